From an optimization exercise on the open Yosys and OpenROAD flow, aimed at small area; shortcuts taken in it are not production practice.
Where RTL was checked, it was by simulation tests only, not by an equivalence proof against the original.
Runs are listed by start time; runs that overlapped did not see each other's results, and the first one shown may already differ from the original design.
Some runs may be left out. An edit can pass the tests and still lose a function that they never use.
The RTL of runs 1 and 2 was laid out without a check of its function.
Power figures rest on the tool's default switching activity, not on a simulated workload.

## flow/design.v

```verilog
module slip_deframer #(
    parameter FRAME_CAP = 128
) (
    input  wire        clk,
    input  wire        rst,
    input  wire        rx_valid,
    input  wire [7:0]  rx_data,
    output wire        frame_done,    
    output wire [7:0]  plen,          
    output wire [7:0]  p0,            
    output wire [7:0]  p1,            
    output wire [7:0]  p2,            
    output wire [31:0] value,         
    output wire        bad_esc,       
    output wire        ovf            
);
    localparam [7:0] END     = 8'hC0;
    localparam [7:0] ESC     = 8'hDB;
    localparam [7:0] ESC_END = 8'hDC;
    localparam [7:0] ESC_ESC = 8'hDD;
    localparam [1:0] S_IDLE     = 2'd0;
    localparam [1:0] S_IN_FRAME = 2'd1;
    localparam [1:0] S_ESC      = 2'd2;
    reg [1:0] state;
    reg [7:0] len;                    
    reg       trunc;                  
    reg [7:0] frame [0:FRAME_CAP-1];  
    reg       do_append;
    reg [7:0] app_byte;
    reg       do_end;
    reg       do_bad;
    reg [1:0] next_state;
    always @(*) begin
        do_append  = 1'b0;
        app_byte   = rx_data;
        do_end     = 1'b0;
        do_bad     = 1'b0;
        next_state = state;
        if (rx_valid) begin
            case (state)
                S_IDLE: begin
                    if (rx_data == END) begin
                        do_append  = 1'b1;
                        next_state = S_IN_FRAME;
                    end
                end
                S_IN_FRAME: begin
                    if (rx_data == ESC) begin
                        next_state = S_ESC;
                    end else if (rx_data == END) begin
                        if (len != 8'd1) begin
                            do_append  = 1'b1;
                            do_end     = 1'b1;
                            next_state = S_IDLE;
                        end
                    end else begin
                        do_append = 1'b1;
                    end
                end
                S_ESC: begin
                    if (rx_data == ESC_END) begin
                        do_append  = 1'b1;
                        app_byte   = END;
                        next_state = S_IN_FRAME;
                    end else if (rx_data == ESC_ESC) begin
                        do_append  = 1'b1;
                        app_byte   = ESC;
                        next_state = S_IN_FRAME;
                    end else begin
                        do_bad     = 1'b1;
                        next_state = S_IDLE;
                    end
                end
                default: next_state = S_IDLE;
            endcase
        end
    end
    wire room = (len < FRAME_CAP);
    always @(posedge clk) begin
        if (rst) begin
            state <= S_IDLE;
            len   <= 8'd0;
            trunc <= 1'b0;
        end else begin
            state <= next_state;
            if (do_end || do_bad) begin
                len   <= 8'd0;
                trunc <= 1'b0;
            end else if (do_append) begin
                if (room)
                    len <= len + 8'd1;
                else
                    trunc <= 1'b1;
            end
        end
    end
    always @(posedge clk) begin
        if (do_append && room)
            frame[len[6:0]] <= app_byte;
    end
    assign frame_done = do_end;
    assign plen       = len - 8'd1;
    assign p0         = frame[1];
    assign p1         = frame[2];
    assign p2         = frame[3];
    assign value      = {frame[8], frame[7], frame[6], frame[5]};
    assign bad_esc    = do_bad;
    assign ovf        = do_append && !room;
endmodule
module rom_req_tx (
    input  wire        clk,
    input  wire        rst,
    input  wire        start,         
    input  wire [1:0]  kind,          
    input  wire [31:0] arg0,          
    input  wire [31:0] arg1,          
    output wire        busy,
    output reg         tx_valid,
    output reg  [7:0]  tx_data,
    input  wire        tx_ready
);
    localparam [1:0] K_SYNC   = 2'd0;
    localparam [1:0] K_READ   = 2'd1;
    localparam [1:0] K_FBEGIN = 2'd2;
    localparam [1:0] K_FEND   = 2'd3;
    localparam [31:0] FLASH_BLOCK_SIZE = 32'h0000_0400;
    localparam [31:0] SYNC_MARKER      = 32'h0707_1220;
    localparam [31:0] FEND_ARG         = 32'h0000_0000;
    localparam [1:0] P_IDLE  = 2'd0;
    localparam [1:0] P_OPEN  = 2'd1;
    localparam [1:0] P_BODY  = 2'd2;
    localparam [1:0] P_CLOSE = 2'd3;
    reg [1:0]  phase;
    reg        esc2;        
    reg [7:0]  idx;         
    reg [1:0]  r_kind;
    reg [31:0] r_arg0;
    reg [31:0] r_arg1;
    reg [31:0] r_nblk;
    reg [7:0] opcode;
    reg [7:0] paylen;
    always @(*) begin
        case (r_kind)
            K_SYNC:   begin opcode = 8'h08; paylen = 8'd36; end
            K_READ:   begin opcode = 8'h0A; paylen = 8'd4;  end
            K_FBEGIN: begin opcode = 8'h02; paylen = 8'd16; end
            default:  begin opcode = 8'h04; paylen = 8'd4;  end
        endcase
    end
    wire [7:0] pktlen = paylen + 8'd8;
    function [7:0] be_byte;
        input [31:0] w;
        input [1:0]  i;
        begin
            case (i)
                2'd0: be_byte = w[31:24];
                2'd1: be_byte = w[23:16];
                2'd2: be_byte = w[15:8];
                default: be_byte = w[7:0];
            endcase
        end
    endfunction
    reg [7:0] pbyte;
    reg [7:0] p;
    always @(*) begin
        p = idx - 8'd8;
        if (idx == 8'd0)
            pbyte = 8'h00;             
        else if (idx == 8'd1)
            pbyte = opcode;
        else if (idx == 8'd2)
            pbyte = paylen;            
        else if (idx < 8'd8)
            pbyte = 8'h00;             
        else begin
            case (r_kind)
                K_SYNC:
                    pbyte = (p < 8'd4) ? be_byte(SYNC_MARKER, p[1:0]) : 8'h55;
                K_READ:
                    pbyte = be_byte(r_arg0, p[1:0]);
                K_FBEGIN:
                    case (p[3:2])
                        2'd0:    pbyte = be_byte(r_arg0, p[1:0]);
                        2'd1:    pbyte = be_byte(r_nblk, p[1:0]);
                        2'd2:    pbyte = be_byte(FLASH_BLOCK_SIZE, p[1:0]);
                        default: pbyte = be_byte(r_arg1, p[1:0]);
                    endcase
                default:
                    pbyte = be_byte(FEND_ARG, p[1:0]);
            endcase
        end
    end
    wire special = (pbyte == 8'hC0) || (pbyte == 8'hDB);
    always @(*) begin
        tx_valid = (phase != P_IDLE);
        case (phase)
            P_BODY: begin
                if (esc2)
                    tx_data = (pbyte == 8'hC0) ? 8'hDC : 8'hDD;
                else if (special)
                    tx_data = 8'hDB;
                else
                    tx_data = pbyte;
            end
            default: tx_data = 8'hC0;
        endcase
    end
    assign busy = (phase != P_IDLE);
    wire [32:0] size_round = {1'b0, arg0} + {1'b0, FLASH_BLOCK_SIZE} - 33'd1;
    always @(posedge clk) begin
        if (rst) begin
            phase <= P_IDLE;
            esc2  <= 1'b0;
            idx   <= 8'd0;
        end else begin
            case (phase)
                P_IDLE: begin
                    if (start) begin
                        phase <= P_OPEN;
                        idx   <= 8'd0;
                        esc2  <= 1'b0;
                    end
                end
                P_OPEN: begin
                    if (tx_ready)
                        phase <= P_BODY;
                end
                P_BODY: begin
                    if (tx_ready) begin
                        if (!esc2 && special) begin
                            esc2 <= 1'b1;
                        end else begin
                            esc2 <= 1'b0;
                            if (idx == pktlen - 8'd1)
                                phase <= P_CLOSE;
                            else
                                idx <= idx + 8'd1;
                        end
                    end
                end
                default: begin
                    if (tx_ready)
                        phase <= P_IDLE;
                end
            endcase
        end
    end
    always @(posedge clk) begin
        if (!busy && start) begin
            r_kind <= kind;
            r_arg0 <= arg0;
            r_arg1 <= arg1;
            r_nblk <= {9'd0, size_round[32:10]};
        end
    end
endmodule
module slip_rom_link (
    input  wire        clk,
    input  wire        rst,
    input  wire        req_valid,
    output wire        req_ready,
    input  wire [1:0]  req_kind,      
    input  wire [31:0] req_arg0,
    input  wire [31:0] req_arg1,
    input  wire        cancel,        
    output wire        tx_valid,
    output wire [7:0]  tx_data,
    input  wire        tx_ready,
    input  wire        rx_valid,
    input  wire [7:0]  rx_data,
    output reg         cpl_valid,
    output reg  [4:0]  cpl_code,
    output reg  [7:0]  cpl_op,
    output reg  [7:0]  cpl_status,
    output reg  [31:0] cpl_value,
    output reg  [3:0]  diag,
    input  wire        diag_clr
);
    localparam [4:0] C_OK          = 5'd0;
    localparam [4:0] C_STATUS_FAIL = 5'd16;
    localparam [4:0] C_PROTOCOL    = 5'd17;
    localparam [4:0] C_FRAMING     = 5'd18;
    localparam [4:0] C_TIMEOUT     = 5'd19;
    localparam [7:0] OP_READ_REG   = 8'h0A;
    localparam [7:0] STATUS_OFFSET = 8'd2;
    localparam [7:0] VALUE_OFFSET  = 8'd4;
    reg       pend_await;
    reg [7:0] pend_op;
    wire tx_busy;
    wire accept = req_valid && req_ready;
    assign req_ready = !pend_await && !tx_busy;
    rom_req_tx u_tx (
        .clk      (clk),
        .rst      (rst),
        .start    (accept),
        .kind     (req_kind),
        .arg0     (req_arg0),
        .arg1     (req_arg1),
        .busy     (tx_busy),
        .tx_valid (tx_valid),
        .tx_data  (tx_data),
        .tx_ready (tx_ready)
    );
    reg [7:0] req_opcode;
    always @(*) begin
        case (req_kind)
            2'd0:    req_opcode = 8'h08;
            2'd1:    req_opcode = 8'h0A;
            2'd2:    req_opcode = 8'h02;
            default: req_opcode = 8'h04;
        endcase
    end
    wire        frame_done;
    wire [7:0]  plen;
    wire [7:0]  p0, p1, p2;
    wire [31:0] pvalue;
    wire        bad_esc;
    wire        ovf;
    slip_deframer #(.FRAME_CAP(128)) u_rx (
        .clk        (clk),
        .rst        (rst),
        .rx_valid   (rx_valid),
        .rx_data    (rx_data),
        .frame_done (frame_done),
        .plen       (plen),
        .p0         (p0),
        .p1         (p1),
        .p2         (p2),
        .value      (pvalue),
        .bad_esc    (bad_esc),
        .ovf        (ovf)
    );
    reg        c_fire;
    reg [4:0]  c_code;
    reg [7:0]  c_op;
    reg [7:0]  c_status;
    reg [31:0] c_value;
    reg        set_proto, set_late;
    reg        clear_pend;
    always @(*) begin
        c_fire     = 1'b0;
        c_code     = C_OK;
        c_op       = pend_op;
        c_status   = 8'h00;
        c_value    = 32'd0;
        set_proto  = 1'b0;
        set_late   = 1'b0;
        clear_pend = 1'b0;
        if (bad_esc) begin
            if (pend_await) begin
                c_fire     = 1'b1;
                c_code     = C_FRAMING;
                clear_pend = 1'b1;
            end
        end else if (frame_done) begin
            if (plen < STATUS_OFFSET + 8'd1 || p0 != 8'h01) begin
                set_proto = 1'b1;
                if (pend_await) begin
                    c_fire     = 1'b1;
                    c_code     = C_PROTOCOL;
                    clear_pend = 1'b1;
                end
            end else if (!pend_await || p1 != pend_op) begin
                set_late = 1'b1;
            end else begin
                c_fire     = 1'b1;
                clear_pend = 1'b1;
                c_op       = p1;
                if (p2 != 8'h00) begin
                    c_code   = C_STATUS_FAIL;
                    c_status = p2;
                end else if (p1 == OP_READ_REG && plen < VALUE_OFFSET + 8'd4) begin
                    set_proto = 1'b1;
                    c_code    = C_PROTOCOL;
                end else if (p1 == OP_READ_REG) begin
                    c_value = pvalue;
                end
            end
        end
        if (cancel && pend_await && !clear_pend) begin
            c_fire     = 1'b1;
            c_code     = C_TIMEOUT;
            c_op       = pend_op;
            c_status   = 8'h00;
            c_value    = 32'd0;
            clear_pend = 1'b1;
        end
    end
    always @(posedge clk) begin
        if (rst) begin
            pend_await <= 1'b0;
            pend_op    <= 8'h00;
            cpl_valid  <= 1'b0;
            cpl_code   <= 5'd0;
            cpl_op     <= 8'h00;
            cpl_status <= 8'h00;
            cpl_value  <= 32'd0;
            diag       <= 4'b0000;
        end else begin
            if (accept) begin
                pend_await <= 1'b1;
                pend_op    <= req_opcode;
            end else if (clear_pend) begin
                pend_await <= 1'b0;
            end
            cpl_valid <= c_fire;
            if (c_fire) begin
                cpl_code   <= c_code;
                cpl_op     <= c_op;
                cpl_status <= c_status;
                cpl_value  <= c_value;
            end
            diag <= (diag & {4{~diag_clr}}) | {set_late, set_proto, bad_esc, ovf};
        end
    end
endmodule
```

## flow/run.sh

```bash
#!/bin/bash
# synth_recipe.tcl (not shown) runs the flow's synth.tcl, then flattens the netlist and writes it again
# the make line also repeats each setting of config.mk as NAME=value (left out here)
make -C /OpenROAD-flow-scripts/flow DESIGN_CONFIG=/design/flow/config.mk WORK_HOME=/design/flow/orfs CLKGATE_MAP_FILE= SYNTH_SCRIPT=/design/flow/synth_recipe.tcl finish
```

## flow/config.mk

```make
export PLATFORM = sky130hd
export DESIGN_NAME = slip_rom_link
export DESIGN_NICKNAME = slip_rom_link
export VERILOG_FILES = /design/flow/design.v
export SDC_FILE = /design/flow/constraint.sdc
export NUM_CORES = 4
export LEC_CHECK = 0
export CAP_MARGIN = 20
export CORE_MARGIN = 2
export CORE_UTILIZATION = 40
export PLACE_DENSITY = 0.6
export SLEW_MARGIN = 20
```

## flow/constraint.sdc

```tcl
create_clock -name core_clock -period 10.0 [get_ports {clk}]
set_input_delay 2.0000 -clock core_clock [delete_from_list [all_inputs] [get_ports {clk}]]
set_output_delay 2.0000 -clock core_clock [all_outputs]
set_load 0.01 [all_outputs]
```

==> results.json, run 1 <==
{
  "clk_latency_ns": 0.52,
  "ant_nets": 0,
  "p_int_uw": 1770,
  "fp.dieW_um": 160,
  "holdPathStages": 1,
  "io_pins": 149,
  "hp-class": "reg2reg",
  "ys.flop_type": "edfxtp_1",
  "cp.arrival_ns": 4.54,
  "hold_viol_final": 0,
  "rrSetupSlack_ns": 6.06,
  "first_pass_iters": 7,
  "htreeDepth": 1,
  "yosysSeqAreaShare_pct": 61.2,
  "root_buffer": "clkbuf_16",
  "status": "timing/DRC/antenna clean",
  "final_cell_area_um2": 12300,
  "routed_wl_mm": 24.4,
  "report.final.slew_viol_count": 0,
  "synth_top_area_share_pct": 44.6,
  "netlist_instances": 815,
  "critPathBufInv": 2,
  "die_area_um2": 25700,
  "ys_async_sr_fraction_pct": 0,
  "cp-end-kind": "primary output",
  "fin_crit_ns": 6.54,
  "worst_pin_slew_ns": 1.02,
  "grt_pass1_wl_mm": 37.7,
  "synth_area_leader_cell": "edfxtp_1",
  "fmax_ghz": 0.153,
  "gp_congestion": 0.869,
  "drc_errors": 0,
  "grt.overflow.total": 0,
  "grt_pass1_vias": 6651,
  "tns_ns": 0,
  "dr_total_vias": 6958,
  "setup_violations": 0,
  "yosys_register_bits": 226,
  "rsz0062_at_grt": "false",
  "whs_endpoint": "cpl_value[8]$_SDFFE_PP0P_",
  "start_kind": "flip-flop",
  "start_util_pct": 40.4,
  "min_from": "u_rx.frame[6][0]$_DFFE_PP_",
  "p_leak_uw": 0.00414,
  "syn_avg_cell_area_um2": 12.0,
  "vdd_drop_max_v": 0.000112,
  "syn_area_um2": 9770,
  "cts_sinks": 226,
  "synth-edff-count": 145,
  "antenna_found_initial": 1,
  "dp_hpwl_mm": 17.3,
  "reg2reg_from": "u_tx.idx[3]$_SDFFE_PP0P_",
  "r2r.worst_path.cells": 10,
  "vias_per_cell": 5.39,
  "grt_max_degree": 49,
  "cpPeakStageDelay_ns": 0.86,
  "combPwrFrac_pct": 12.1,
  "p_per_area_nw_per_um2": 191,
  "crit_path_cell_trace": "inv_1 -> ha_1 -> nand2b_1 -> a2111o_1 -> o21a_1 -> o32ai_1 -> and3_1 -> nor2_1 -> a21boi_0 -> clkdlybuf4s50_1",
  "seqPwrFrac_pct": 48.5,
  "drive_above_1_share_pct": 6.31,
  "yosys_warnings": 3,
  "critPathRequiredTime_ns": 8.00,
  "cts-resized-gates": 0,
  "dpl_cell_area_um2": 11500,
  "cap_violations": 0,
  "timing_worst_setup_path_type": "reg2out",
  "p_sw_uw": 578,
  "final_core_util_pct": 51.0,
  "core.rowCount": 57,
  "postCtsHoldBufs": 0,
  "cp_top_family": "compound AO/OA/AOI/OAI gates",
  "n_antenna_cell": 0,
  "final_nets": 1050,
  "period_share_pct": 65.4,
  "cts_tree": "done",
  "die_h_um": 160,
  "syn_to_final_growth_pct": 26.1,
  "yosysUniqueCellTypes": 73,
  "clockPowerShare_pct": 39.4,
  "p_sw_share_pct": 24.6,
  "numCtsBuffers": 25,
  "wl_per_cell_um": 18.9,
  "final.setup_skew_ns": 0.0153,
  "clock_path_buffers": 3,
  "synthTopCellsByCount": "edfxtp_1, dfxtp_1, nor2_1, nand2_1, a22o_1",
  "max_slew_margin_pct": 31.7,
  "clkTransAtPathRegs_ns": 0.06,
  "drt-initial-drc-count": 660,
  "yosysMostFrequentCell": "edfxtp_1",
  "track_usage_pct": 18.7,
  "power.total_uw": 2350,
  "io_buffers": 146,
  "fin_hold_ws_ns": 0.454,
  "core_um2": 24200,
  "post_cts_buffers": 0,
  "worst-path-max-fanout": 21,
  "synthTopCellsByArea": "edfxtp_1, dfxtp_1, a22o_1",
  "crit_path_top_delay_cell": "dfxtp_1",
  "rr_endpoint": "u_tx.idx[7]$_SDFFE_PP0P_"
}
## cells in the final DEF (no fill, tap or decap), types with 13 or more instances in the layout
cell type	instances
clkbuf_16	25
nand3_1	16
a22o_1	42
ha_1	22
clkdlybuf4s50_1	146
a21oi_1	38
and2_1	13
nand2b_1	14
o21ai_0	19
xnor2_1	17
edfxtp_1	145
inv_1	25
dfxtp_1	81
xor2_1	16
nor2_1	56
nor2b_1	20
nand2_1	55
nor3_1	15
## final cells by class
| type | instances | area [µm²] |
|---|---|---|
| clock buffer | 33 | 686 |
| clock inverter | 13 | 156 |
| fill | 2093 | 11900 |
| inverter | 27 | 103 |
| multi-input combinational | 515 | 3490 |
| sequential | 226 | 5980 |
| tap | 324 | 405 |
| timing repair buffer | 152 | 1510 |
## flip-flops by register name (all words and copies together), names as in the netlist, 8 cells and up
signal and cells:
u_rx.frame 56, cpl_value 32, u_tx.r_arg0 32, u_tx.r_arg1 32, u_tx.r_nblk 23, cpl_op 8, cpl_status 8, u_rx.len 8
u_tx.idx 8
## worst register-to-register path, stage by stage, from the launching register on
cell	delay [ns]
dfxtp_1	0.86
inv_1	0.25
ha_1	0.36
nand2b_1	0.05
a2111o_1	0.43
o21a_1	0.26
a311oi_2	0.40
nor4_1	0.17
o2111a_1	0.40
or4_1	0.54
a21oi_1	0.14
## cells by family after synthesis
logic type / Yosys count / share of synthesized area, %
buffers and inverters: 75 / 3.24
DFF: 226 / 61.2
muxes: 8 / 0.819
and+or+nand+nor: 257 / 13.9
xor gates and xnor gates: 33 / 2.96
AOI/OAI and AO/OA: 193 / 15.1
other: 1 / 0.0384
adders and majority gates: 22 / 2.82
## power by group through the flow
stage                     registers (µW)  clock network (µW)  logic (µW)
after global placement              1160                   0         286
final                               1140                 927         285
after detailed placement            1160                   0         286
after CTS                           1140                 952         288
after global routing                1150                 988         316
after floorplan                     1150                   0         167
## through the flow
stage	setup slack [ns]	std cells
6_report	3.46	1290
5_1_grt	3.20	1290
4_1_cts	3.49	1290
3_5_place_dp	4.08	1244
3_3_place_gp	3.93	1244
2_1_floorplan	4.77	816
## worst max-delay path by stage
stage	slack [ns]	to	depth (start not counted)	from
after CTS	3.49	tx_data[4]	10	u_tx.idx[3]$_SDFFE_PP0P_
after global routing	3.20	tx_data[4]	10	u_tx.idx[3]$_SDFFE_PP0P_
after detailed placement	4.08	tx_data[4]	10	u_tx.idx[3]$_SDFFE_PP0P_
after floorplan	4.77	u_tx.idx[7]$_SDFFE_PP0P_	7	req_valid
after global placement	3.93	cpl_value[21]$_SDFFE_PP0P_	9	rx_data[0]
final	3.46	tx_data[4]	10	u_tx.idx[3]$_SDFFE_PP0P_
## metal layers
layer	track usage (%)	vias to the layer above	part of all wire, %
met5	0	-	0
met4	4.67	0	2.1
met3	4.21	32	7.4
met2	27.8	275	42
met1	27.7	3300	48
li1	-	3351	-
==> inputs of run 2 (changes only) <==
==> flow/design.v (replaced) <==
module slip_deframer (
    input  wire        clk,
    input  wire        rst,
    input  wire        rx_valid,
    input  wire [7:0]  rx_data,
    output wire        frame_done,    
    output wire        short_pkt,     
    output wire        short_val,     
    output wire        p1_ok,         
    output wire [1:0]  p1_kind,       
    output reg  [7:0]  p2,            
    output reg  [31:0] value,         
    output wire        bad_esc,       
    output wire        ovf            
);
    reg [7:0] len;
    reg       esc;
    reg       p0_ok;
    reg [2:0] p1c;
    wire idle  = (len == 8'd0);
    wire is_c0 = (rx_data == 8'hC0);
    wire is_db = (rx_data == 8'hDB);
    wire is_dc = (rx_data == 8'hDC);
    wire is_dd = (rx_data == 8'hDD);
    wire in_frame = rx_valid && !idle && !esc;
    wire in_esc   = rx_valid && !idle && esc;
    wire do_end   = in_frame && is_c0 && (len != 8'd1);
    wire do_bad   = in_esc && !(is_dc || is_dd);
    wire do_app   = (in_frame && !is_db && !(is_c0 && len == 8'd1)) ||
                    (in_esc && (is_dc || is_dd));
    wire full     = len[7];
    wire store    = do_app && !full;
    wire [7:0] app_byte = esc ? {2'b11, 1'b0, rx_data[0], rx_data[0], 1'b0,
                                 rx_data[0], rx_data[0]} : rx_data;
    always @(posedge clk) begin
        if (rst) begin
            len <= 8'd0;
        end else if (rx_valid) begin
            if (idle) begin
                if (is_c0)
                    len <= 8'd1;
            end else if (do_end || do_bad) begin
                len <= 8'd0;
            end else if (store) begin
                len <= len + 8'd1;
            end
        end
    end
    always @(posedge clk) begin
        if (rx_valid)
            esc <= !idle && !esc && is_db;
    end
    always @(posedge clk) begin
        if (store && len == 8'd1)
            p0_ok <= (app_byte == 8'h01);
        if (store && len == 8'd2) begin
            p1c[2] <= (app_byte == 8'h08) || (app_byte == 8'h0A) ||
                      (app_byte == 8'h02) || (app_byte == 8'h04);
            p1c[1] <= !app_byte[3];
            p1c[0] <= app_byte[2] || (app_byte[3] && app_byte[1]);
        end
        if (store && len == 8'd3)
            p2 <= app_byte;
        if (store && len[7:2] == 6'd1 && len[1:0] != 2'd0 || store && len == 8'd8)
            value <= {app_byte, value[31:8]};
    end
    assign frame_done = do_end;
    assign short_pkt  = (len < 8'd4) || !p0_ok;
    assign short_val  = (len < 8'd9);
    assign p1_ok      = p1c[2];
    assign p1_kind    = p1c[1:0];
    assign bad_esc    = do_bad;
    assign ovf        = do_app && full;
endmodule
module rom_req_tx (
    input  wire        clk,
    input  wire        rst,
    input  wire        start,
    input  wire [1:0]  kind,          
    input  wire [31:0] arg0,
    input  wire [31:0] arg1,
    output wire        busy,
    output wire        tx_valid,
    output reg  [7:0]  tx_data,
    input  wire        tx_ready
);
    reg [5:0] pos;
    reg       esc2;
    assign busy     = (pos != 6'd0);
    assign tx_valid = busy;
    wire [22:0] nblk = {1'b0, arg0[31:10]} + {22'd0, (arg0[9:0] != 10'd0)};
    function [7:0] be_byte;
        input [31:0] w;
        input [1:0]  i;
        begin
            case (i)
                2'd0: be_byte = w[31:24];
                2'd1: be_byte = w[23:16];
                2'd2: be_byte = w[15:8];
                default: be_byte = w[7:0];
            endcase
        end
    endfunction
    reg [7:0] pbyte;
    always @(*) begin
        pbyte = 8'h00;
        if (pos[5:3] == 3'b001) begin
            case (pos[2:0])
                3'd1: pbyte = {4'h0, ~kind[1], kind[1] & kind[0],
                               kind[1] ^ kind[0], 1'b0};
                3'd2: pbyte = (kind == 2'd0) ? 8'h24 : (kind == 2'd2) ? 8'h10 : 8'h04;
                default: pbyte = 8'h00;
            endcase
        end else if (pos[5:4] == 2'b01) begin
            case (kind)
                2'd0: pbyte = (pos[3:2] != 2'd0) ? 8'h55 :
                              be_byte(32'h0707_1220, pos[1:0]);
                2'd1: pbyte = be_byte(arg0, pos[1:0]);
                2'd2: case (pos[3:2])
                          2'd0: pbyte = be_byte(arg0, pos[1:0]);
                          2'd1: pbyte = be_byte({9'd0, nblk}, pos[1:0]);
                          2'd2: pbyte = be_byte(32'h0000_0400, pos[1:0]);
                          default: pbyte = be_byte(arg1, pos[1:0]);
                      endcase
                default: pbyte = 8'h00;
            endcase
        end else begin
            pbyte = 8'h55;
        end
    end
    wire special = (pbyte == 8'hC0) || (pbyte == 8'hDB);
    wire delim   = (pos[5:1] == 5'd3);    
    reg last;
    always @(*) begin
        case (kind)
            2'd0:    last = (pos == 6'd51);
            2'd2:    last = (pos == 6'd31);
            default: last = (pos == 6'd19);
        endcase
    end
    always @(*) begin
        if (delim)
            tx_data = 8'hC0;
        else if (esc2)
            tx_data = {7'b1101110, pbyte[0]};
        else if (special)
            tx_data = 8'hDB;
        else
            tx_data = pbyte;
    end
    always @(posedge clk) begin
        if (rst) begin
            pos <= 6'd0;
        end else if (start) begin
            pos <= 6'd7;
        end else if (busy && tx_ready) begin
            if (pos == 6'd6)
                pos <= 6'd0;
            else if (pos == 6'd7)
                pos <= 6'd8;
            else if (esc2 || !special) begin
                if (last)
                    pos <= 6'd6;
                else
                    pos <= pos + 6'd1;
            end
        end
    end
    always @(posedge clk) begin
        if (start)
            esc2 <= 1'b0;
        else if (busy && tx_ready && !delim)
            esc2 <= !esc2 && special;
    end
endmodule
module slip_rom_link (
    input  wire        clk,
    input  wire        rst,
    input  wire        req_valid,
    output wire        req_ready,
    input  wire [1:0]  req_kind,      
    input  wire [31:0] req_arg0,
    input  wire [31:0] req_arg1,
    input  wire        cancel,        
    output wire        tx_valid,
    output wire [7:0]  tx_data,
    input  wire        tx_ready,
    input  wire        rx_valid,
    input  wire [7:0]  rx_data,
    output reg         cpl_valid,
    output wire [4:0]  cpl_code,
    output wire [7:0]  cpl_op,
    output wire [7:0]  cpl_status,
    output wire [31:0] cpl_value,
    output reg  [3:0]  diag,
    input  wire        diag_clr
);
    reg        pend_await;
    reg [1:0]  kind;           
    reg [31:0] arg0, arg1;
    wire tx_busy;
    assign req_ready = !pend_await && !tx_busy;
    wire accept = req_valid && req_ready;
    always @(posedge clk) begin
        if (accept) begin
            kind <= req_kind;
            arg0 <= req_arg0;
            arg1 <= req_arg1;
        end
    end
    rom_req_tx u_tx (
        .clk      (clk),
        .rst      (rst),
        .start    (accept),
        .kind     (kind),
        .arg0     (arg0),
        .arg1     (arg1),
        .busy     (tx_busy),
        .tx_valid (tx_valid),
        .tx_data  (tx_data),
        .tx_ready (tx_ready)
    );
    assign cpl_op = {4'h0, ~kind[1], kind[1] & kind[0], kind[1] ^ kind[0], 1'b0};
    wire        frame_done, short_pkt, short_val, p1_ok, bad_esc, ovf;
    wire [1:0]  p1_kind;
    wire [7:0]  p2;
    wire [31:0] pvalue;
    slip_deframer u_rx (
        .clk        (clk),
        .rst        (rst),
        .rx_valid   (rx_valid),
        .rx_data    (rx_data),
        .frame_done (frame_done),
        .short_pkt  (short_pkt),
        .short_val  (short_val),
        .p1_ok      (p1_ok),
        .p1_kind    (p1_kind),
        .p2         (p2),
        .value      (pvalue),
        .bad_esc    (bad_esc),
        .ovf        (ovf)
    );
    wire match     = p1_ok && (p1_kind == kind);
    wire is_read   = (kind == 2'd1);
    wire st_fail   = (p2 != 8'h00);
    wire good      = frame_done && !short_pkt && pend_await && match;
    wire set_proto = (frame_done && short_pkt) || (good && !st_fail && is_read && short_val);
    wire set_late  = frame_done && !short_pkt && !(pend_await && match);
    wire wire_fire = pend_await && (bad_esc || (frame_done && short_pkt) || good);
    wire c_fire    = wire_fire || (cancel && pend_await);
    wire ok        = good && !st_fail && !(is_read && short_val);
    reg cf, c1, c0;
    always @(posedge clk) begin
        cf <= !ok;
        c1 <= !wire_fire || bad_esc;
        c0 <= !wire_fire || (!bad_esc && set_proto);
    end
    assign cpl_code   = {cf, 2'b00, c1, c0};
    assign cpl_status = p2 & {8{cf & ~c1 & ~c0}};
    assign cpl_value  = pvalue & {32{~cf & is_read}};
    always @(posedge clk) begin
        if (rst) begin
            pend_await <= 1'b0;
            cpl_valid  <= 1'b0;
            diag       <= 4'b0000;
        end else begin
            if (accept)
                pend_await <= 1'b1;
            else if (c_fire)
                pend_await <= 1'b0;
            cpl_valid <= c_fire;
            diag <= (diag & {4{~diag_clr}}) | {set_late, set_proto, bad_esc, ovf};
        end
    end
endmodule
==> run 2 against run 1 <==
Against the previous run: still clean; global-route usage rose by 3.5 points; sequential power fell by 29%; register-to-register slack got worse by 0.41 ns.
==> results.json, run 2 <==
{
  "final_core_util_pct": 53.4,
  "synthTopCellsByArea": "edfxtp_1, dfxtp_1, and2_1",
  "place_worst_setup_slack_ns": 3.71,
  "crit_path_top_delay_cell": "inv_1",
  "top_regs": "arg0 (32), arg1 (32), u_rx.value (32)",
  "rsz0062_at_grt": "false",
  "netlist_instances": 676,
  "cts_tree": "done",
  "setup_violations": 0,
  "wl_per_cell_um": 19.7,
  "cp_top_family": "compound AO/OA/AOI/OAI gates",
  "crit_path_cell_trace": "ha_1 -> buf_4 -> inv_1 -> a21oi_1 -> a221oi_1 -> a21o_1 -> a31oi_1 -> or4b_1 -> a211o_1 -> a21oi_1 -> clkdlybuf4s50_1",
  "n_antenna_cell": 0,
  "routed_wl_mm": 20.4,
  "first_pass_iters": 7,
  "critPathBufInv": 3,
  "ys.flop_type": "edfxtp_1",
  "synthTopCellsByCount": "edfxtp_1, and2_1, nand2_1, a21oi_1, o21ai_0",
  "p_per_area_nw_per_um2": 217,
  "power.total_uw": 2010,
  "yosysUniqueCellTypes": 73,
  "die_area_um2": 18900,
  "yosys_warnings": 3,
  "final_common_cell": "clkdlybuf4s50_1",
  "hold_viol_final": 0,
  "yosysMostFrequentCell": "edfxtp_1",
  "fmax_ghz": 0.146,
  "hp-class": "reg2reg",
  "worst-path-max-fanout": 39,
  "cp.arrival_ns": 4.83,
  "report.final.slew_viol_count": 0,
  "core_um2": 17400,
  "timing_worst_setup_path_type": "reg2out",
  "antenna_found_initial": 0,
  "cpPeakStageDelay_ns": 0.64,
  "max_slew_margin_pct": 41.5,
  "fp.dieW_um": 138,
  "clkTransAtPathRegs_ns": 0.06,
  "grt_max_degree": 43,
  "core.rowCount": 48,
  "p_leak_uw": 0.00320,
  "cts-resized-gates": 0,
  "period_share_pct": 68.3,
  "vias_per_cell": 5.72,
  "layout_common_cells": "clkdlybuf4s50_1, edfxtp_1, and2_1, nand2_1, a21oi_1",
  "cts_sinks": 135,
  "clock_path_buffers": 2,
  "fin_cells": 1036,
  "post_cts_buffers": 0,
  "vdd_drop_max_v": 0.000122,
  "htreeDepth": 4,
  "synth_top_area_share_pct": 46.7,
  "grt_pass1_wl_mm": 31.5,
  "status": "timing/DRC/antenna clean",
  "grt_pass1_vias": 5578,
  "yosys_register_bits": 135,
  "syn_area_um2": 7140,
  "postCtsHoldBufs": 0,
  "tns_ns": 0,
  "dp_cells": 1006,
  "drive_above_1_share_pct": 6.54,
  "ant_nets": 0,
  "synth-edff-count": 111,
  "die_h_um": 138,
  "worst_pin_slew_ns": 0.877,
  "final_nets": 897,
  "critPathRequiredTime_ns": 8.00,
  "grt.overflow.total": 0,
  "syn_avg_cell_area_um2": 10.6,
  "clk_latency_ns": 0.42,
  "cpMostUsedCell": "a21oi_1",
  "dr_total_vias": 5923,
  "final.setup_skew_ns": 0.00946,
  "io_buffers": 141,
  "cap_violations": 0,
  "io_pins": 149,
  "yosysSeqAreaShare_pct": 53.4,
  "gp_congestion": 0.920,
  "numCtsBuffers": 17,
  "setup_ws_ns": 3.17,
  "syn_to_final_growth_pct": 29.8,
  "root_buffer": "clkbuf_16",
  "start_kind": "flip-flop",
  "ys_async_sr_fraction_pct": 0,
  "cp-end-kind": "primary output",
  "start_util_pct": 41.1,
  "track_usage_pct": 22.2,
  "fin_crit_ns": 6.83,
  "synth_area_leader_cell": "edfxtp_1",
  "drt-initial-drc-count": 708,
  "dp_hpwl_mm": 14.9,
  "drc_errors": 0
}
run 2: cell count changes after synthesis, moves of 19 or more:
cell	previous run	this run
a22o_1	42	0
and2_1	13	51
dfxtp_1	81	24
edfxtp_1	145	111
nor2_1	56	37
o21ai_0	19	39
run 2: routing by layer:
metal	part of all wire [%]	vias up	track usage [%]
met2	45	312	33.2
li1	-	2792	-
met1	45	2784	32.0
met4	1.8	0	6.47
met3	9.0	35	5.41
met5	0	-	0
run 2: logic make-up (layout without fill, tap and decap cells):
group	count (synthesis)	in the layout	synth area share, %
simple gates	271	271	21.5
compound gates	167	167	15.8
flops	135	135	53.4
buf+inv	68	197	4.15
fa+ha+maj	16	16	2.80
xor+xnor	15	15	1.84
mux	3	3	0.438
other cells	1	7	0.0525
run 2: layout make-up:
class                   instances  area, µm²
clock buffers                  18        429
clock inverters                12        154
fillers                      1522       8090
inverters                      20       75.1
multi-input cells             479       3060
flip-flops and latches        135       3810
well taps                     225        282
repair buffers                147       1460
run 2: final timing paths:
path	from	to	slack [ns]	cells past startpoint
setup / recovery	u_tx.pos[0]$_SDFFE_PP0P_	tx_data[0]	3.17	11
hold / removal	u_rx.value[31]$_DFFE_PP_	u_rx.value[23]$_DFFE_PP_	0.44	0
hold reg to reg	u_rx.value[31]$_DFFE_PP_	u_rx.value[23]$_DFFE_PP_	0.44	0
setup reg to reg	u_tx.pos[0]$_SDFFE_PP0P_	u_tx.pos[2]$_SDFFE_PP0P_	5.65	11
run 2: through the flow:
stage               hold WS, ns  cell area, µm²
floorplan                 0.417            7160
global placement          0.424            8680
detailed placement        0.427            8680
CTS                       0.441            9270
global route              0.446            9270
finish                    0.438            9270
run 2: report_power, final:
group	internal, µW	switching, µW
clock network	389	234
logic	214	366
registers	720	85.0
total	1320	685
==> inputs of run 3 (changes only) <==
==> flow/design.v (replaced) <==
module slip_deframer (
    input  wire        clk,
    input  wire        rst,
    input  wire        rx_valid,
    input  wire [7:0]  rx_data,
    output wire        frame_done,    
    output wire        short_pkt,     
    output wire        short_val,     
    output wire [2:0]  pcls,          
    output reg  [7:0]  p2_n,          
    output reg  [31:0] value_n,       
    output wire        bad_esc,       
    output wire        ovf            
);
    reg [7:0] len;
    reg       esc;
    reg [2:0] cls;                    
    wire idle  = (len == 8'd0);
    wire is_c0 = (rx_data == 8'hC0);
    wire is_db = (rx_data == 8'hDB);
    wire is_dx = (rx_data[7:1] == 7'b1101_110);    
    wire in_frame = rx_valid && !idle && !esc;
    wire in_esc   = rx_valid && !idle && esc;
    wire do_end   = in_frame && is_c0 && (len != 8'd1);
    wire do_bad   = in_esc && !is_dx;
    wire do_app   = (rx_valid && idle && is_c0) ||
                    (in_frame && !is_db && !(is_c0 && len == 8'd1)) ||
                    (in_esc && is_dx);
    wire full     = len[7];
    wire store    = do_app && !full;
    wire [7:0] app_byte = esc ? {2'b11, 1'b0, rx_data[0], rx_data[0], 1'b0,
                                 rx_data[0], rx_data[0]} : rx_data;
    always @(posedge clk) begin
        if (rst || do_end || do_bad)
            len <= 8'd0;
        else if (store)
            len <= len + 8'd1;
    end
    always @(posedge clk) begin
        if (rx_valid)
            esc <= !idle && !esc && is_db;
    end
    wire [7:0] b = rx_data;
    wire op_like = !esc && b[7:4] == 4'h0 && !b[0] &&
                   (b[3:1] == 3'b100 || b[3:1] == 3'b101 || b[3:1] == 3'b001 || b[3:1] == 3'b010);
    wire [2:0] bcls = op_like ? {1'b0, !b[3], b[2] | (b[3] & b[1])} : 3'b100;
    always @(posedge clk) begin
        if (store && len == 8'd1)
            cls <= (!esc && b == 8'h01) ? 3'b100 : 3'b110;
        else if (store && len == 8'd2 && cls[2:1] != 2'b11)
            cls <= bcls;
        if (store && len == 8'd3)
            p2_n <= ~app_byte;
        if (store && len[7:4] == 4'd0 &&
            (len[3] ? len[2:0] == 3'd0 : (len[2] && len[1:0] != 2'd0)))
            value_n <= {~app_byte, value_n[31:8]};
    end
    assign frame_done = do_end;
    assign short_pkt  = (len < 8'd4) || (cls[2:1] == 2'b11);
    assign short_val  = (len < 8'd9);
    assign pcls       = cls;
    assign bad_esc    = do_bad;
    assign ovf        = do_app && full;
endmodule
module rom_req_tx (
    input  wire        clk,
    input  wire        rst,
    input  wire        start,
    input  wire [1:0]  kind,          
    input  wire [31:0] arg0,
    input  wire [31:0] arg1,
    output wire        busy,
    output wire        tx_valid,
    output reg  [7:0]  tx_data,
    input  wire        tx_ready
);
    reg [5:0] pos;
    reg       esc2;
    assign busy     = (pos != 6'd0);
    assign tx_valid = busy;
    wire k_sync = (kind == 2'd0);
    wire k_fb   = (kind == 2'd2);
    wire [1:0] sa = pos[1:0] - {1'b0, pos[2]};
    reg  [7:0] ma;
    always @(*) begin
        case (sa)
            2'd0: ma = arg0[31:24];
            2'd1: ma = arg0[23:16];
            2'd2: ma = arg0[15:8];
            default: ma = arg0[7:0];
        endcase
    end
    reg [1:0] ma2;
    always @(*) begin
        case (sa)
            2'd1: ma2 = arg0[25:24];
            2'd2: ma2 = arg0[17:16];
            default: ma2 = 2'd0;
        endcase
    end
    reg  [7:0] mb;
    always @(*) begin
        case (pos[1:0])
            2'd0: mb = arg1[31:24];
            2'd1: mb = arg1[23:16];
            2'd2: mb = arg1[15:8];
            default: mb = arg1[7:0];
        endcase
    end
    wire c3 = (arg0[9:0] != 10'd0);
    wire c2 = c3 & (&arg0[17:10]);
    wire c1 = c2 & (&arg0[25:18]);
    reg  cin;
    always @(*) begin
        case (sa)
            2'd0: cin = c1;
            2'd1: cin = c2;
            default: cin = c3;
        endcase
    end
    wire [7:0] nb = {ma2, ma[7:2]} + {7'd0, cin};
    wire hdr   = (pos[5:3] == 3'b001);
    wire pay   = (pos[5:4] == 2'b01);
    wire w0    = pay & (pos[3:2] == 2'd0);
    wire sel_a = w0 & (kind[1] ^ kind[0]);                   
    wire sel_n = pay & k_fb & (pos[3:2] == 2'd1) & (pos[1:0] != 2'd0);
    wire sel_b = pay & k_fb & (pos[3:2] == 2'd3);
    wire [7:0] dbyte = ({8{sel_a}} & ma) | ({8{sel_n}} & nb) | ({8{sel_b}} & mb);
    reg [7:0] cbyte;                                           
    always @(*) begin
        cbyte = 8'h00;
        if (pos[5:1] == 5'd3)                                  
            cbyte = 8'hC0;
        else if (hdr && pos[2:0] == 3'd1)
            cbyte = {4'h0, ~kind[1], kind[1] & kind[0], kind[1] ^ kind[0], 1'b0};
        else if (hdr && pos[2:0] == 3'd2)
            cbyte = k_sync ? 8'h24 : k_fb ? 8'h10 : 8'h04;
        else if (w0 && k_sync)
            cbyte = (pos[1:0] == 2'd0 || pos[1:0] == 2'd1) ? 8'h07 :
                    (pos[1:0] == 2'd2) ? 8'h12 : 8'h20;
        else if (k_sync && !hdr && !w0)
            cbyte = 8'h55;
        else if (pay && k_fb && pos[3:0] == 4'd10)
            cbyte = 8'h04;
    end
    wire [7:0] p       = dbyte | cbyte;
    wire       special = (dbyte == 8'hC0) || (dbyte == 8'hDB);
    wire last = k_sync ? (pos == 6'd51) : k_fb ? (pos == 6'd31) : (pos == 6'd19);
    always @(*) begin
        tx_data[7] = p[7];
        tx_data[6] = p[6];
        tx_data[5] = p[5];
        tx_data[4] = p[4] | special;
        tx_data[3] = p[3] | special;
        tx_data[2] = p[2] | esc2;
        tx_data[1] = (p[1] | special) & ~esc2;
        tx_data[0] = p[0] | (special & ~esc2);
    end
    always @(posedge clk) begin
        if (rst) begin
            pos <= 6'd0;
        end else if (start) begin
            pos <= 6'd7;
        end else if (busy && tx_ready) begin
            if (pos == 6'd6)
                pos <= 6'd0;
            else if (esc2 || !special) begin
                if (last)
                    pos <= 6'd6;
                else
                    pos <= pos + 6'd1;
            end
        end
    end
    always @(posedge clk) begin
        if (start)
            esc2 <= 1'b0;
        else if (busy && tx_ready)
            esc2 <= !esc2 && special;
    end
endmodule
module slip_rom_link (
    input  wire        clk,
    input  wire        rst,
    input  wire        req_valid,
    output wire        req_ready,
    input  wire [1:0]  req_kind,      
    input  wire [31:0] req_arg0,
    input  wire [31:0] req_arg1,
    input  wire        cancel,        
    output wire        tx_valid,
    output wire [7:0]  tx_data,
    input  wire        tx_ready,
    input  wire        rx_valid,
    input  wire [7:0]  rx_data,
    output reg         cpl_valid,
    output wire [4:0]  cpl_code,
    output wire [7:0]  cpl_op,
    output wire [7:0]  cpl_status,
    output wire [31:0] cpl_value,
    output reg  [3:0]  diag,
    input  wire        diag_clr
);
    reg        pend_await;
    reg [1:0]  kind;           
    reg [31:0] arg0, arg1;
    wire tx_busy;
    assign req_ready = !pend_await && !tx_busy;
    wire accept = req_valid && req_ready;
    always @(posedge clk) begin
        if (accept) begin
            kind <= req_kind;
            arg0 <= req_arg0;
            arg1 <= req_arg1;
        end
    end
    rom_req_tx u_tx (
        .clk      (clk),
        .rst      (rst),
        .start    (accept),
        .kind     (kind),
        .arg0     (arg0),
        .arg1     (arg1),
        .busy     (tx_busy),
        .tx_valid (tx_valid),
        .tx_data  (tx_data),
        .tx_ready (tx_ready)
    );
    assign cpl_op = {4'h0, ~kind[1], kind[1] & kind[0], kind[1] ^ kind[0], 1'b0};
    wire        frame_done, short_pkt, short_val, bad_esc, ovf;
    wire [2:0]  pcls;
    wire [7:0]  p2_n;
    wire [31:0] pvalue_n;
    slip_deframer u_rx (
        .clk        (clk),
        .rst        (rst),
        .rx_valid   (rx_valid),
        .rx_data    (rx_data),
        .frame_done (frame_done),
        .short_pkt  (short_pkt),
        .short_val  (short_val),
        .pcls       (pcls),
        .p2_n       (p2_n),
        .value_n    (pvalue_n),
        .bad_esc    (bad_esc),
        .ovf        (ovf)
    );
    wire match     = !pcls[2] && (pcls[1:0] == kind);
    wire is_read   = (kind == 2'd1);
    wire st_fail   = (p2_n != 8'hFF);
    wire good      = frame_done && !short_pkt && pend_await && match;
    wire set_proto = (frame_done && short_pkt) || (good && !st_fail && is_read && short_val);
    wire set_late  = frame_done && !short_pkt && !(pend_await && match);
    wire wire_fire = pend_await && (bad_esc || (frame_done && short_pkt) || good);
    wire c_fire    = wire_fire || (cancel && pend_await);
    wire ok        = good && !st_fail && !(is_read && short_val);
    reg cf, c1, c0;
    always @(posedge clk) begin
        cf <= !ok;
        c1 <= !wire_fire || bad_esc;
        c0 <= !wire_fire || (!bad_esc && set_proto);
    end
    assign cpl_code   = {cf, 2'b00, c1, c0};
    wire   st_hide    = ~(cf & ~c1 & ~c0);
    wire   val_hide   = ~(~cf & is_read);
    assign cpl_status = ~(p2_n | {8{st_hide}});
    assign cpl_value  = ~(pvalue_n | {32{val_hide}});
    always @(posedge clk) begin
        if (rst) begin
            pend_await <= 1'b0;
            cpl_valid  <= 1'b0;
            diag       <= 4'b0000;
        end else begin
            if (accept)
                pend_await <= 1'b1;
            else if (c_fire)
                pend_await <= 1'b0;
            cpl_valid <= c_fire;
            diag <= (diag & {4{~diag_clr}}) | {set_late, set_proto, bad_esc, ovf};
        end
    end
endmodule
==> flow/flow/run.sh (new file) <==
#!/bin/bash
# Standard ORFS layout with two changes: the port buffers are the smallest
# buffer (buf_1) instead of the resizer's pick, and CTS uses small clock
# buffers without dummy loads. Synthesis is the standard one, unchanged.
set -euo pipefail
bash standard.sh synth > synth.log 2>&1
bash standard.sh \
  BUFFER_PORTS_ARGS="-buffer_cell sky130_fd_sc_hd__buf_1" \
  CTS_ARGS="-sink_clustering_enable -repair_clock_nets -dont_use_dummy_load -buf_list sky130_fd_sc_hd__clkbuf_8 -sink_clustering_size 20 -sink_clustering_max_diameter 60" \
  finish > layout.log 2>&1
==> flow/standard.sh (new file) <==
#!/bin/bash
# synth_recipe.tcl (not shown) runs the flow's synth.tcl, then flattens the netlist and writes it again
# the make line also repeats each setting of config.mk as NAME=value (left out here)
make -C /OpenROAD-flow-scripts/flow DESIGN_CONFIG=/design/flow/config.mk WORK_HOME=/design/flow/orfs CLKGATE_MAP_FILE= SYNTH_SCRIPT=/design/flow/synth_recipe.tcl "${@:-finish}"
removed: flow/run.sh
==> run 3 against run 2 <==
Against the previous run: still clean on timing, DRC and antenna; sequential power down 6.1%; setup slack worse by 0.23 ns; global-route usage down 4.4 points; fmax down 3.3%; flip-flop and latch count down 1; cell count down 12%; synthesized area down 9.7%; clock power down 49%; synthesized cell count down 16%; non-clock buffer count down 4; final area down 21%; clock skew up 0.014 ns; critical endpoint unchanged; highest routed layer unchanged.
==> results.json, run 3 <==
{
  "cpMostUsedCell": "ha_1",
  "num-fill-cells": 1547,
  "track_usage_pct": 17.8,
  "grt_pass1_vias": 4569,
  "hp-class": "reg2reg",
  "period_share_pct": 70.6,
  "vias_per_cell": 5.37,
  "top_regs": "arg0 (32), arg1 (32), u_rx.value_n (32)",
  "cpPeakStageDelay_ns": 0.67,
  "fin_crit_ns": 7.06,
  "p_sw_share_pct": 36.1,
  "fin_cells": 915,
  "cts_tree": "done",
  "crit_path_cell_trace": "ha_1 -> xnor2_1 -> ha_1 -> nor2_1 -> o32a_1 -> a31oi_1 -> ha_1 -> ha_1 -> inv_1 -> a211o_2 -> nor4_1 -> nor3b_2 -> nor4_1 -> o2111ai_1 -> nand3_1 -> buf_1",
  "cp_top_family": "compound AO/OA/AOI/OAI gates",
  "setup_violations": 0,
  "cap_violations": 0,
  "synth-edff-count": 110,
  "drive_above_1_share_pct": 4.43,
  "crit_path_top_delay_cell": "dfxtp_1",
  "start_kind": "flip-flop",
  "rsz0062_at_grt": "false",
  "root_buffer": "clkbuf_8",
  "final_common_cell": "buf_1",
  "worst-path-max-fanout": 14,
  "seq_area_um2": 3780,
  "clockPowerShare_pct": 19.5,
  "synthTopCellsByArea": "edfxtp_1, dfxtp_1, nor2_1",
  "cts-resized-gates": 0,
  "grt_pass1_wl_mm": 23.1,
  "clock_path_buffers": 2,
  "ant_nets": 0,
  "drc_errors": 0,
  "syn_to_final_growth_pct": 13.6,
  "postCtsHoldBufs": 0,
  "start_util_pct": 40.7,
  "tns_ns": 0,
  "yosysSeqAreaShare_pct": 58.7,
  "grt.overflow.total": 0,
  "gp_congestion": 0.937,
  "status": "timing/DRC/antenna clean",
  "post_cts_buffers": 0,
  "ys.flop_type": "edfxtp_1",
  "clk_latency_ns": 0.44,
  "cts_sinks": 134,
  "numCtsBuffers": 17,
  "netlist_instances": 570,
  "routed_wl_mm": 15.2,
  "yosys_warnings": 3,
  "combPwrFrac_pct": 34.3,
  "fp.dieW_um": 131,
  "dr_total_vias": 4914,
  "yosys_register_bits": 134,
  "cp.arrival_ns": 5.06,
  "syn_avg_cell_area_um2": 11.3,
  "syn_area_um2": 6450,
  "core.rowCount": 46,
  "wl_per_cell_um": 16.6,
  "core_um2": 15800,
  "p_int_uw": 1040,
  "cp-end-kind": "primary output",
  "yosysUniqueCellTypes": 63,
  "n_antenna_cell": 0,
  "p_per_area_nw_per_um2": 223,
  "p_sw_uw": 589,
  "die_area_um2": 17200,
  "fmax_ghz": 0.142,
  "die_h_um": 131,
  "clkTransAtPathRegs_ns": 0.07,
  "p_leak_uw": 0.00250,
  "antenna_found_initial": 0,
  "vdd_drop_max_v": 0.000113,
  "drt-initial-drc-count": 471,
  "grt_max_degree": 67,
  "hold_viol_final": 0,
  "htreeDepth": 4,
  "dp_cells": 898,
  "synth_area_leader_cell": "edfxtp_1",
  "final_nets": 803,
  "layout_common_cells": "buf_1, edfxtp_1, nor2_1, nand2_1",
  "max_slew_margin_pct": 39.7,
  "synthTopCellsByCount": "edfxtp_1, nor2_1, nand2_1, a21oi_1, dfxtp_1",
  "dp_hpwl_mm": 11.1,
  "yosysMostFrequentCell": "edfxtp_1",
  "seqPwrFrac_pct": 46.3,
  "synth_top_area_share_pct": 51.2,
  "worst_pin_slew_ns": 0.903,
  "first_pass_iters": 7,
  "critPathBufInv": 2,
  "final.setup_skew_ns": 0.0232,
  "io_buffers": 141,
  "multi_input_area_um2": 2410,
  "rrSetupSlack_ns": 5.12,
  "ys_async_sr_fraction_pct": 0,
  "timing_worst_setup_path_type": "reg2out",
  "critPathRequiredTime_ns": 8.00,
  "report.final.slew_viol_count": 0,
  "io_pins": 149
}
## run 3: changes by cell type after synthesis, sizes merged, moves of 6 or more
cell | previous run | this run
nor2 | 37 | 78
o21ai | 43 | 18
mux2i | 2 | 8
and2 | 51 | 4
a221oi | 6 | 0
nor3 | 14 | 6
clkbuf | 33 | 19
a21oi | 43 | 25
a31oi | 11 | 5
## run 3: worst paths after layout
| kind | endpoint | start | cells past startpoint |
|---|---|---|---|
| worst max-delay path | tx_data[0] | u_tx.pos[2]$_SDFFE_PP0P_ | 16 |
| worst min-delay path | u_rx.value_n[9]$_DFFE_PP_ | u_rx.value_n[17]$_DFFE_PP_ | 0 |
| worst max register to register | u_tx.pos[2]$_SDFFE_PP0P_ | u_tx.pos[2]$_SDFFE_PP0P_ | 16 |
| worst min register to register | u_rx.value_n[9]$_DFFE_PP_ | u_rx.value_n[17]$_DFFE_PP_ | 0 |
## run 3: logic make-up (layout without fill, tap and decap cells)
| group | after synthesis | in the layout | share of synthesized area, % |
|---|---|---|---|
| xor gates and xnor gates | 13 | 13 | 1.77 |
| other | 1 | 7 | 0.0582 |
| buffers and inverters | 58 | 181 | 4.29 |
| DFF | 134 | 134 | 58.7 |
| muxes | 9 | 9 | 1.42 |
| adders and majority gates | 21 | 21 | 4.08 |
| and+or+nand+nor | 228 | 228 | 17.8 |
| AOI/OAI and AO/OA | 106 | 106 | 11.9 |
## run 3: metal layers
metal	wire (µm)	up-vias	global-route usage [%]
met5	0	-	0
li1	-	2366	-
met2	7010	204	26.7
met1	6900	2324	24.3
met4	297	0	7.45
met3	979	20	4.80
## run 3: through the flow
stage / hold WS (ns) / instance area [µm²] / power [µW] / worst slack, ns / util, %
floorplan: 0.427 / 6470 / 1170 / 4.20 / -
global placement: 0.431 / 7090 / 1310 / 3.51 / 44.8
detailed placement: 0.434 / 7090 / 1320 / 3.39 / 44.8
CTS: 0.434 / 7320 / 1640 / 2.94 / 46.3
global route: 0.455 / 7320 / 1730 / 2.45 / 46.3
finish: 0.434 / 7320 / 1630 / 2.94 / 46.3
## run 3: final cells by class
class | instances | share of cell area [%]
clock buffers | 17 | 3.19
repair buffers | 143 | 7.43
multi-input cells | 384 | 32.9
flip-flops and latches | 134 | 51.7
well taps | 216 | 3.69
inverters | 21 | 1.08
## run 3: power by group through the flow
stage          sequential [µW]  combinational (µW)  clock [µW]
5_1_grt                    763                 618         350
3_3_place_gp               764                 550           0
3_5_place_dp               765                 555           0
4_1_cts                    755                 557         331
6_report                   756                 560         318
2_1_floorplan              746                 425           0
==> inputs of run 4 (changes only) <==
--- a/flow/flow/run.sh
+++ b/flow/flow/run.sh
@@ -7,4 +7,4 @@
 bash standard.sh \
   BUFFER_PORTS_ARGS="-buffer_cell sky130_fd_sc_hd__buf_1" \
-  CTS_ARGS="-sink_clustering_enable -repair_clock_nets -dont_use_dummy_load -buf_list sky130_fd_sc_hd__clkbuf_8 -sink_clustering_size 20 -sink_clustering_max_diameter 60" \
+  CTS_ARGS="-sink_clustering_enable -repair_clock_nets -dont_use_dummy_load -buf_list sky130_fd_sc_hd__clkbuf_4 -sink_clustering_size 12 -sink_clustering_max_diameter 50" \
   finish > layout.log 2>&1
==> run 4 against run 3 <==
Against the previous run: register-to-register slack got worse by 0.10 ns; fmax is 2.4% lower; die area did not move; flip-flop and latch count did not move; cell count up 0.11%; first-iteration DRC count rose by 7.2%; final area shrank 1.4%.
==> results.json, run 4 <==
{
  "syn_area_um2": 6450,
  "start_util_pct": 40.7,
  "ys.flop_type": "edfxtp_1",
  "post_cts_buffers": 0,
  "grt_pass1_wl_mm": 23.0,
  "cp.arrival_ns": 5.23,
  "cpMostUsedCell": "ha_1",
  "cap_violations": 0,
  "postCtsHoldBufs": 0,
  "worst-path-max-fanout": 14,
  "p_per_area_nw_per_um2": 215,
  "netlist_instances": 570,
  "root_buffer": "clkbuf_4",
  "grt_max_degree": 67,
  "antenna_found_initial": 1,
  "ys_async_sr_fraction_pct": 0,
  "cpPeakStageDelay_ns": 0.67,
  "numCtsBuffers": 17,
  "fp.dieW_um": 131,
  "drive_above_1_share_pct": 4.43,
  "vdd_drop_max_v": 0.000112,
  "reg2reg_from": "u_tx.pos[2]$_SDFFE_PP0P_",
  "final_nets": 803,
  "final_common_cell": "buf_1",
  "period_share_pct": 72.3,
  "start_kind": "flip-flop",
  "first_pass_iters": 5,
  "yosysSeqAreaShare_pct": 58.7,
  "grt.overflow.total": 0,
  "yosys_register_bits": 134,
  "yosysMostFrequentCell": "edfxtp_1",
  "vias_per_cell": 5.40,
  "clk_latency_ns": 0.52,
  "cp_top_family": "compound AO/OA/AOI/OAI gates",
  "core.rowCount": 46,
  "drc_errors": 0,
  "tns_ns": 0,
  "drt-initial-drc-count": 505,
  "io_pins": 149,
  "crit_path_top_delay_cell": "dfxtp_1",
  "timing_worst_setup_path_type": "reg2out",
  "synth_top_area_share_pct": 51.2,
  "final_cell_area_um2": 7220,
  "synthTopCellsByArea": "edfxtp_1, dfxtp_1, nor2_1",
  "clock_path_buffers": 2,
  "clkTransAtPathRegs_ns": 0.12,
  "wl_per_cell_um": 16.6,
  "num-fill-cells": 1561,
  "synth_area_leader_cell": "edfxtp_1",
  "syn_avg_cell_area_um2": 11.3,
  "dpl_cell_area_um2": 7090,
  "die_h_um": 131,
  "cts_tree": "done",
  "hold_viol_final": 0,
  "synthTopCellsByCount": "edfxtp_1, nor2_1, nand2_1, a21oi_1, dfxtp_1",
  "rsz0062_at_grt": "false",
  "dp_hpwl_mm": 11.1,
  "cp-end-kind": "primary output",
  "min_from": "u_rx.value_n[17]$_DFFE_PP_",
  "p_leak_uw": 0.00246,
  "status": "timing/DRC/antenna clean",
  "routed_wl_mm": 15.2,
  "top_regs": "arg0 (32), arg1 (32), u_rx.value_n (32)",
  "cts_sinks": 134,
  "ant_nets": 0,
  "critPathBufInv": 2,
  "die_area_um2": 17200,
  "dr_total_vias": 4946,
  "gp_congestion": 0.937,
  "max_slew_margin_pct": 34.5,
  "core_um2": 15800,
  "layout_common_cells": "buf_1, edfxtp_1, nor2_1, nand2_1",
  "fin_crit_ns": 7.23,
  "track_usage_pct": 17.6,
  "htreeDepth": 4,
  "critPathRequiredTime_ns": 8.00,
  "final.setup_skew_ns": 0.0388,
  "synth-edff-count": 110,
  "worst_pin_slew_ns": 0.981,
  "setup_violations": 0,
  "crit_path_start": "u_tx.pos[2]$_SDFFE_PP0P_",
  "yosys_warnings": 3,
  "report.final.slew_viol_count": 0,
  "io_buffers": 141,
  "hp-class": "reg2reg",
  "grt_pass1_vias": 4543,
  "yosysUniqueCellTypes": 63,
  "syn_to_final_growth_pct": 12.0,
  "cts-resized-gates": 0,
  "fmax_ghz": 0.138,
  "crit_path_cell_trace": "ha_1 -> xnor2_1 -> ha_1 -> nor2_1 -> o32a_1 -> a31oi_1 -> ha_1 -> inv_1 -> a211oi_1 -> nand4_1 -> xnor2_1 -> a2111oi_0 -> o2111ai_1 -> nand3_1 -> buf_1"
}
==> run 4: final cells by class <==
type                            count  area [µm²]  area share (%)
Antenna cell                        1        2.50          0.0347
Clock buffer                       17         128            1.77
Timing Repair Buffer              143         544            7.54
Sequential cell                   134        3780            52.4
Multi-Input combinational cell    384        2410            33.4
Tap cell                          216         270            3.74
Inverter                           21        78.8            1.09
==> run 4: worst paths after layout <==
kind	cells after the start	slack, ns	end
min	0	0.43	u_rx.value_n[9]$_DFFE_PP_
max	15	2.77	tx_data[0]
max reg2reg	15	5.02	u_tx.pos[2]$_SDFFE_PP0P_
min reg2reg	0	0.43	u_rx.value_n[9]$_DFFE_PP_
==> run 4: cells by family (layout without fill, tap and decap cells) <==
| family | Yosys count | after routing | synth area share (%) |
|---|---|---|---|
| other cells | 1 | 8 | 0.0582 |
| simple gates | 228 | 228 | 17.8 |
| flops | 134 | 134 | 58.7 |
| buf+inv | 58 | 181 | 4.29 |
| fa+ha+maj | 21 | 21 | 4.08 |
| compound gates | 106 | 106 | 11.9 |
| xor+xnor | 13 | 13 | 1.77 |
| mux | 9 | 9 | 1.42 |
==> run 4: per-layer routing <==
| metal | global-route usage (%) | routed length (µm) | up-vias |
|---|---|---|---|
| met2 | 26.8 | 7080 | 219 |
| met4 | 5.69 | 233 | 0 |
| met1 | 24.2 | 6890 | 2334 |
| met5 | 0 | 0 | - |
| met3 | 5.29 | 1020 | 18 |
| li1 | - | - | 2375 |
==> run 4: metrics by stage <==
stage	cells	hold WS, ns	setup WS [ns]	utilization, %	total power (µW)
floorplan	576	0.427	4.20	-	1170
global placement	898	0.431	3.51	44.8	1310
detailed placement	898	0.434	3.39	44.8	1320
CTS	915	0.429	2.84	45.6	1560
global route	916	0.449	2.34	45.6	1650
finish	916	0.427	2.77	45.6	1550
==> run 4: where the power goes <==
part / total (µW) / internal [µW] / switching [µW]
combinational: 561 / 191 / 370
clock: 236 / 77.7 / 158
sequential: 754 / 703 / 51.3
total: 1550 / 971 / 579
==> inputs of run 5 (changes only) <==
--- a/flow/design.v
+++ b/flow/design.v
@@ -81,50 +81,25 @@
     wire k_sync = (kind == 2'd0);
     wire k_fb   = (kind == 2'd2);
-    wire [1:0] sa = pos[1:0] - {1'b0, pos[2]};
-    reg  [7:0] ma;
-    always @(*) begin
-        case (sa)
-            2'd0: ma = arg0[31:24];
-            2'd1: ma = arg0[23:16];
-            2'd2: ma = arg0[15:8];
-            default: ma = arg0[7:0];
-        endcase
-    end
-    reg [1:0] ma2;
-    always @(*) begin
-        case (sa)
-            2'd1: ma2 = arg0[25:24];
-            2'd2: ma2 = arg0[17:16];
-            default: ma2 = 2'd0;
-        endcase
-    end
-    reg  [7:0] mb;
-    always @(*) begin
-        case (pos[1:0])
-            2'd0: mb = arg1[31:24];
-            2'd1: mb = arg1[23:16];
-            2'd2: mb = arg1[15:8];
-            default: mb = arg1[7:0];
-        endcase
-    end
-    wire c3 = (arg0[9:0] != 10'd0);
-    wire c2 = c3 & (&arg0[17:10]);
-    wire c1 = c2 & (&arg0[25:18]);
-    reg  cin;
-    always @(*) begin
-        case (sa)
-            2'd0: cin = c1;
-            2'd1: cin = c2;
-            default: cin = c3;
-        endcase
-    end
-    wire [7:0] nb = {ma2, ma[7:2]} + {7'd0, cin};
     wire hdr   = (pos[5:3] == 3'b001);
     wire pay   = (pos[5:4] == 2'b01);
     wire w0    = pay & (pos[3:2] == 2'd0);
     wire sel_a = w0 & (kind[1] ^ kind[0]);                   
-    wire sel_n = pay & k_fb & (pos[3:2] == 2'd1) & (pos[1:0] != 2'd0);
+    wire sel_n = pay & k_fb & (pos[3:2] == 2'd1);
     wire sel_b = pay & k_fb & (pos[3:2] == 2'd3);
-    wire [7:0] dbyte = ({8{sel_a}} & ma) | ({8{sel_n}} & nb) | ({8{sel_b}} & mb);
+    wire [3:0] bk = {pos[1:0] == 2'd3, pos[1:0] == 2'd2, pos[1:0] == 2'd1, pos[1:0] == 2'd0};
+    wire [3:0] sa = ({4{sel_a}} & bk) | ({4{sel_n}} & {1'b0, bk[3:1]});
+    wire [3:0] sb = {4{sel_b}} & bk;
+    wire [7:0] ma = ({8{sa[0]}} & arg0[31:24]) | ({8{sa[1]}} & arg0[23:16]) |
+                    ({8{sa[2]}} & arg0[15:8])  | ({8{sa[3]}} & arg0[7:0]);
+    wire [1:0] ma2 = ({2{sel_n & bk[2]}} & arg0[25:24]) | ({2{sel_n & bk[3]}} & arg0[17:16]);
+    wire [7:0] mb = ({8{sb[0]}} & arg1[31:24]) | ({8{sb[1]}} & arg1[23:16]) |
+                    ({8{sb[2]}} & arg1[15:8])  | ({8{sb[3]}} & arg1[7:0]);
+    wire c3  = (arg0[9:0] != 10'd0);
+    wire c2  = c3 & (&arg0[17:10]);
+    wire c1  = c2 & (&arg0[25:18]);
+    wire cin = sel_n & ((bk[1] & c1) | (bk[2] & c2) | (bk[3] & c3));
+    wire [7:0] nin = sel_n ? {ma2, ma[7:2]} : ma;
+    wire [7:0] nb  = nin + {7'd0, cin};
+    wire [7:0] dbyte = nb | mb;
     reg [7:0] cbyte;                                           
     always @(*) begin
==> flow/flow/run.sh (replaced) <==
#!/bin/bash
set -euo pipefail
here=$PWD
rm -rf "$here/scripts_area"
mkdir -p "$here/scripts_area"
cp -r "$FLOW_HOME"/scripts/. "$here/scripts_area/"
cp "$here/flow/abc.script" "$here/scripts_area/abc_speed.script"
cp "$here/flow/abc.script" "$here/scripts_area/abc_area.script"
bash standard.sh SCRIPTS_DIR="$here/scripts_area" ADDER_MAP_FILE= synth > synth.log 2>&1
bash standard.sh \
  BUFFER_PORTS_ARGS="-buffer_cell sky130_fd_sc_hd__buf_1" \
  CTS_ARGS="-sink_clustering_enable -repair_clock_nets -dont_use_dummy_load -buf_list sky130_fd_sc_hd__clkbuf_4 -sink_clustering_size 12 -sink_clustering_max_diameter 50" \
  finish > layout.log 2>&1
==> flow/flow/abc.script (new file) <==
strash
&get -n
&fraig -x
&put
dc2
strash
&get -n
&dch -f
&nf -R 10
&put
==> run 5 against run 4 <==
Against the previous run: clock-buffer cell count unchanged; first-iteration DRC count down 12%; flip-flop and latch count unchanged; register-to-register slack worse by 0.12 ns; worst hold slack better by 0.018 ns; highest routed layer unchanged; global-route usage up 0.73 points.
==> results.json, run 5 <==
{
  "ys_async_sr_fraction_pct": 0,
  "fp.dieW_um": 124,
  "yosys_register_bits": 134,
  "period_share_pct": 70.8,
  "syn_area_um2": 5790,
  "worst-path-max-fanout": 12,
  "die_h_um": 124,
  "top_regs": "arg0 (32), arg1 (32), u_rx.value_n (32)",
  "post_cts_buffers": 0,
  "track_usage_pct": 18.3,
  "cts_tree": "done",
  "drc_errors": 0,
  "start_util_pct": 41.4,
  "vias_per_cell": 5.35,
  "numCtsBuffers": 17,
  "first_pass_iters": 6,
  "status": "timing/DRC/antenna clean",
  "layout_common_cells": "buf_1, edfxtp_1, nor2_1, nand2_1, o21ai_0",
  "core.rowCount": 43,
  "cts_sinks": 134,
  "ys.flop_type": "edfxtp_1",
  "dr_total_vias": 4508,
  "synth_top_area_share_pct": 57.1,
  "multi_input_area_um2": 1920,
  "hp-class": "reg2reg",
  "synth_area_leader_cell": "edfxtp_1",
  "fin_cells": 843,
  "yosys_warnings": 3,
  "start_kind": "flip-flop",
  "max_slew_margin_pct": 40.5,
  "tns_ns": 0,
  "clk_latency_ns": 0.56,
  "cp.arrival_ns": 5.08,
  "grt.overflow.total": 0,
  "setup_violations": 0,
  "root_buffer": "clkbuf_4",
  "seq_area_um2": 3780,
  "postCtsHoldBufs": 0,
  "gp_congestion": 0.903,
  "antenna_found_initial": 1,
  "grt_max_degree": 73,
  "p_leak_uw": 0.00214,
  "grt_pass1_wl_mm": 22.4,
  "yosysSeqAreaShare_pct": 65.4,
  "cts-resized-gates": 0,
  "cp-end-kind": "primary output",
  "synth-edff-count": 110,
  "final.setup_skew_ns": 0.0404,
  "ant_nets": 0,
  "synthTopCellsByCount": "edfxtp_1, nor2_1, nand2_1, o21ai_0, a21oi_1",
  "syn_avg_cell_area_um2": 11.5,
  "yosysUniqueCellTypes": 42,
  "yosysMostFrequentCell": "edfxtp_1",
  "dp_hpwl_mm": 10.3,
  "power.total_uw": 1180,
  "vdd_drop_max_v": 0.0000922,
  "drt-initial-drc-count": 444,
  "clkTransAtPathRegs_ns": 0.09,
  "hold_viol_final": 0,
  "core_um2": 14000,
  "routed_wl_mm": 14.0,
  "htreeDepth": 4,
  "dp_cells": 825,
  "io_pins": 149,
  "fin_crit_ns": 7.08,
  "netlist_instances": 503,
  "critPathRequiredTime_ns": 8.00,
  "report.final.slew_viol_count": 0,
  "final_common_cell": "buf_1",
  "syn_to_final_growth_pct": 15.2,
  "p_per_area_nw_per_um2": 177,
  "grt_pass1_vias": 4413,
  "timing_worst_setup_path_type": "reg2out",
  "clock_path_buffers": 2,
  "wl_per_cell_um": 16.6,
  "drive_above_1_share_pct": 3.63,
  "io_buffers": 141,
  "die_area_um2": 15500,
  "rsz0062_at_grt": "false",
  "cap_violations": 0,
  "worst_pin_slew_ns": 0.893,
  "fmax_ghz": 0.141,
  "final_nets": 745,
  "synthTopCellsByArea": "edfxtp_1, dfxtp_1, nor2_1",
  "num-fill-cells": 1353
}
run 5: path summary, 6_finish.rpt:
path | from | endpoint | slack [ns] | depth (start not counted)
setup / recovery | u_tx.pos[2]$_SDFFE_PP0P_ | tx_data[0] | 2.92 | 13
hold / removal | u_rx.value_n[25]$_DFFE_PP_ | u_rx.value_n[17]$_DFFE_PP_ | 0.45 | 0
setup reg to reg | u_tx.pos[2]$_SDFFE_PP0P_ | u_tx.pos[5]$_SDFFE_PP0P_ | 4.90 | 15
hold reg to reg | u_rx.value_n[25]$_DFFE_PP_ | u_rx.value_n[17]$_DFFE_PP_ | 0.45 | 0
run 5: layout make-up:
type | instances | area share (%)
inverter | 10 | 0.563
timing repair buffer | 146 | 8.61
sequential | 134 | 56.7
clock buffer | 17 | 1.91
antenna | 1 | 0.0375
tap | 180 | 3.38
multi-input combinational | 355 | 28.8
run 5: cell families (layout without fill, tap and decap cells):
family | count (synthesis) | count (layout) | share of synthesized area, %
flops | 134 | 134 | 65.4
mux | 4 | 4 | 0.713
compound gates | 101 | 101 | 10.7
other cells | 1 | 8 | 0.0648
simple gates | 233 | 233 | 19.8
xor+xnor | 10 | 10 | 1.51
buf+inv | 20 | 173 | 1.95
run 5: critical path, stage by stage (launching register included):
cell and delay, ns:
dfxtp_1 0.42, or4b_1 0.66, nor3_1 0.76, nand2_1 0.14, nand4_1 0.19, or4b_1 0.51
nor3_1 0.41, nand3_1 0.22, xnor2_1 0.19, and3_1 0.21, nand4_1 0.09, nand4b_1 0.30
o211ai_1 0.26, buf_1 0.18
run 5: per-layer routing:
metal	global-route usage, %	vias to the layer above	routed length (µm)
li1	-	2210	-
met5	0	-	0
met2	27.3	177	6200
met4	7.93	0	358
met1	24.9	2095	6590
met3	5.58	26	873
run 5: through the flow:
stage / worst slack (ns) / area [µm²] / hold WS [ns] / util [%]
6_report: 2.92 / 6670 / 0.445 / 47.7
5_1_grt: 2.54 / 6670 / 0.451 / 47.7
4_1_cts: 2.94 / 6670 / 0.455 / 47.7
3_5_place_dp: 3.55 / 6540 / 0.435 / 46.8
3_3_place_gp: 3.76 / 6520 / 0.434 / 46.6
2_1_floorplan: 4.23 / 5810 / 0.427 / -
run 5: power breakdown:
| group | internal [µW] | switching, µW |
|---|---|---|
| clock network | 77.4 | 161 |
| registers | 702 | 52.1 |
| logic | 53.9 | 132 |
==> inputs of run 6 (changes only) <==
--- a/flow/flow/run.sh
+++ b/flow/flow/run.sh
@@ -10,4 +10,4 @@
 bash standard.sh \
   BUFFER_PORTS_ARGS="-buffer_cell sky130_fd_sc_hd__buf_1" \
-  CTS_ARGS="-sink_clustering_enable -repair_clock_nets -dont_use_dummy_load -buf_list sky130_fd_sc_hd__clkbuf_4 -sink_clustering_size 12 -sink_clustering_max_diameter 50" \
+  CTS_ARGS="-sink_clustering_enable -repair_clock_nets -dont_use_dummy_load -buf_list sky130_fd_sc_hd__clkbuf_8 -sink_clustering_size 40 -sink_clustering_max_diameter 300" \
   finish > layout.log 2>&1
==> run 6 against run 5 <==
Against the previous run: highest routed layer unchanged; sequential power about the same; worst hold slack worse by 0.00093 ns; combinational power about the same; fmax up 1.7%; first-iteration DRC count down 0.23%; register-to-register slack worse by 0.03 ns; synthesized area unchanged; routed wire length up 0.14%; clock power up 33%.
==> results.json, run 6 <==
{
  "status": "timing/DRC/antenna clean",
  "first_pass_iters": 6,
  "fin_hold_ws_ns": 0.445,
  "vias_per_cell": 5.39,
  "yosys_warnings": 3,
  "tns_ns": 0,
  "hp-class": "reg2reg",
  "rsz0062_at_grt": "false",
  "grt_pass1_vias": 4403,
  "top_regs": "arg0 (32), arg1 (32), u_rx.value_n (32)",
  "routed_wl_mm": 14.0,
  "numCtsBuffers": 17,
  "ys.flop_type": "edfxtp_1",
  "cp-end-kind": "primary output",
  "final_nets": 745,
  "cts-resized-gates": 0,
  "highest_layer": "met4",
  "ys_async_sr_fraction_pct": 0,
  "fin_crit_ns": 6.96,
  "clk_latency_ns": 0.45,
  "met1Wirelength_mm": 6.57,
  "core.rowCount": 43,
  "period_share_pct": 69.6,
  "syn_area_um2": 5790,
  "critPathRequiredTime_ns": 8.00,
  "syn_to_final_growth_pct": 17.0,
  "htreeDepth": 4,
  "drc_errors": 0,
  "grt_max_degree": 73,
  "worst-path-max-fanout": 12,
  "power.total_uw": 1260,
  "synth-edff-count": 110,
  "root_buffer": "clkbuf_8",
  "io_buffers": 141,
  "synth_top_area_share_pct": 57.1,
  "vdd_drop_max_v": 0.0000905,
  "worst_pin_slew_ns": 0.904,
  "die_area_um2": 15500,
  "p_per_area_nw_per_um2": 186,
  "final_common_cell": "buf_1",
  "cap_violations": 0,
  "antenna_found_initial": 0,
  "yosys_register_bits": 134,
  "clkTransAtPathRegs_ns": 0.06,
  "start_util_pct": 41.4,
  "netlist_instances": 503,
  "max_slew_margin_pct": 39.3,
  "ant_nets": 0,
  "synthTopCellsByArea": "edfxtp_1, dfxtp_1, nor2_1",
  "yosysSeqAreaShare_pct": 65.4,
  "core_um2": 14000,
  "num-fill-cells": 1331,
  "cts_sinks": 134,
  "report.final.slew_viol_count": 0,
  "die_h_um": 124,
  "cts_tree": "done",
  "fp.dieW_um": 124,
  "start_kind": "flip-flop",
  "track_usage_pct": 18.3,
  "syn_avg_cell_area_um2": 11.5,
  "yosysUniqueCellTypes": 42,
  "layout_common_cells": "buf_1, edfxtp_1, nor2_1, nand2_1, o21ai_0",
  "met3_wirelength_um": 886,
  "n_antenna_cell": 0,
  "yosysMostFrequentCell": "edfxtp_1",
  "grt_pass1_wl_mm": 22.4,
  "synthTopCellsByCount": "edfxtp_1, nor2_1, nand2_1, o21ai_0, a21oi_1",
  "post_cts_buffers": 0,
  "timing_worst_setup_path_type": "reg2out",
  "final.setup_skew_ns": 0.0250,
  "clock_path_buffers": 2,
  "synth_area_leader_cell": "edfxtp_1",
  "gp_congestion": 0.903,
  "dp_hpwl_mm": 10.3,
  "grt.overflow.total": 0,
  "hold_viol_final": 0,
  "dr_wl_met2_mm": 6.24,
  "postCtsHoldBufs": 0,
  "drt-initial-drc-count": 443,
  "cp.arrival_ns": 4.96,
  "setup_violations": 0,
  "p_leak_uw": 0.00218,
  "wl_per_cell_um": 16.7,
  "fmax_ghz": 0.144,
  "drive_above_1_share_pct": 3.63,
  "dr_total_vias": 4537,
  "io_pins": 149
}
run 6: cell families after synthesis:
kind of cell / synth area share [%]
compound gates: 10.7
buf+inv: 1.95
xor+xnor: 1.51
simple gates: 19.8
mux: 0.713
flops: 65.4
other cells: 0.0648
run 6: per-stage QoR:
stage | utilization (%) | std cells | cell area, µm² | setup slack (ns)
floorplan | - | 509 | 5810 | 4.23
global placement | 46.6 | 823 | 6520 | 3.76
detailed placement | 46.8 | 825 | 6540 | 3.55
CTS | 48.4 | 842 | 6770 | 3.06
global route | 48.4 | 842 | 6770 | 2.67
finish | 48.4 | 842 | 6770 | 3.04
run 6: cell type report:
class	instances	area, µm²	area share (%)
repair buffers	146	574	8.48
flip-flops and latches	134	3780	55.9
well taps	180	225	3.32
inverters	10	37.5	0.554
clock buffers	17	234	3.45
multi-input cells	355	1920	28.3
run 6: where the power goes:
part / internal [µW] / switching, µW / total, µW
logic: 53.9 / 132 / 186
clock network: 149 / 169 / 318
registers: 703 / 52.6 / 756
run 6: worst paths after layout:
path | from | to | slack [ns] | cells after the start
setup / recovery | u_tx.pos[2]$_SDFFE_PP0P_ | tx_data[0] | 3.04 | 13
hold / removal | u_rx.value_n[25]$_DFFE_PP_ | u_rx.value_n[17]$_DFFE_PP_ | 0.44 | 0
setup reg to reg | u_tx.pos[2]$_SDFFE_PP0P_ | u_tx.pos[5]$_SDFFE_PP0P_ | 4.87 | 15
hold reg to reg | u_rx.value_n[25]$_DFFE_PP_ | u_rx.value_n[17]$_DFFE_PP_ | 0.44 | 0
run 6: layer usage:
layer,vias up,track usage [%]
met2,185,27.4
met1,2126,24.9
met4,0,8.13
met3,24,5.24
met5,-,0
li1,2202,-
run 6: critical path, cell delays in order, from the launching register on:
cell      delay (ns)
dfxtp_1         0.41
or4b_1          0.66
nor3_1          0.78
nand2_1         0.14
nand4_1         0.19
or4b_1          0.51
nor3_1          0.41
nand3_1         0.22
xnor2_1         0.19
and3_1          0.20
nand4_1         0.08
nand4b_1        0.31
o211ai_1        0.25
buf_1           0.18
==> inputs of run 7 (changes only) <==
--- a/flow/design.v
+++ b/flow/design.v
@@ -88,9 +88,11 @@
     wire sel_b = pay & k_fb & (pos[3:2] == 2'd3);
     wire [3:0] bk = {pos[1:0] == 2'd3, pos[1:0] == 2'd2, pos[1:0] == 2'd1, pos[1:0] == 2'd0};
-    wire [3:0] sa = ({4{sel_a}} & bk) | ({4{sel_n}} & {1'b0, bk[3:1]});
+    wire [3:0] sa = {4{sel_a}} & bk;
+    wire [3:0] sn = {4{sel_n}} & bk;
     wire [3:0] sb = {4{sel_b}} & bk;
     wire [7:0] ma = ({8{sa[0]}} & arg0[31:24]) | ({8{sa[1]}} & arg0[23:16]) |
                     ({8{sa[2]}} & arg0[15:8])  | ({8{sa[3]}} & arg0[7:0]);
-    wire [1:0] ma2 = ({2{sel_n & bk[2]}} & arg0[25:24]) | ({2{sel_n & bk[3]}} & arg0[17:16]);
+    wire [7:0] mn = ({8{sn[1]}} & {2'b00, arg0[31:26]}) | ({8{sn[2]}} & arg0[25:18]) |
+                    ({8{sn[3]}} & arg0[17:10]);
     wire [7:0] mb = ({8{sb[0]}} & arg1[31:24]) | ({8{sb[1]}} & arg1[23:16]) |
                     ({8{sb[2]}} & arg1[15:8])  | ({8{sb[3]}} & arg1[7:0]);
@@ -98,7 +100,6 @@
     wire c2  = c3 & (&arg0[17:10]);
     wire c1  = c2 & (&arg0[25:18]);
-    wire cin = sel_n & ((bk[1] & c1) | (bk[2] & c2) | (bk[3] & c3));
-    wire [7:0] nin = sel_n ? {ma2, ma[7:2]} : ma;
-    wire [7:0] nb  = nin + {7'd0, cin};
+    wire cin = (sn[1] & c1) | (sn[2] & c2) | (sn[3] & c3);
+    wire [7:0] nb  = (ma | mn) + {7'd0, cin};
     wire [7:0] dbyte = nb | mb;
     reg [7:0] cbyte;                                           
--- a/flow/flow/run.sh
+++ b/flow/flow/run.sh
@@ -10,4 +10,4 @@
 bash standard.sh \
   BUFFER_PORTS_ARGS="-buffer_cell sky130_fd_sc_hd__buf_1" \
-  CTS_ARGS="-sink_clustering_enable -repair_clock_nets -dont_use_dummy_load -buf_list sky130_fd_sc_hd__clkbuf_8 -sink_clustering_size 40 -sink_clustering_max_diameter 300" \
+  CTS_ARGS="-sink_clustering_enable -repair_clock_nets -dont_use_dummy_load -buf_list sky130_fd_sc_hd__clkbuf_4 -sink_clustering_size 12 -sink_clustering_max_diameter 50" \
   finish > layout.log 2>&1
==> flow/flow/abc.script (replaced) <==
strash
&get -n
&fraig -x
&put
dc2
strash
&get -n
&dch -f
&nf -R 1000
&put
--- a/flow/config.mk
+++ b/flow/config.mk
@@ -6,7 +6,7 @@
 export NUM_CORES = 4
 export LEC_CHECK = 0
-export CAP_MARGIN = 20
+export CAP_MARGIN = 0
 export CORE_MARGIN = 2
 export CORE_UTILIZATION = 40
 export PLACE_DENSITY = 0.6
-export SLEW_MARGIN = 20
+export SLEW_MARGIN = 0
==> run 7 against run 6 <==
Against the previous run: register-to-register slack lost 0.50 ns; still clean on timing, DRC and antenna; clock-buffer cell count is the same; largest power group unchanged; flip-flop and latch count is the same; sequential share of layout area grew 1.6 points; global-route usage grew 1.1 points; critical endpoint unchanged; worst hold slack gained 0.013 ns; utilization shrank 1.1 points; critical path type unchanged; setup slack lost 0.47 ns; via count shrank 0.77%; non-clock buffer count shrank 1; critical path depth grew 7; total power shrank 6.3%.
==> results.json, run 7 <==
{
  "drc_errors": 0,
  "met3_usage_pct": 5.72,
  "die_h_um": 124,
  "rrSetupSlack_ns": 4.37,
  "ys.flop_type": "edfxtp_1",
  "worst_pin_slew_ns": 1.14,
  "start_kind": "flip-flop",
  "clkTransAtPathRegs_ns": 0.09,
  "synthTopCellsByCount": "edfxtp_1, nor2_1, nand2_1, dfxtp_1, nor3_1",
  "antenna_found_initial": 1,
  "first_pass_iters": 5,
  "cts_sinks": 134,
  "drt-initial-drc-count": 413,
  "io_pins": 149,
  "layout_common_cells": "buf_1, edfxtp_1, nor2_1, nand2_1, dfxtp_1",
  "dp_hpwl_mm": 10.8,
  "grtUsageMet1_pct": 26.1,
  "wl_per_cell_um": 17.5,
  "synth_top_area_share_pct": 57.7,
  "start_util_pct": 41.1,
  "grt_pass1_vias": 4277,
  "grt_busiest_layer": "met2",
  "setup_violations": 0,
  "yosysSeqAreaShare_pct": 66.1,
  "rsz0062_at_grt": "false",
  "final_nets": 725,
  "tns_ns": 0,
  "vdd_drop_max_v": 0.000214,
  "top_regs": "arg0 (32), arg1 (32), u_rx.value_n (32)",
  "dr_total_vias": 4502,
  "final_core_util_pct": 47.3,
  "grt.met2_usage_pct": 30.0,
  "worst-path-max-fanout": 10,
  "hp-class": "reg2reg",
  "cap_violations": 0,
  "htreeDepth": 4,
  "syn_to_final_growth_pct": 15.1,
  "postCtsHoldBufs": 0,
  "syn_area_um2": 5720,
  "netlist_instances": 484,
  "grt_pass1_wl_mm": 22.0,
  "final.setup_skew_ns": 0.0281,
  "grt_max_degree": 70,
  "clock_path_buffers": 2,
  "timing_worst_setup_path_type": "reg2out",
  "ant_nets": 0,
  "yosys.area_share.simple_pct": 19.7,
  "synth_fa_ha_area_share_pct": 0,
  "vias_per_cell": 5.47,
  "synth-edff-count": 110,
  "hold_viol_final": 0,
  "p_per_area_nw_per_um2": 179,
  "synthTopCellsByArea": "edfxtp_1, dfxtp_1, nor2_1",
  "fin_crit_ns": 7.43,
  "status": "timing/DRC/antenna clean",
  "core.rowCount": 43,
  "synth-compound-area-share_pct": 10.9,
  "final_common_cell": "buf_1",
  "cp.arrival_ns": 5.43,
  "synth.area.mux_share_pct": 0.175,
  "routed_wl_mm": 14.4,
  "holdPathStages": 0,
  "root_buffer": "clkbuf_4",
  "yosysMostFrequentCell": "edfxtp_1",
  "die_area_um2": 15300,
  "core_um2": 13900,
  "syn_avg_cell_area_um2": 11.8,
  "synthXorXnorAreaFrac_pct": 1.22,
  "clk_latency_ns": 0.53,
  "max_slew_margin_pct": 24.0,
  "numCtsBuffers": 17,
  "fmax_ghz": 0.135,
  "critPathRequiredTime_ns": 8.00,
  "r2r.worst_path.cells": 22,
  "synth_area_leader_cell": "edfxtp_1",
  "reg2reg_from": "kind[1]$_DFFE_PP_",
  "p_leak_uw": 0.00209,
  "cp-end-kind": "primary output",
  "gp_congestion": 0.908,
  "fin_hold_ws_ns": 0.457,
  "period_share_pct": 74.3,
  "track_usage_pct": 19.5,
  "cts-resized-gates": 0,
  "report.final.slew_viol_count": 0,
  "drive_above_1_share_pct": 3.58,
  "yosysUniqueCellTypes": 43,
  "fp.dieW_um": 124,
  "min_from": "u_rx.value_n[12]$_DFFE_PP_",
  "post_cts_buffers": 0,
  "rr_endpoint": "u_tx.pos[0]$_SDFFE_PP0P_",
  "grt.overflow.total": 0,
  "io_buffers": 141,
  "yosys_warnings": 3,
  "ys_async_sr_fraction_pct": 0,
  "cts_tree": "done",
  "whs_endpoint": "u_rx.value_n[4]$_DFFE_PP_",
  "synth_comb_area_leader": "simple AND/OR/NAND/NOR gates",
  "yosys_register_bits": 134
}
-- run 7: worst max-delay path: stages, from the launching register on --
cell      delay (ns)
edfxtp_1        0.55
clkinv_1        0.18
nor2_1          0.25
or2_0           0.23
nand3_1         0.20
nor2_1          0.52
a222oi_1        0.17
and3_1          0.22
nand2b_1        0.16
nor2b_1         0.21
nor2b_1         0.22
nand2b_1        0.13
nor2_1          0.13
xnor2_1         0.09
a221o_1         0.25
a221oi_1        0.31
nand3_1         0.12
or3_1           0.43
or2_0           0.25
nand3_1         0.11
buf_1           0.16
-- run 7: cell families (layout without fill, tap and decap cells) --
family	after synthesis	in the layout
other	1	8
AO/OA/AOI/OAI	89	89
buffers and inverters	18	170
multiplexers	1	1
XOR/XNOR	8	8
flip-flops	134	134
AND/OR/NAND/NOR	233	233
-- run 7: where the power goes --
part	internal (µW)	switching, µW	total [µW]
sequential	703	58.5	761
combinational	50.7	131	182
clock	77.5	160	237
total	831	349	1180
-- run 7: per-layer routing --
metal | routed length, µm | part of all wire [%]
met5 | 0 | 0
met1 | 6390 | 44
met2 | 6840 | 47
met4 | 211 | 1.5
met3 | 992 | 6.9
-- run 7: stage by stage --
step	cells	worst slack (ns)	power [µW]	area [µm²]
3_5_place_dp	805	3.17	955	6460
6_report	823	2.57	1180	6590
4_1_cts	822	2.55	1190	6590
5_1_grt	823	2.12	1250	6590
3_3_place_gp	805	3.42	955	6460
2_1_floorplan	490	3.74	874	5750
-- run 7: worst max path at each step --
stage	startpoint	end	cells after the start
after CTS	kind[1]$_DFFE_PP_	tx_data[0]	20
after floorplan	kind[1]$_DFFE_PP_	tx_data[0]	19
after global placement	kind[1]$_DFFE_PP_	tx_data[0]	20
after global routing	kind[1]$_DFFE_PP_	tx_data[0]	20
after detailed placement	kind[1]$_DFFE_PP_	tx_data[0]	20
final	kind[1]$_DFFE_PP_	tx_data[0]	20
-- run 7: cell type report --
cell class                      count  area (µm²)
Fill cell                        1318        7350
Sequential cell                   134        3780
Multi-Input combinational cell    338        1860
Timing Repair Buffer              145         559
Tap cell                          180         225
Clock buffer                       17         128
Inverter                            8        30.0
Antenna cell                        1        2.50
==> inputs of run 8 (changes only) <==
--- a/flow/config.mk
+++ b/flow/config.mk
@@ -6,7 +6,7 @@
 export NUM_CORES = 4
 export LEC_CHECK = 0
-export CAP_MARGIN = 0
+export CAP_MARGIN = 20
 export CORE_MARGIN = 2
 export CORE_UTILIZATION = 40
 export PLACE_DENSITY = 0.6
-export SLEW_MARGIN = 0
+export SLEW_MARGIN = 20
==> run 8 against run 7 <==
Against the previous run: first-iteration DRC count up 9.2%; final area about the same; global-route usage did not move; clock power about the same; via count decreased by 0.36%; non-clock buffer count stayed put; flip-flop and latch count unchanged; register-to-register slack about the same; critical path type unchanged.
==> results.json, run 8 <==
{
  "status": "timing/DRC/antenna clean",
  "core.rowCount": 43,
  "min_from": "u_rx.value_n[12]$_DFFE_PP_",
  "ant_nets": 0,
  "antenna_found_initial": 1,
  "final.setup_skew_ns": 0.0285,
  "htreeDepth": 4,
  "rrSetupSlack_ns": 4.38,
  "crit_path_top_delay_cell": "edfxtp_1",
  "crit_path_cell_trace": "clkinv_1 -> nor2_1 -> or2_0 -> nand3_1 -> nor2_1 -> a222oi_1 -> and3_1 -> nand2b_1 -> nor2b_1 -> nor2b_1 -> nand2b_1 -> nor2_1 -> xnor2_1 -> a221o_1 -> a221oi_1 -> nand3_1 -> or3_1 -> or2_0 -> nand3_1 -> buf_1",
  "hp-class": "reg2reg",
  "yosys_warnings": 3,
  "core_um2": 13900,
  "hold_viol_final": 0,
  "clock_path_buffers": 2,
  "final_core_util_pct": 47.3,
  "yosysUniqueCellTypes": 43,
  "tns_ns": 0,
  "cp.arrival_ns": 5.44,
  "fp.dieW_um": 124,
  "report.final.slew_viol_count": 0,
  "reg2reg_from": "kind[1]$_DFFE_PP_",
  "yosys_register_bits": 134,
  "cts_sinks": 134,
  "whs_endpoint": "u_rx.value_n[4]$_DFFE_PP_",
  "synth_top_area_share_pct": 57.7,
  "ys.flop_type": "edfxtp_1",
  "synth_area_leader_cell": "edfxtp_1",
  "grt_pass1_wl_mm": 22.0,
  "wl_per_cell_um": 17.5,
  "clkTransAtPathRegs_ns": 0.09,
  "setup_violations": 0,
  "timing_worst_setup_path_type": "reg2out",
  "yosysMostFrequentCell": "edfxtp_1",
  "final_common_cell": "buf_1",
  "layout_common_cells": "buf_1, edfxtp_1, nor2_1, nand2_1, dfxtp_1",
  "grt_max_degree": 70,
  "rr_endpoint": "u_tx.pos[0]$_SDFFE_PP0P_",
  "r2r.worst_path.cells": 22,
  "max_slew_margin_pct": 43.0,
  "clk_latency_ns": 0.53,
  "grt.overflow.total": 0,
  "fin_crit_ns": 7.44,
  "final_cell_area_um2": 6590,
  "track_usage_pct": 19.5,
  "start_util_pct": 41.1,
  "synthTopCellsByArea": "edfxtp_1, dfxtp_1, nor2_1",
  "dp_hpwl_mm": 10.8,
  "io_buffers": 141,
  "cpPeakStageDelay_ns": 0.56,
  "postCtsHoldBufs": 0,
  "synth-edff-count": 110,
  "syn_avg_cell_area_um2": 11.8,
  "first_pass_iters": 5,
  "vdd_drop_max_v": 0.000214,
  "start_kind": "flip-flop",
  "synthTopCellsByCount": "edfxtp_1, nor2_1, nand2_1, dfxtp_1, nor3_1",
  "die_h_um": 124,
  "grt_pass1_vias": 4277,
  "routed_wl_mm": 14.4,
  "netlist_instances": 484,
  "top_regs": "arg0 (32), arg1 (32), u_rx.value_n (32)",
  "drive_above_1_share_pct": 3.74,
  "holdPathStages": 0,
  "ys_async_sr_fraction_pct": 0,
  "worst_pin_slew_ns": 0.855,
  "yosysSeqAreaShare_pct": 66.1,
  "fmax_ghz": 0.134,
  "dr_total_vias": 4486,
  "final_nets": 725,
  "vias_per_cell": 5.45,
  "worst-path-max-fanout": 10,
  "p_per_area_nw_per_um2": 179,
  "post_cts_buffers": 0,
  "gp_congestion": 0.908,
  "cp-end-kind": "primary output",
  "syn_area_um2": 5720,
  "cts-resized-gates": 0,
  "critPathRequiredTime_ns": 8.00,
  "dpl_cell_area_um2": 6460,
  "root_buffer": "clkbuf_4",
  "cap_violations": 0,
  "place_worst_setup_slack_ns": 3.17,
  "numCtsBuffers": 17,
  "p_leak_uw": 0.00209,
  "drc_errors": 0,
  "setup_ws_ns": 2.56,
  "die_area_um2": 15300,
  "cts_tree": "done",
  "io_pins": 149,
  "drt-initial-drc-count": 451,
  "period_share_pct": 74.4,
  "rsz0062_at_grt": "false",
  "syn_to_final_growth_pct": 15.2
}
run 8: cell counts after synthesis:
No cell type changed its count.
run 8: metrics by stage:
step	instances	power [µW]	hold WS [ns]
floorplan	490	874	0.427
global placement	805	955	0.433
detailed placement	805	955	0.434
CTS	822	1190	0.455
global route	823	1250	0.481
finish	823	1180	0.453
run 8: worst max-delay path by stage:
stage / end / depth (start not counted) / start / slack, ns
after global routing: tx_data[0] / 20 / kind[1]$_DFFE_PP_ / 2.12
after detailed placement: tx_data[0] / 20 / kind[1]$_DFFE_PP_ / 3.17
after global placement: tx_data[0] / 20 / kind[1]$_DFFE_PP_ / 3.42
after floorplan: tx_data[0] / 19 / kind[1]$_DFFE_PP_ / 3.74
after CTS: tx_data[0] / 20 / kind[1]$_DFFE_PP_ / 2.55
final: tx_data[0] / 20 / kind[1]$_DFFE_PP_ / 2.56
run 8: critical path, delay by kind of cell (launching register included):
kind,cells,cell delay [ns]
simple gates,14,3.18
compound gates,3,0.73
buf+inv,2,0.34
flops,1,0.56
xor+xnor,1,0.09
run 8: kinds of logic (layout without fill, tap and decap cells):
kind of cell | after synthesis | after routing | synth area share (%)
XOR/XNOR | 8 | 8 | 1.22
multiplexers | 1 | 1 | 0.175
AND/OR/NAND/NOR | 233 | 233 | 19.7
AO/OA/AOI/OAI | 89 | 89 | 10.9
flip-flops | 134 | 134 | 66.1
buffers and inverters | 18 | 170 | 1.84
other | 1 | 8 | 0.0655
run 8: layout make-up:
cell class,instances,area [µm²]
diodes,1,2.50
clock buffers,17,128
fillers,1317,7340
inverters,8,30.0
multi-input cells,338,1860
flip-flops and latches,134,3780
well taps,180,225
repair buffers,145,559
run 8: power by group:
part	total, µW	switching, µW	internal (µW)	leakage (µW)
Sequential	762	59.1	703	0.00120
Clock	239	161	77.5	0.0000782
Combinational	181	130	50.6	0.000809
run 8: per-layer routing:
metal	wire (µm)	share of wire, %	vias to the layer above	GRT usage (%)
met1	6320	44	2144	26.1
met3	1020	7.1	18	5.72
met2	6820	47	177	30.0
met5	0	0	-	0
met4	215	1.5	0	7.24
li1	-	-	2147	-
==> inputs of run 9 (changes only) <==
--- a/flow/design.v
+++ b/flow/design.v
@@ -52,6 +52,5 @@
         if (store && len == 8'd3)
             p2_n <= ~app_byte;
-        if (store && len[7:4] == 4'd0 &&
-            (len[3] ? len[2:0] == 3'd0 : (len[2] && len[1:0] != 2'd0)))
+        if (store && len < 8'd9)
             value_n <= {~app_byte, value_n[31:8]};
     end
@@ -77,5 +76,5 @@
     reg [5:0] pos;
     reg       esc2;
-    assign busy     = (pos != 6'd0);
+    assign busy     = (pos != 6'd6);
     assign tx_valid = busy;
     wire k_sync = (kind == 2'd0);
@@ -103,8 +102,9 @@
     wire [7:0] nb  = (ma | mn) + {7'd0, cin};
     wire [7:0] dbyte = nb | mb;
+    wire close = k_sync ? (pos == 6'd52) : k_fb ? (pos == 6'd32) : (pos == 6'd20);
     reg [7:0] cbyte;                                           
     always @(*) begin
         cbyte = 8'h00;
-        if (pos[5:1] == 5'd3)                                  
+        if (pos == 6'd7 || close)                              
             cbyte = 8'hC0;
         else if (hdr && pos[2:0] == 3'd1)
@@ -122,5 +122,4 @@
     wire [7:0] p       = dbyte | cbyte;
     wire       special = (dbyte == 8'hC0) || (dbyte == 8'hDB);
-    wire last = k_sync ? (pos == 6'd51) : k_fb ? (pos == 6'd31) : (pos == 6'd19);
     always @(*) begin
         tx_data[7] = p[7];
@@ -134,18 +133,8 @@
     end
     always @(posedge clk) begin
-        if (rst) begin
-            pos <= 6'd0;
-        end else if (start) begin
-            pos <= 6'd7;
-        end else if (busy && tx_ready) begin
-            if (pos == 6'd6)
-                pos <= 6'd0;
-            else if (esc2 || !special) begin
-                if (last)
-                    pos <= 6'd6;
-                else
-                    pos <= pos + 6'd1;
-            end
-        end
+        if (rst || (tx_ready && close))
+            pos <= 6'd6;
+        else if (start || (busy && tx_ready && (esc2 || !special)))
+            pos <= pos + 6'd1;
     end
     always @(posedge clk) begin
==> run 9 against run 8 <==
Against the previous run: worst hold slack worse by 0.032 ns; sequential power up 2.6%; non-clock buffer count unchanged; combinational power up 4%; global-route usage down 0.59 points; cell count down 1.5%; clock skew up 0.010 ns; critical path type unchanged; critical endpoint is now tx_data[1]; largest cell class unchanged; highest routed layer unchanged.
==> results.json, run 9 <==
{
  "final.setup_skew_ns": 0.0387,
  "grt_max_degree": 67,
  "post_cts_buffers": 0,
  "n_antenna_cell": 0,
  "grt_pass1_wl_mm": 21.1,
  "final_nets": 714,
  "yosysMostFrequentCell": "edfxtp_1",
  "top_regs": "arg0 (32), arg1 (32), u_rx.value_n (32)",
  "wl_per_cell_um": 17.3,
  "cp-end-kind": "primary output",
  "timing_worst_setup_path_type": "reg2out",
  "clkTransAtPathRegs_ns": 0.10,
  "rsz0062_at_grt": "false",
  "drive_above_1_share_pct": 3.65,
  "critPathBufInv": 1,
  "critPathRequiredTime_ns": 8.00,
  "gp_congestion": 0.915,
  "cpMostUsedCell": "nand2b_1",
  "drc_errors": 0,
  "p_per_area_nw_per_um2": 185,
  "die_h_um": 123,
  "status": "timing/DRC/antenna clean",
  "worst_pin_slew_ns": 0.876,
  "start_util_pct": 40.9,
  "netlist_instances": 473,
  "ant_nets": 0,
  "synth_top_area_share_pct": 58.4,
  "cts_sinks": 134,
  "tns_ns": 0,
  "hp-class": "reg2reg",
  "clock_path_buffers": 2,
  "period_share_pct": 70.1,
  "drt-initial-drc-count": 444,
  "max_slew_margin_pct": 41.1,
  "core_um2": 13800,
  "fp.dieW_um": 123,
  "grt.overflow.total": 0,
  "cp.arrival_ns": 5.01,
  "p_leak_uw": 0.00213,
  "yosysUniqueCellTypes": 42,
  "cts-resized-gates": 0,
  "yosysSeqAreaShare_pct": 66.9,
  "syn_area_um2": 5660,
  "clk_latency_ns": 0.54,
  "hold_viol_final": 0,
  "cpPeakStageDelay_ns": 0.70,
  "postCtsHoldBufs": 0,
  "io_buffers": 141,
  "cap_violations": 0,
  "cts_tree": "done",
  "dr_total_vias": 4367,
  "start_kind": "flip-flop",
  "grt_pass1_vias": 4032,
  "crit_path_cell_trace": "nand2b_1 -> nand2_1 -> nand2_1 -> nor3_1 -> a22oi_1 -> a31oi_1 -> nand2b_1 -> or2_0 -> nor2_1 -> o31ai_1 -> nand2b_1 -> a21oi_1 -> nand3_1 -> nand3_1 -> nor2_1 -> or3_1 -> a31oi_1 -> buf_1",
  "synthTopCellsByCount": "edfxtp_1, nor2_1, nand2_1, a21oi_1, dfxtp_1",
  "fin_crit_ns": 7.01,
  "first_pass_iters": 9,
  "layout_common_cells": "buf_1, edfxtp_1, nor2_1, nand2_1, a21oi_1",
  "ys.flop_type": "edfxtp_1",
  "fmax_ghz": 0.143,
  "final_common_cell": "buf_1",
  "yosys_register_bits": 134,
  "crit_path_top_delay_cell": "nor3_1",
  "synthTopCellsByArea": "edfxtp_1, dfxtp_1, nor2_1",
  "report.final.slew_viol_count": 0,
  "dp_hpwl_mm": 10.5,
  "synth-edff-count": 110,
  "die_area_um2": 15100,
  "setup_violations": 0,
  "io_pins": 149,
  "setup_ws_ns": 2.99,
  "worst-path-max-fanout": 8,
  "routed_wl_mm": 14.1,
  "vdd_drop_max_v": 0.0000777,
  "htreeDepth": 4,
  "antenna_found_initial": 0,
  "root_buffer": "clkbuf_4",
  "syn_to_final_growth_pct": 15.3,
  "vias_per_cell": 5.38,
  "place_worst_setup_slack_ns": 3.55,
  "track_usage_pct": 18.9,
  "yosys_warnings": 3,
  "core.rowCount": 43,
  "synth_area_leader_cell": "edfxtp_1",
  "cp_top_family": "simple AND/OR/NAND/NOR gates",
  "syn_avg_cell_area_um2": 12.0,
  "numCtsBuffers": 17,
  "ys_async_sr_fraction_pct": 0
}
## run 9: changes by cell type in the layout (fill, tap and decap cells not counted), moves of 4 or more
cell,before,now
a22oi_1,13,9
nand2_1,35,39
nor3_1,22,18
nand2b_1,12,16
a21oi_1,21,26
nand3_1,15,11
clkinv_1,8,3
nand3b_1,0,4
## run 9: logic make-up after synthesis
group                  after synthesis  synth area share, %
other                                1               0.0663
AO/OA/AOI/OAI                       88                 10.7
AND/OR/NAND/NOR                    229                 19.7
flip-flops                         134                 66.9
buffers and inverters               14                 1.59
XOR/XNOR                             7                 1.08
## run 9: final timing paths
kind | startpoint | endpoint | slack (ns) | cells past startpoint
setup / recovery | kind[0]$_DFFE_PP_ | tx_data[1] | 2.99 | 18
hold / removal | u_rx.value_n[17]$_DFFE_PP_ | u_rx.value_n[9]$_DFFE_PP_ | 0.42 | 0
setup reg to reg | kind[0]$_DFFE_PP_ | u_tx.pos[5]$_SDFFE_PP0P_ | 4.67 | 22
hold reg to reg | u_rx.value_n[17]$_DFFE_PP_ | u_rx.value_n[9]$_DFFE_PP_ | 0.42 | 0
## run 9: layout make-up
cell class	instances	area (µm²)
clock buffers	17	128
repair buffers	145	559
inverters	4	15.0
flip-flops and latches	134	3780
fillers	1347	7300
multi-input cells	331	1810
well taps	180	225
## run 9: metal layers
metal / global-route usage [%] / share of wire (%) / wire, µm / vias up
met3: 5.77 / 6.0 / 848 / 26
met5: 0 / 0 / 0 / -
met4: 7.26 / 2.0 / 277 / 0
li1: - / - / - / 2107
met1: 25.5 / 45 / 6390 / 2073
met2: 28.5 / 47 / 6540 / 161
## run 9: power by group
| part | internal (µW) | leakage, µW | switching (µW) |
|---|---|---|---|
| sequential | 718 | 0.00121 | 63.7 |
| combinational | 53.5 | 0.000839 | 134 |
| clock | 77.5 | 0.0000782 | 159 |
## run 9: through the flow
| stage | cell area (µm²) | power [µW] | utilization [%] | instances | hold slack [ns] |
|---|---|---|---|---|---|
| floorplan | 5680 | 893 | - | 479 | 0.427 |
| global placement | 6400 | 982 | 46.3 | 794 | 0.437 |
| detailed placement | 6400 | 985 | 46.3 | 794 | 0.436 |
| CTS | 6520 | 1220 | 47.2 | 811 | 0.426 |
| global route | 6520 | 1270 | 47.2 | 811 | 0.451 |
| finish | 6520 | 1210 | 47.2 | 811 | 0.421 |
==> inputs of run 10 (changes only) <==
--- a/flow/design.v
+++ b/flow/design.v
@@ -76,14 +76,13 @@
     reg [5:0] pos;
     reg       esc2;
-    assign busy     = (pos != 6'd6);
+    assign busy     = pos[5] | pos[4] | pos[3] | pos[0];      
     assign tx_valid = busy;
     wire k_sync = (kind == 2'd0);
     wire k_fb   = (kind == 2'd2);
-    wire hdr   = (pos[5:3] == 3'b001);
-    wire pay   = (pos[5:4] == 2'b01);
-    wire w0    = pay & (pos[3:2] == 2'd0);
-    wire sel_a = w0 & (kind[1] ^ kind[0]);                   
-    wire sel_n = pay & k_fb & (pos[3:2] == 2'd1);
-    wire sel_b = pay & k_fb & (pos[3:2] == 2'd3);
+    wire hdr   = (pos[5:3] == 3'b001);                         
+    wire w0    = pos[4] & ~pos[3] & ~pos[2];                   
+    wire sel_a = w0 & (kind[1] ^ kind[0]);                     
+    wire sel_n = k_fb & pos[4] & ~pos[3] & pos[2];             
+    wire sel_b = k_fb & pos[4] & pos[3] & pos[2];              
     wire [3:0] bk = {pos[1:0] == 2'd3, pos[1:0] == 2'd2, pos[1:0] == 2'd1, pos[1:0] == 2'd0};
     wire [3:0] sa = {4{sel_a}} & bk;
@@ -102,9 +101,12 @@
     wire [7:0] nb  = (ma | mn) + {7'd0, cin};
     wire [7:0] dbyte = nb | mb;
-    wire close = k_sync ? (pos == 6'd52) : k_fb ? (pos == 6'd32) : (pos == 6'd20);
+    wire close = k_sync ? (pos[5] & pos[4] & pos[2]) :        
+                 k_fb   ? pos[5] :                            
+                          (pos[4] & pos[2]);                  
+    wire open  = ~pos[5] & ~pos[4] & ~pos[3] & pos[0];         
     reg [7:0] cbyte;                                           
     always @(*) begin
         cbyte = 8'h00;
-        if (pos == 6'd7 || close)                              
+        if (open || close)                                     
             cbyte = 8'hC0;
         else if (hdr && pos[2:0] == 3'd1)
@@ -112,10 +114,10 @@
         else if (hdr && pos[2:0] == 3'd2)
             cbyte = k_sync ? 8'h24 : k_fb ? 8'h10 : 8'h04;
-        else if (w0 && k_sync)
+        else if (w0 && !pos[5] && k_sync)
             cbyte = (pos[1:0] == 2'd0 || pos[1:0] == 2'd1) ? 8'h07 :
                     (pos[1:0] == 2'd2) ? 8'h12 : 8'h20;
-        else if (k_sync && !hdr && !w0)
+        else if (k_sync && !hdr)
             cbyte = 8'h55;
-        else if (pay && k_fb && pos[3:0] == 4'd10)
+        else if (k_fb && pos[4:0] == 5'd26)
             cbyte = 8'h04;
     end
==> run 10 against run 9 <==
Against the previous run: still clean on timing, DRC and antenna; sequential power down 5.0%; cell count down 1.1%; clock skew down 0.0041 ns; setup slack worse by 0.35 ns; final area down 0.38%; total power down 6.3%; clock-buffer cell count unchanged; utilization down 0.18 points; worst hold slack better by 0.021 ns; non-clock buffer count unchanged; combinational power down about 20%; sequential share of layout area up 0.22 points; largest cell class unchanged; largest power group unchanged.
==> results.json, run 10 <==
{
  "track_usage_pct": 17.8,
  "core_um2": 13800,
  "fin_crit_ns": 7.35,
  "layout_common_cells": "buf_1, edfxtp_1, nor2_1, nand2_1, a21oi_1",
  "grt_max_degree": 68,
  "numCtsBuffers": 17,
  "worst_pin_slew_ns": 0.833,
  "clk_latency_ns": 0.53,
  "vias_per_cell": 5.32,
  "yosysSeqAreaShare_pct": 67.2,
  "vdd_drop_max_v": 0.0000610,
  "die_h_um": 123,
  "worst-path-max-fanout": 9,
  "ant_nets": 0,
  "synth_top_area_share_pct": 58.6,
  "syn_to_final_growth_pct": 15.3,
  "top_regs": "arg0 (32), arg1 (32), u_rx.value_n (32)",
  "io_pins": 149,
  "yosys_register_bits": 134,
  "hp-class": "reg2reg",
  "root_buffer": "clkbuf_4",
  "grt_busiest_layer": "met2",
  "cap_violations": 0,
  "cts_sinks": 134,
  "dr_total_vias": 4265,
  "clock_path_buffers": 2,
  "die_area_um2": 15100,
  "drc_errors": 0,
  "final_cell_area_um2": 6500,
  "routed_wl_mm": 13.4,
  "fin_cells": 802,
  "grt.overflow.total": 0,
  "dpl_cell_area_um2": 6370,
  "first_pass_iters": 8,
  "cp-end-kind": "primary output",
  "drive_above_1_share_pct": 3.70,
  "ys.flop_type": "edfxtp_1",
  "final_nets": 704,
  "gp_congestion": 0.969,
  "fp.dieW_um": 123,
  "p_per_area_nw_per_um2": 174,
  "yosys_warnings": 3,
  "cts_tree": "done",
  "dp_cells": 784,
  "post_cts_buffers": 0,
  "final_common_cell": "buf_1",
  "met3_usage_pct": 6.27,
  "fin_hold_ws_ns": 0.443,
  "grt.met2_usage_pct": 26.5,
  "yosysMostFrequentCell": "edfxtp_1",
  "clkTransAtPathRegs_ns": 0.10,
  "p_leak_uw": 0.00209,
  "dp_hpwl_mm": 9.90,
  "period_share_pct": 73.5,
  "synth_area_leader_cell": "edfxtp_1",
  "cp.arrival_ns": 5.35,
  "core.rowCount": 43,
  "status": "timing/DRC/antenna clean",
  "syn_avg_cell_area_um2": 12.2,
  "start_util_pct": 40.7,
  "io_buffers": 141,
  "grtUsageMet1_pct": 23.8,
  "antenna_found_initial": 1,
  "setup_violations": 0,
  "rsz0062_at_grt": "false",
  "grt_pass1_wl_mm": 20.0,
  "synthTopCellsByArea": "edfxtp_1, dfxtp_1, nor2_1",
  "num-fill-cells": 1307,
  "ys_async_sr_fraction_pct": 0,
  "drt-initial-drc-count": 578,
  "wl_per_cell_um": 16.7,
  "final_core_util_pct": 47.0,
  "grt_pass1_vias": 3923,
  "multi_input_area_um2": 1780,
  "final.setup_skew_ns": 0.0346,
  "postCtsHoldBufs": 0,
  "seq_area_um2": 3780,
  "critPathRequiredTime_ns": 8.00,
  "hold_viol_final": 0,
  "syn_area_um2": 5630,
  "synthTopCellsByCount": "edfxtp_1, nor2_1, nand2_1, a21oi_1, dfxtp_1",
  "start_kind": "flip-flop",
  "yosysUniqueCellTypes": 41,
  "htreeDepth": 4,
  "netlist_instances": 463,
  "max_slew_margin_pct": 44.1,
  "report.final.slew_viol_count": 0,
  "cts-resized-gates": 0,
  "fmax_ghz": 0.136,
  "timing_worst_setup_path_type": "reg2out",
  "synth-edff-count": 110,
  "tns_ns": 0
}
## run 10: cell count changes in the layout (fill, tap and decap cells not counted), moves of 3 or more
cell	delta
a221oi_1	+3
a22oi_1	-4
and3_1	+3
nand2_1	-10
nand2b_1	-7
nand3_1	+5
nand3b_1	-3
nor2b_1	+6
nor3_1	-3
o21ai_0	-3
## run 10: report_power, final
| group | leakage (µW) | internal [µW] | switching, µW |
|---|---|---|---|
| registers | 0.00122 | 692 | 50.9 |
| clock network | 0.0000782 | 77.5 | 159 |
| logic | 0.000795 | 43.4 | 107 |
| total | 0.00209 | 813 | 317 |
## run 10: stage by stage
step,worst slack [ns],total power [µW]
after floorplan,4.08,833
after global placement,3.57,902
after detailed placement,3.27,907
after CTS,2.63,1140
after global routing,2.15,1180
final,2.65,1130
## run 10: layout make-up
type / count / share of cell area [%]
timing repair buffer: 145 / 8.61
tap: 180 / 3.47
clock buffer: 17 / 1.96
antenna: 1 / 0.0385
inverter: 5 / 0.289
multi-input combinational: 320 / 27.4
sequential: 134 / 58.2
## run 10: final timing paths
check / from / end / slack, ns / depth (start not counted)
max: kind[0]$_DFFE_PP_ / tx_data[0] / 2.65 / 19
min: u_rx.value_n[17]$_DFFE_PP_ / u_rx.value_n[9]$_DFFE_PP_ / 0.44 / 0
max reg2reg: kind[0]$_DFFE_PP_ / u_tx.pos[5]$_SDFFE_PP0P_ / 4.37 / 23
min reg2reg: u_rx.value_n[17]$_DFFE_PP_ / u_rx.value_n[9]$_DFFE_PP_ / 0.44 / 0
## run 10: worst max-delay path, cell delays in order (launching register included)
cell,delay [ns]
edfxtp_1,0.53
nand2b_1,0.26
or3_1,0.42
nor2_1,0.47
a21oi_1,0.11
nor3_1,0.23
o21ai_0,0.14
a21oi_1,0.22
nor2b_1,0.25
nor2b_1,0.21
nor2b_1,0.20
nor2b_1,0.20
xnor2_1,0.10
a221o_1,0.27
a221oi_1,0.28
and3_1,0.21
nand4_1,0.16
or2_0,0.28
nand3_1,0.10
buf_1,0.17
## run 10: layer usage
layer	vias up	share of wire, %	wire length (µm)
met5	-	0	0
met4	0	1.7	233
met3	22	7.7	1030
met2	172	45	6050
met1	1993	45	6060
li1	2078	-	-
## run 10: cell families after synthesis
kind of cell | share of synthesized area [%]
flops | 67.2
xor+xnor | 1.40
compound gates | 10.3
simple gates | 19.0
other cells | 0.0666
mux | 0.355
buf+inv | 1.67
==> inputs of run 11 (changes only) <==
--- a/flow/config.mk
+++ b/flow/config.mk
@@ -8,5 +8,5 @@
 export CAP_MARGIN = 20
 export CORE_MARGIN = 2
-export CORE_UTILIZATION = 40
-export PLACE_DENSITY = 0.6
+export CORE_UTILIZATION = 60
+export PLACE_DENSITY = 0.7
 export SLEW_MARGIN = 20
==> run 11 against run 10 <==
Against the previous run: critical path type unchanged; via count increased by 3.3%; sequential power about the same; final area decreased by 1.5%; largest cell class unchanged; clock power about the same; utilization increased by 23 points; critical endpoint unchanged; critical path depth decreased by 1; first-iteration DRC count decreased by 30%; largest power group unchanged; total power decreased by 0.51%; sequential share of layout area increased by 0.88 points; global-route usage increased by 8.0 points; combinational power decreased by 3%.
==> results.json, run 11 <==
{
  "clock_path_buffers": 2,
  "hold_viol_final": 0,
  "dp_hpwl_mm": 9.26,
  "gp_congestion": 0.914,
  "reg2reg_from": "kind[0]$_DFFE_PP_",
  "yosysMostFrequentCell": "edfxtp_1",
  "cap_violations": 0,
  "vias_per_cell": 6.03,
  "p_per_area_nw_per_um2": 176,
  "postCtsHoldBufs": 0,
  "min_from": "u_rx.value_n[30]$_DFFE_PP_",
  "cts_tree": "done",
  "die_h_um": 101,
  "rr_endpoint": "u_tx.pos[5]$_SDFFE_PP0P_",
  "start_util_pct": 61.3,
  "crit_path_start": "kind[0]$_DFFE_PP_",
  "cp-end-kind": "primary output",
  "drive_above_1_share_pct": 3.55,
  "dr_total_vias": 4407,
  "period_share_pct": 73.4,
  "syn_to_final_growth_pct": 13.6,
  "antenna_found_initial": 0,
  "fmax_ghz": 0.136,
  "root_buffer": "clkbuf_4",
  "yosysSeqAreaShare_pct": 67.2,
  "tns_ns": 0,
  "first_pass_iters": 5,
  "holdPathStages": 0,
  "report.final.slew_viol_count": 0,
  "start_kind": "flip-flop",
  "ys_async_sr_fraction_pct": 0,
  "grt_pass1_wl_mm": 20.0,
  "final_cell_area_um2": 6400,
  "drt-initial-drc-count": 407,
  "layout_common_cells": "buf_1, edfxtp_1, nor2_1, nand2_1, a21oi_1",
  "grt_pass1_vias": 4050,
  "yosys_register_bits": 134,
  "hp-class": "reg2reg",
  "die_area_um2": 10200,
  "drc_errors": 0,
  "r2r.worst_path.cells": 22,
  "wl_per_cell_um": 17.6,
  "grt_max_degree": 68,
  "rsz0062_at_grt": "false",
  "yosys_warnings": 3,
  "cts-resized-gates": 0,
  "cp.arrival_ns": 5.34,
  "num-fill-cells": 680,
  "top_regs": "arg0 (32), arg1 (32), u_rx.value_n (32)",
  "final_core_util_pct": 69.6,
  "synth-edff-count": 110,
  "power.total_uw": 1120,
  "synthTopCellsByCount": "edfxtp_1, nor2_1, nand2_1, a21oi_1, dfxtp_1",
  "dpl_cell_area_um2": 6270,
  "max_slew_margin_pct": 32.4,
  "netlist_instances": 463,
  "status": "timing/DRC/antenna clean",
  "synthTopCellsByArea": "edfxtp_1, dfxtp_1, nor2_1",
  "fin_crit_ns": 7.34,
  "worst-path-max-fanout": 8,
  "fp.dieW_um": 101,
  "core_um2": 9200,
  "htreeDepth": 4,
  "yosysUniqueCellTypes": 41,
  "ant_nets": 0,
  "core.rowCount": 35,
  "track_usage_pct": 25.9,
  "io_buffers": 141,
  "rrSetupSlack_ns": 4.31,
  "final_nets": 703,
  "cts_sinks": 134,
  "numCtsBuffers": 17,
  "clk_latency_ns": 0.51,
  "setup_violations": 0,
  "p_leak_uw": 0.00209,
  "io_pins": 149,
  "ys.flop_type": "edfxtp_1",
  "syn_area_um2": 5630,
  "post_cts_buffers": 0,
  "vdd_drop_max_v": 0.000207,
  "synth_area_leader_cell": "edfxtp_1",
  "clkTransAtPathRegs_ns": 0.11,
  "worst_pin_slew_ns": 1.01,
  "routed_wl_mm": 12.9,
  "final_common_cell": "buf_1",
  "n_antenna_cell": 0,
  "critPathRequiredTime_ns": 8.00,
  "syn_avg_cell_area_um2": 12.2,
  "whs_endpoint": "u_rx.value_n[22]$_DFFE_PP_",
  "synth_top_area_share_pct": 58.6,
  "grt.overflow.total": 0,
  "final.setup_skew_ns": 0.0496,
  "timing_worst_setup_path_type": "reg2out"
}
-- run 11: cell counts after synthesis --
No cell type changed its count.
-- run 11: how the worst max path moves through the flow --
stage          cells after the start          to  slack (ns)
6_report                          18  tx_data[0]        2.66
5_1_grt                           19  tx_data[0]        2.12
4_1_cts                           19  tx_data[0]        2.76
3_5_place_dp                      19  tx_data[0]        3.33
3_3_place_gp                      19  tx_data[0]        3.40
2_1_floorplan                     18  tx_data[0]        4.08
-- run 11: cell type report --
| class | instances | area (µm²) | area share [%] |
|---|---|---|---|
| clock buffer | 17 | 128 | 1.99 |
| multi-input combinational | 320 | 1780 | 27.8 |
| inverter | 5 | 18.8 | 0.293 |
| timing repair buffer | 144 | 552 | 8.62 |
| tap | 111 | 139 | 2.17 |
| sequential | 134 | 3780 | 59.1 |
-- run 11: metal layers --
metal	wire length, µm	global-route usage, %	vias up
met3	1270	6.52	22
met4	205	9.04	0
li1	-	-	2073
met5	0	0	-
met1	5500	36.9	2033
met2	5910	39.1	279
-- run 11: through the flow --
stage,instances,hold slack [ns],setup WS (ns)
6_report,731,0.430,2.66
5_1_grt,731,0.435,2.12
4_1_cts,731,0.428,2.76
3_5_place_dp,714,0.433,3.33
3_3_place_gp,714,0.430,3.40
2_1_floorplan,469,0.427,4.08
-- run 11: logic make-up after synthesis --
| group | after synthesis | synth area share (%) |
|---|---|---|
| other | 1 | 0.0666 |
| muxes | 2 | 0.355 |
| AOI/OAI and AO/OA | 83 | 10.3 |
| buffers and inverters | 15 | 1.67 |
| xor gates and xnor gates | 9 | 1.40 |
| DFF | 134 | 67.2 |
| and+or+nand+nor | 219 | 19.0 |
-- run 11: worst max-delay path, cell delays in order (launching register included) --
cell and delay [ns]:
edfxtp_1 0.51, nand2b_1 0.27, nand2_1 0.13, nand3_1 0.15, nor3_1 0.75, a222oi_1 0.30
a21oi_1 0.26, nor2b_1 0.28, nor2b_1 0.26, nor2b_1 0.22, nor2b_1 0.22, xnor2_1 0.09
a221o_1 0.26, a221oi_1 0.27, and3_1 0.21, nand4_1 0.16, or2_0 0.26, nand3_1 0.11
buf_1 0.16
-- run 11: power by group --
group          leakage [µW]  total [µW]  switching, µW  internal, µW
Clock             0.0000782         233            155          77.8
Sequential          0.00122         746           54.0           692
Combinational      0.000791         146            102          43.4
==> inputs of run 12 (changes only) <==
--- a/flow/config.mk
+++ b/flow/config.mk
@@ -8,5 +8,6 @@
 export CAP_MARGIN = 20
 export CORE_MARGIN = 2
-export CORE_UTILIZATION = 60
-export PLACE_DENSITY = 0.7
+export CORE_UTILIZATION = 40
+export GPL_TIMING_DRIVEN = 0
+export PLACE_DENSITY = 0.6
 export SLEW_MARGIN = 20
==> run 12 against run 11 <==
Against the previous run: clock skew decreased by 0.015 ns; routed wire length increased by 4.9%; clock-buffer cell count unchanged; synthesized cell count unchanged; via count decreased by 2.0%; clock power increased by 3%; worst hold slack improved by 0.016 ns; utilization decreased by 22 points; first-iteration DRC count increased by 25%; global-route usage decreased by 7.8 points; fmax decreased by 3.6%; final area increased by 3.2%; largest power group unchanged.
==> results.json, run 12 <==
{
  "p_per_area_nw_per_um2": 172,
  "cts-resized-gates": 0,
  "worst_pin_slew_ns": 0.946,
  "num-fill-cells": 1291,
  "grt_pass1_vias": 3969,
  "dr_total_vias": 4317,
  "routed_wl_mm": 13.5,
  "drc_errors": 0,
  "vias_per_cell": 5.32,
  "final.setup_skew_ns": 0.0351,
  "ant_nets": 0,
  "worst-path-max-fanout": 8,
  "io_pins": 149,
  "core.rowCount": 43,
  "clkTransAtPathRegs_ns": 0.12,
  "clk_latency_ns": 0.55,
  "dp_cells": 793,
  "drt-initial-drc-count": 507,
  "grt_max_degree": 42,
  "synth_area_leader_cell": "edfxtp_1",
  "start_kind": "flip-flop",
  "cts_sinks": 134,
  "syn_avg_cell_area_um2": 12.2,
  "cap_violations": 0,
  "grt_pass1_wl_mm": 20.4,
  "syn_area_um2": 5630,
  "die_h_um": 123,
  "fin_cells": 811,
  "tns_ns": 0,
  "report.final.slew_viol_count": 0,
  "yosys_register_bits": 134,
  "fmax_ghz": 0.131,
  "crit_path_top_delay_cell": "nor3_1",
  "dp_hpwl_mm": 10.1,
  "yosysMostFrequentCell": "edfxtp_1",
  "period_share_pct": 76.2,
  "start_util_pct": 40.7,
  "synth_top_area_share_pct": 58.6,
  "synth-edff-count": 110,
  "critPathBufInv": 2,
  "yosys_warnings": 3,
  "antenna_found_initial": 1,
  "post_cts_buffers": 0,
  "final_common_cell": "buf_1",
  "status": "timing/DRC/antenna clean",
  "critPathRequiredTime_ns": 8.00,
  "cp-end-kind": "primary output",
  "hp-class": "reg2reg",
  "clock_path_buffers": 2,
  "io_buffers": 141,
  "grt.overflow.total": 0,
  "cpMostUsedCell": "nor2b_1",
  "track_usage_pct": 18.0,
  "htreeDepth": 4,
  "final_cell_area_um2": 6610,
  "rsz0062_at_grt": "false",
  "ys.flop_type": "edfxtp_1",
  "postCtsHoldBufs": 0,
  "fin_crit_ns": 7.62,
  "netlist_instances": 463,
  "yosysSeqAreaShare_pct": 67.2,
  "vdd_drop_max_v": 0.0000811,
  "die_area_um2": 15100,
  "final_nets": 713,
  "top_regs": "arg0 (32), arg1 (32), u_rx.value_n (32)",
  "layout_common_cells": "buf_1, edfxtp_1, nor2_1, nand2_1, a21oi_1",
  "synthTopCellsByArea": "edfxtp_1, dfxtp_1, nor2_1",
  "crit_path_cell_trace": "clkinv_1 -> nand2_1 -> nand2_1 -> nand3_1 -> nor3_1 -> a222oi_1 -> a21oi_1 -> nor2b_1 -> nor2b_1 -> nor2b_1 -> nor2b_1 -> xnor2_1 -> a221o_1 -> a221oi_1 -> and3_1 -> nand4_1 -> or2_0 -> nand3_1 -> buf_1",
  "max_slew_margin_pct": 36.4,
  "drive_above_1_share_pct": 5.24,
  "cp_top_family": "simple AND/OR/NAND/NOR gates",
  "yosysUniqueCellTypes": 41,
  "cpPeakStageDelay_ns": 0.76,
  "ys_async_sr_fraction_pct": 0,
  "dpl_cell_area_um2": 6480,
  "cts_tree": "done",
  "syn_to_final_growth_pct": 17.3,
  "numCtsBuffers": 17,
  "first_pass_iters": 6,
  "timing_worst_setup_path_type": "reg2out",
  "p_leak_uw": 0.00215,
  "core_um2": 13800,
  "root_buffer": "clkbuf_4",
  "cp.arrival_ns": 5.62,
  "hold_viol_final": 0,
  "wl_per_cell_um": 16.7,
  "fp.dieW_um": 123,
  "setup_violations": 0,
  "synthTopCellsByCount": "edfxtp_1, nor2_1, nand2_1, a21oi_1, dfxtp_1",
  "gp_congestion": 0.916
}
[run 12: layout make-up]
| type | count | area [µm²] | area share [%] |
|---|---|---|---|
| inverters | 5 | 20.0 | 0.303 |
| multi-input cells | 320 | 1790 | 27.1 |
| diodes | 1 | 2.50 | 0.0379 |
| clock buffers | 17 | 128 | 1.93 |
| flip-flops and latches | 134 | 3780 | 57.2 |
| repair buffers | 144 | 584 | 8.84 |
| plain buffers | 10 | 75.1 | 1.14 |
| well taps | 180 | 225 | 3.41 |
[run 12: worst paths after layout]
check / from / to / slack, ns / cells past startpoint
min reg2reg: u_rx.value_n[31]$_DFFE_PP_ / u_rx.value_n[23]$_DFFE_PP_ / 0.45 / 0
max reg2reg: kind[1]$_DFFE_PP_ / u_tx.pos[5]$_SDFFE_PP0P_ / 4.19 / 23
min: u_rx.value_n[31]$_DFFE_PP_ / u_rx.value_n[23]$_DFFE_PP_ / 0.45 / 0
max: kind[1]$_DFFE_PP_ / tx_data[0] / 2.38 / 19
[run 12: where the power goes]
part | switching [µW] | leakage (µW) | internal (µW) | total, µW
registers | 50.6 | 0.00122 | 691 | 742
clock network | 162 | 0.0000782 | 77.4 | 239
logic | 107 | 0.000851 | 48.9 | 156
total | 320 | 0.00215 | 817 | 1140
[run 12: stage by stage]
step	total power, µW	setup WS [ns]	hold WS (ns)	util (%)
after floorplan	833	4.08	0.427	-
after global placement	904	3.22	0.433	46.4
after detailed placement	912	2.97	0.435	46.9
after CTS	1150	2.33	0.448	47.8
after global routing	1200	1.68	0.459	47.8
final	1140	2.38	0.446	47.8
[run 12: worst register-to-register path: stages (launching register included)]
cell and delay (ns):
edfxtp_1 0.52, clkinv_1 0.17, nand2_1 0.14, nand2_1 0.19, nand3_1 0.16, nor3_1 0.76
a222oi_1 0.30, a21oi_1 0.26, nor2b_1 0.27, nor2b_1 0.25, nor2b_1 0.22, nor2b_1 0.20
xnor2_1 0.11, a221o_1 0.28, a221oi_1 0.30, and3_1 0.24, nand4_1 0.16, or2_0 0.27
a31oi_1 0.33, nor2_1 0.15, nand3_1 0.15, clkinv_1 0.10, a21oi_1 0.14, nor2_1 0.04
[run 12: metal layers]
| metal | up-vias | global-route usage, % | share of wire (%) |
|---|---|---|---|
| li1 | 2096 | - | - |
| met1 | 2024 | 24.6 | 44 |
| met2 | 183 | 27.0 | 46 |
| met3 | 14 | 5.90 | 8.1 |
| met4 | 0 | 6.32 | 1.3 |
| met5 | - | 0 | 0 |
[run 12: logic make-up after synthesis]
logic type / count (synthesis) / share of synthesized area, %
AOI/OAI and AO/OA: 83 / 10.3
xor gates and xnor gates: 9 / 1.40
buffers and inverters: 15 / 1.67
DFF: 134 / 67.2
muxes: 2 / 0.355
other: 1 / 0.0666
and+or+nand+nor: 219 / 19.0

-- static timing again, ports no longer ideal --
The results above use ideal ports. As a check the final layouts listed here were re-extracted and re-timed, cells and wires unchanged. Step 1, drivers: a clkbuf_16 drives clk and a buf_2 each remaining input, both assumed. Step 2 also shifts input and output timing later by t, the mid clock arrival at the registers, as if the neighbouring blocks saw the same clock. a / b / c = no drivers / after step 1 / after step 2; a / b = the first two.
run | t (ns) | slack for setup (ns) | worst setup path after step 2 | clock arrival spread, ns
run 1 | 0.559 | 3.464 / 3.415 / 3.975 | register to output | 0.016 / 0.015
run 2 | 0.453 | 3.173 / 3.133 / 3.585 | register to output | 0.013 / 0.013
run 3 | 0.459 | 2.943 / 2.907 / 3.366 | register to output | 0.024 / 0.025
run 4 | 0.538 | 2.771 / 2.736 / 3.275 | register to output | 0.039 / 0.039
run 5 | 0.578 | 2.924 / 2.884 / 3.462 | register to output | 0.041 / 0.041
run 6 | 0.471 | 3.041 / 3.003 / 3.473 | register to output | 0.025 / 0.025
run 7 | 0.553 | 2.571 / 2.536 / 3.089 | register to output | 0.036 / 0.036
run 8 | 0.556 | 2.565 / 2.529 / 3.085 | register to output | 0.039 / 0.038
run 9 | 0.554 | 2.995 / 2.961 / 3.516 | register to output | 0.038 / 0.039
run 10 | 0.554 | 2.647 / 2.611 / 3.165 | register to output | 0.035 / 0.034
run 11 | 0.520 | 2.660 / 2.626 / 3.147 | register to output | 0.051 / 0.051
run 12 | 0.570 | 2.382 / 2.349 / 2.919 | register to output | 0.035 / 0.036
After both steps setup and hold are still met in every run listed.
